Source: an optimization exercise on an open RTL-to-GDS flow (aim: small area, a short achievable clock period and few clock cycles per item). Production flows keep margins and buffers that such runs may drop.
The RTL was checked by simulation tests, not by an equivalence proof against the original design.
Order is by start time. A run may have started before the one above it ended, and the first run may already hold edits.
Some runs may be left out. An edit can pass the tests and still lose a function that they never use.

==> design.v <==
module fp_round #(
    parameter W = 28
) (
    input  wire              sign,
    input  wire signed [11:0] exp,
    input  wire [W-1:0]      m,
    output wire [31:0]       z
);
    wire        tiny = (exp < 12'sd1);
    wire [11:0] sh_raw = 12'sd1 - exp;
    wire [11:0] sh = tiny ? ((sh_raw > 2*W) ? 2*W : sh_raw) : 12'd0;
    wire [2*W-1:0] ext = {m, {W{1'b0}}} >> sh;
    wire [W-1:0]   ms  = ext[2*W-1:W];
    wire           lost = |ext[W-1:0];
    wire [23:0] sig    = ms[W-1:W-24];
    wire        guard  = ms[W-25];
    wire        sticky = (|ms[W-26:0]) | lost;
    wire [7:0]  ef     = tiny ? 8'd0 : exp[7:0];
    wire [30:0] pack = {ef, sig[22:0]};
    wire        rnd    = guard & (sticky | sig[0]);
    wire [30:0] rounded = pack + {30'd0, rnd};
    wire overflow = !tiny && (exp >= 12'sd255);
    assign z = (m == {W{1'b0}}) ? {sign, 31'd0} :
               overflow         ? {sign, 8'hFF, 23'd0} :
                                  {sign, rounded};
endmodule
module fp_mul (
    input  wire [31:0] a,
    input  wire [31:0] b,
    output wire [31:0] z
);
    wire       sa = a[31], sb = b[31];
    wire [7:0] ea = a[30:23], eb = b[30:23];
    wire [22:0] fa = a[22:0], fb = b[22:0];
    wire nan_a  = (ea == 8'hFF) && (fa != 0);
    wire nan_b  = (eb == 8'hFF) && (fb != 0);
    wire inf_a  = (ea == 8'hFF) && (fa == 0);
    wire inf_b  = (eb == 8'hFF) && (fb == 0);
    wire zero_a = (ea == 8'h00) && (fa == 0);
    wire zero_b = (eb == 8'h00) && (fb == 0);
    wire s = sa ^ sb;
    wire [23:0] ma = {ea != 0, fa};
    wire [23:0] mb = {eb != 0, fb};
    wire [9:0]  eae = (ea == 0) ? 10'd1 : {2'b0, ea};
    wire [9:0]  ebe = (eb == 0) ? 10'd1 : {2'b0, eb};
    wire [47:0] p = ma * mb;
    function [5:0] lzc48(input [47:0] v);
        integer i;
        begin
            lzc48 = 6'd48;
            for (i = 0; i < 48; i = i + 1)
                if (v[i]) lzc48 = 6'd47 - i[5:0];
        end
    endfunction
    wire [5:0]  lz = lzc48(p);
    wire [47:0] mn = p << lz;
    wire signed [11:0] ex = $signed({2'b0, eae}) + $signed({2'b0, ebe})
                            - 12'sd126 - $signed({6'b0, lz});
    wire [31:0] rz;
    fp_round #(.W(48)) u_round (.sign(s), .exp(ex), .m(mn), .z(rz));
    assign z = (nan_a || nan_b || (inf_a && zero_b) || (zero_a && inf_b)) ? 32'h7FC00000 :
               (inf_a || inf_b) ? {s, 8'hFF, 23'd0} :
               rz;
endmodule
module fp_add (
    input  wire [31:0] a,
    input  wire [31:0] b,
    output wire [31:0] z
);
    wire nan_a = (a[30:23] == 8'hFF) && (a[22:0] != 0);
    wire nan_b = (b[30:23] == 8'hFF) && (b[22:0] != 0);
    wire inf_a = (a[30:23] == 8'hFF) && (a[22:0] == 0);
    wire inf_b = (b[30:23] == 8'hFF) && (b[22:0] == 0);
    wire        swap = (b[30:0] > a[30:0]);
    wire [31:0] l = swap ? b : a;
    wire [31:0] s = swap ? a : b;
    wire [23:0] ml = {l[30:23] != 0, l[22:0]};
    wire [23:0] ms = {s[30:23] != 0, s[22:0]};
    wire [7:0]  el = (l[30:23] == 0) ? 8'd1 : l[30:23];
    wire [7:0]  es = (s[30:23] == 0) ? 8'd1 : s[30:23];
    wire [7:0]  d  = el - es;
    wire [50:0]  bgr = {1'b0, ml, 26'd0};
    wire [101:0] sext = {1'b0, ms, 26'd0, 51'd0} >> d;
    wire [50:0]  sml = sext[101:51] | {50'd0, |sext[50:0]};
    wire        sub = l[31] ^ s[31];
    wire [50:0] r = sub ? (bgr - sml) : (bgr + sml);
    function [5:0] lzc51(input [50:0] v);
        integer i;
        begin
            lzc51 = 6'd51;
            for (i = 0; i < 51; i = i + 1)
                if (v[i]) lzc51 = 6'd50 - i[5:0];
        end
    endfunction
    wire [5:0]  lz = lzc51(r);
    wire [50:0] mn = r << lz;
    wire signed [11:0] ex = $signed({4'b0, el}) + 12'sd1 - $signed({6'b0, lz});
    wire        sg = (r == 0) ? (l[31] & s[31]) : l[31];
    wire [31:0] rz;
    fp_round #(.W(51)) u_round (.sign(sg), .exp(ex), .m(mn), .z(rz));
    assign z = (nan_a || nan_b || (inf_a && inf_b && (a[31] != b[31]))) ? 32'h7FC00000 :
               inf_a ? a :
               inf_b ? b :
               rz;
endmodule
module fp_div (
    input  wire        clk,
    input  wire        rst,
    input  wire        start,
    input  wire [31:0] a,
    input  wire [31:0] b,
    output reg         done,
    output reg  [31:0] z
);
    wire [7:0]  ea = a[30:23], eb = b[30:23];
    wire [22:0] fa = a[22:0],  fb = b[22:0];
    wire nan_a  = (ea == 8'hFF) && (fa != 0);
    wire nan_b  = (eb == 8'hFF) && (fb != 0);
    wire inf_a  = (ea == 8'hFF) && (fa == 0);
    wire inf_b  = (eb == 8'hFF) && (fb == 0);
    wire zero_a = (ea == 8'h00) && (fa == 0);
    wire zero_b = (eb == 8'h00) && (fb == 0);
    wire s      = a[31] ^ b[31];
    function [4:0] lzc24(input [23:0] v);
        integer i;
        begin
            lzc24 = 5'd24;
            for (i = 0; i < 24; i = i + 1)
                if (v[i]) lzc24 = 5'd23 - i[4:0];
        end
    endfunction
    wire [23:0] ma = {ea != 0, fa};
    wire [23:0] mb = {eb != 0, fb};
    wire [4:0]  lza = lzc24(ma);
    wire [4:0]  lzb = lzc24(mb);
    wire [23:0] na = ma << lza;
    wire [23:0] nb = mb << lzb;
    wire signed [11:0] xa = $signed({4'b0, (ea == 0) ? 8'd1 : ea}) - $signed({7'b0, lza});
    wire signed [11:0] xb = $signed({4'b0, (eb == 0) ? 8'd1 : eb}) - $signed({7'b0, lzb});
    wire is_nan  = nan_a || nan_b || (inf_a && inf_b) || (zero_a && zero_b);
    wire is_inf  = inf_a || zero_b;
    wire is_zero = zero_a || inf_b;
    reg        busy;
    reg [4:0]  cnt;
    reg [24:0] rem;
    reg [23:0] dvs;
    reg [26:0] q;
    reg        sgn;
    reg signed [11:0] xq;
    reg [1:0]  spec;        
    reg        last;
    wire [25:0] diff = {1'b0, rem} - {2'b0, dvs};
    wire        ge   = !diff[25];
    wire        lz = !q[26];
    wire [27:0] mq = lz ? {q[25:0], |rem, 1'b0} : {q, |rem};
    wire signed [11:0] xr = xq - $signed({11'b0, lz});
    wire [31:0] rz;
    fp_round #(.W(28)) u_round (.sign(sgn), .exp(xr), .m(mq), .z(rz));
    always @(posedge clk) begin
        if (rst) begin
            busy <= 1'b0;
            done <= 1'b0;
            last <= 1'b0;
            cnt  <= 5'd0;
            rem  <= 25'd0;
            dvs  <= 24'd0;
            q    <= 27'd0;
            sgn  <= 1'b0;
            xq   <= 12'sd0;
            spec <= 2'd0;
            z    <= 32'd0;
        end else begin
            done <= 1'b0;
            last <= 1'b0;
            if (start) begin
                busy <= 1'b1;
                cnt  <= 5'd26;
                rem  <= {1'b0, na};
                dvs  <= nb;
                q    <= 27'd0;
                sgn  <= s;
                xq   <= xa - xb + 12'sd127;
                spec <= is_nan ? 2'd1 : is_inf ? 2'd2 : is_zero ? 2'd3 : 2'd0;
            end else if (busy) begin
                q   <= {q[25:0], ge};
                rem <= {(ge ? diff[23:0] : rem[23:0]), 1'b0};
                cnt <= cnt - 5'd1;
                if (cnt == 5'd0) begin
                    busy <= 1'b0;
                    last <= 1'b1;
                end
            end
            if (last) begin
                done <= 1'b1;
                case (spec)
                    2'd1:    z <= 32'h7FC00000;
                    2'd2:    z <= {sgn, 8'hFF, 23'd0};
                    2'd3:    z <= {sgn, 31'd0};
                    default: z <= rz;
                endcase
            end
        end
    end
endmodule
module pid4 (
    input  wire        clk,
    input  wire        rst,
    input  wire        cmd_valid,
    output wire        cmd_ready,
    input  wire [1:0]  cmd_op,       
    input  wire [1:0]  cmd_wheel,
    input  wire [31:0] cmd_a0,       
    input  wire [31:0] cmd_a1,       
    input  wire [31:0] cmd_a2,       
    input  wire [15:0] cmd_dt,       
    output reg         rsp_valid,
    output reg  [31:0] rsp_out,      
    output reg         rsp_numerr,   
    output reg  [31:0] rsp_integ     
);
    localparam OP_UPDATE = 2'd0;
    localparam OP_RESET  = 2'd1;
    localparam OP_GAINS  = 2'd2;
    localparam OP_RANGE  = 2'd3;
    localparam S_IDLE = 4'd0;
    localparam S_P    = 4'd1;    
    localparam S_T    = 4'd2;    
    localparam S_I1   = 4'd3;    
    localparam S_I2   = 4'd4;    
    localparam S_U    = 4'd5;    
    localparam S_V    = 4'd6;    
    localparam S_D0   = 4'd7;    
    localparam S_D1   = 4'd8;    
    localparam S_S1   = 4'd9;    
    localparam S_S2   = 4'd10;   
    localparam S_OUT  = 4'd11;   
    reg [127:0] kp, ki, kd, lim, integ, prev;
    reg [3:0]  state;
    reg [1:0]  w;
    reg [31:0] e, dtf;
    reg [31:0] p, t, i, v, d, s;
    wire [31:0] kp_w    = kp[32*w +: 32];
    wire [31:0] ki_w    = ki[32*w +: 32];
    wire [31:0] kd_w    = kd[32*w +: 32];
    wire [31:0] lim_w   = lim[32*w +: 32];
    wire [31:0] integ_w = integ[32*w +: 32];
    wire [31:0] prev_w  = prev[32*w +: 32];
    assign cmd_ready = (state == S_IDLE);
    wire accept = cmd_valid && cmd_ready;
    function [31:0] u2f(input [24:0] x);
        integer k;
        reg [4:0] lz;
        reg [24:0] n;
        begin
            lz = 5'd0;
            for (k = 0; k < 25; k = k + 1)
                if (x[k]) lz = 5'd24 - k[4:0];
            n = x << lz;
            if (x == 25'd0)
                u2f = 32'd0;
            else
                u2f = {1'b0, 8'd151 - {3'b0, lz}, n[23:1]};
        end
    endfunction
    reg  [31:0] mul_a, mul_b, add_a, add_b;
    wire [31:0] mul_z, add_z;
    fp_mul u_mul (.a(mul_a), .b(mul_b), .z(mul_z));
    fp_add u_add (.a(add_a), .b(add_b), .z(add_z));
    always @(*) begin
        mul_a = e;
        mul_b = dtf;
        add_a = integ_w;
        add_b = t;
        case (state)
            S_P:  begin mul_a = kp_w; mul_b = e;        end
            S_T:  begin mul_a = e;     mul_b = dtf;      end
            S_I2: begin mul_a = ki_w; mul_b = integ_w; end
            S_V:  begin mul_a = kd_w; mul_b = v;        end
            default: ;
        endcase
        case (state)
            S_I1: begin add_a = integ_w; add_b = t;               end
            S_U:  begin add_a = e;        add_b = {~prev_w[31], prev_w[30:0]}; end
            S_S1: begin add_a = p;        add_b = i;               end
            S_S2: begin add_a = s;        add_b = d;               end
            default: ;
        endcase
    end
    wire        div_done;
    wire [31:0] div_z;
    fp_div u_div (
        .clk(clk), .rst(rst), .start(state == S_D0),
        .a(v), .b(dtf), .done(div_done), .z(div_z)
    );
    wire [31:0] lw     = lim_w;
    wire        s_nan  = (s[30:23] == 8'hFF) && (s[22:0] != 0);
    wire        s_big  = s[30:0] > lw[30:0];
    wire [31:0] clamped = s_nan         ? 32'd0 :
                          (s_big && !s[31]) ? lw :
                          (s_big &&  s[31]) ? {1'b1, lw[30:0]} :
                          s;
    always @(posedge clk) begin
        if (rst) begin
            state      <= S_IDLE;
            w          <= 2'd0;
            e          <= 32'd0;
            dtf        <= 32'd0;
            p          <= 32'd0;
            t          <= 32'd0;
            i          <= 32'd0;
            v          <= 32'd0;
            d          <= 32'd0;
            s          <= 32'd0;
            rsp_valid  <= 1'b0;
            rsp_out    <= 32'd0;
            rsp_numerr <= 1'b0;
            rsp_integ  <= 32'd0;
            kp         <= 128'd0;
            ki         <= 128'd0;
            kd         <= 128'd0;
            lim        <= 128'd0;
            integ      <= 128'd0;
            prev       <= 128'd0;
        end else begin
            rsp_valid <= 1'b0;
            case (state)
                S_IDLE: if (accept) begin
                    w <= cmd_wheel;
                    case (cmd_op)
                        OP_UPDATE: begin
                            e     <= cmd_a0;
                            dtf   <= u2f({9'd0, cmd_dt});
                            state <= S_P;
                        end
                        OP_RESET: begin
                            integ[32*cmd_wheel +: 32] <= 32'd0;
                            prev[32*cmd_wheel +: 32]  <= 32'd0;
                        end
                        OP_GAINS: begin
                            kp[32*cmd_wheel +: 32] <= cmd_a0;
                            ki[32*cmd_wheel +: 32] <= cmd_a1;
                            kd[32*cmd_wheel +: 32] <= cmd_a2;
                        end
                        OP_RANGE: begin
                            lim[32*cmd_wheel +: 32] <= u2f(cmd_a0[24:0]);
                        end
                    endcase
                end
                S_P:  begin p <= mul_z;        state <= S_T;  end
                S_T:  begin t <= mul_z;        state <= S_I1; end
                S_I1: begin integ[32*w +: 32] <= add_z; state <= S_I2; end
                S_I2: begin i <= mul_z;        state <= S_U;  end
                S_U:  begin v <= add_z;        state <= S_V;  end
                S_V:  begin v <= mul_z;        state <= S_D0; end
                S_D0: begin prev[32*w +: 32] <= e;      state <= S_D1; end
                S_D1: if (div_done) begin d <= div_z; state <= S_S1; end
                S_S1: begin s <= add_z;        state <= S_S2; end
                S_S2: begin s <= add_z;        state <= S_OUT; end
                S_OUT: begin
                    rsp_valid  <= 1'b1;
                    rsp_out    <= clamped;
                    rsp_numerr <= s_nan;
                    rsp_integ  <= integ_w;
                    state      <= S_IDLE;
                end
                default: state <= S_IDLE;
            endcase
        end
    end
endmodule
==> run.sh <==
#!/bin/bash
# synth_recipe.tcl (not shown) runs the flow's synth.tcl, then flattens the netlist and writes it again
# the make line also repeats each setting of config.mk as NAME=value (left out here)
make -C /OpenROAD-flow-scripts/flow DESIGN_CONFIG=/design/flow/config.mk WORK_HOME=/design/flow/orfs CLKGATE_MAP_FILE= SYNTH_SCRIPT=/design/flow/synth_recipe.tcl finish
==> config.mk <==
export PLATFORM = sky130hd
export DESIGN_NAME = pid4
export DESIGN_NICKNAME = pid4
export VERILOG_FILES = /design/flow/design.v
export SDC_FILE = /design/flow/constraint.sdc
export NUM_CORES = 4
export LEC_CHECK = 0
export CAP_MARGIN = 20
export CORE_MARGIN = 2
export CORE_UTILIZATION = 30
export SLEW_MARGIN = 20
==> constraint.sdc <==
create_clock -name core_clock -period 22.0 [get_ports {clk}]
set_input_delay 4.4000 -clock core_clock [delete_from_list [all_inputs] [get_ports {clk}]]
set_output_delay 4.4000 -clock core_clock [all_outputs]
set_load 0.01 [all_outputs]
==> metrics.md, run 1 <==
| Metric | Value |
|---|---|
| Post-synthesis cell type count | `roughly 130` |
| Final Hold Vio Count | `0` |
| Core area | `~0.36 mm²` |
| CP Capture Type | `register` |
| Final design utilization | `roughly 34%` |
| Post-Syn Area | `around 0.11 mm²` |
| PortBufs | `between 150 and 200` |
| CP max FO | `30` |
| Sink Count | `between 1000 and 1500` |
| DR vias | `114500` |
| Die area | `roughly 0.37 mm²` |
| Clk root buf | `clkbuf_16` |
| Fin crit period | `roughly 21 ns` |
| Slew margin rel. | `13.09%` |
| Hold_buf cts | `0` |
| CTS Buf Count | `about 130` |
| Fmax | `between 40 and 50 MHz` |
| Async set-reset flop share out of synthesis | `0%` |
| Critical path arrival | `about 22 ns` |
| Gate count of the mapped netlist | `14360` |
| Post-detail-place hpwl | `between 300000 and 400000 µm` |
| YS warnings | `4` |
| All-layer global routing usage | `25.51%` |
| Placement Cell Area | `about 0.12 mm²` |
| Placement Rows | `between 200 and 250` |
| Synthesized Nets | `roughly 15000` |
| CP bufs+invs | `9` |
| Prevailing post-synth register cell | `dfxtp_1` |
| Synth area leaders | `dfxtp_1 (22%), fa_1 (9.0%), nor2_1 (7.3%)` |
| Synth area leader | `dfxtp_1` |
| Kind of critical path | `reg2reg` |
| Largest net degree at the start of global routing | `between 200 and 250` |
| Hold Crit Class | `reg2reg` |
| Routed WL | `roughly 490000 µm` |
| Initial antenna violation count | `32` |
| Cell with the most instances on the worst path | `ha_1` |
| Critical path's largest stage delay | `roughly 0.99 ns` |
| Routed length per instance | `approximately 26 µm` |
| Tcrit/Tclk final | `between 90% and 100%` |
| Drt first pass iters | `10` |
| Final Cell Area | `0.1221 mm²` |
| Via density | `between 6 and 7` |
| Initial Utilization | `30.19%` |
| Worst EP required | `~23 ns` |
| Max cap viols | `0` |
| Remaining antenna violation count | `0` |
| Area grow syn2layout | `11.45%` |
| Avg Cell Area, Syn | `between 7 and 8 µm²` |
| Fraction of layout cells with a size suffix above 1 | `around 8.7%` |
| Reg clk slew, reported paths | `roughly 0.060 ns` |
| EDFF count, synth | `0` |
| # setup viols final | `0` |
| Longest Clk Path Bufs | `3` |
| CP startpoint kind | `register` |
| Die height | `about 610 µm` |
| Vias in the first global route | `106400` |
| Yosys top cell area share | `between 20 and 25%` |
| Gpl congestion | `1.043` |
| I/O pins | `about 190` |
| Later-pin clock latency in the skew report | `between 0.8 and 0.9 ns` |
| Status | `complete, no violations` |
| CTS HTree Levels | `4` |
| Die W | `608.3 µm` |
| Worst Skew | `~0.076 ns` |
| Nets | `15020` |
| DR DRC count | `0` |
| First-pass GRT wire length | `727800 µm` |
| Final Max Slew Viols | `0` |
| Total grt overflow | `0` |
| CTS tree | `built` |
| Count of state elements after synthesis | `between 1000 and 1500` |
| Worst path slowest cell | `a222oi_1` |
| Post-synthesis sequential area ratio | `between 20% and 30%` |
| Initial drt markers | `15810` |
| Worst-margin pin slew | `around 1.3 ns` |
| Largest delay share family, worst path | `compound AO/OA/AOI/OAI gates` |
[logic make-up (layout without fill, tap and decap cells)]
kind of cell | Yosys count | after routing | share of synthesized area, %
and+or+nand+nor | 5280 | 5281 | 21.55
AOI/OAI and AO/OA | 4107 | 4107 | 25.67
buffers and inverters | 1903 | 1662 | 6.731
DFF | 1225 | 1225 | 22.39
adders and majority gates | 886 | 886 | 13.48
muxes | 691 | 691 | 8.027
xor gates and xnor gates | 267 | 267 | 2.152
other | 0 | 15 | 0
[cell usage in the layout (no fill, tap or decap), drive strengths merged, types with 73 or more instances in the layout]
cell           Yosys  routed
nor2            2125    2126
nand2           1443    1443
dfxtp           1225    1225
a21oi            974     974
inv              804     810
a22oi            636     636
o21ai            635     635
fa               491     491
mux2i            481     481
buf              196     431
ha               395     395
nand3            377     377
nor3             347     347
a211oi           245     245
a22o             205     205
clkbuf           898     189
clkdlybuf4s50      0     184
xnor2            183     183
o211ai           147     147
mux4             143     143
or2              137     137
nor4             137     137
nand4            134     134
a21o             133     133
nand2b           125     125
and2             111     111
a221oi           111     111
o22ai            109     109
a31oi            101     101
and3              93      93
o31ai             85      85
xor2              84      84
or3               73      73
[area by class of cell]
| class | count | area [µm²] |
|---|---|---|
| multi-input cells | 11230 | 78720 |
| flip-flops and latches | 1225 | 24540 |
| repair buffers | 616 | 5236 |
| well taps | 4794 | 5998 |
| clock buffers | 188 | 3841 |
| fillers | 38650 | 240700 |
| diodes | 15 | 37.54 |
| clock inverters | 49 | 675.6 |
| inverters | 809 | 3039 |
[synthesized netlist by cell type, types with 72 or more instances]
cell type and number:
a211oi_1 240, a21o_1 133, a21oi_1 969, a221oi_1 107
a22o_1 205, a22oi_1 636, a31oi_1 100, and2_1 102
and3_1 93, buf_1 118, clkbuf_1 892, dfxtp_1 1225
fa_1 491, ha_1 395, inv_1 793, mux2i_1 481
mux4_2 143, nand2_1 1441, nand2b_1 125, nand3_1 375
nand4_1 133, nor2_1 2121, nor3_1 342, nor4_1 131
o211ai_1 147, o21ai_0 569, o22ai_1 108, o31ai_1 81
or2_2 133, or3_1 72, xnor2_1 182, xor2_1 84
[routing by layer]
metal / wire (µm) / vias to the layer above / part of all wire [%] / GRT usage, %
li1: - / 50950 / - / -
met1: 207600 / 55990 / 42 / 34.77
met2: 209900 / 6300 / 42 / 38.22
met3: 48150 / 1179 / 9.7 / 4.899
met4: 28600 / 30 / 5.8 / 12.84
met5: 203 / - / 0.041 / 0
[per-stage QoR]
step	TNS, ns	setup slack (ns)	hold WS [ns]	instances
CTS	0	0.4458	0.4525	18900
detailed placement	0	0.4961	0.4403	18660
floorplan	0	2.174	0.4191	14360
finish	0	1.137	0.4513	18930
global route	-0.008921	-0.008921	0.4696	18920
global placement	0	0.5640	0.4290	18660
[what timing repair did]
action,in CTS,in global routing
resized for setup,0,17
setup endpoints to repair,0,110
setup buffers,0,8
hold endpoints to repair,0,0
[worst reg2reg max path, delay by kind of cell (launching register included)]
| family | cells | cell delay [ns] |
|---|---|---|
| simple gates | 25 | 6.80 |
| fa+ha+maj | 7 | 2.28 |
| compound gates | 22 | 7.34 |
| buf+inv | 9 | 1.68 |
| flops | 1 | 0.69 |
| xor+xnor | 3 | 1.01 |
| mux | 2 | 0.96 |
[path summary, 6_finish.rpt]
kind / slack [ns] / startpoint / to / cells past startpoint
worst min register to register: 0.45 / e[25]$_SDFFE_PP0P_ / e[25]$_SDFFE_PP0P_ / 2
worst max-delay path: 1.14 / w[1]$_SDFFE_PP0P_ / v[30]$_SDFFE_PP0P_ / 68
worst min-delay path: 0.45 / e[25]$_SDFFE_PP0P_ / e[25]$_SDFFE_PP0P_ / 2
worst max register to register: 1.14 / w[1]$_SDFFE_PP0P_ / v[30]$_SDFFE_PP0P_ / 68
[sequential cells by signal, indices dropped and copies added, names as in the netlist, 128 cells and up]
name / flops
ki: 128
kp: 128
lim: 128
kd: 128
integ: 128
prev: 128
Testbench counts, summed over its fixed seeds: cycles 108,469, updates 2,699.
Power of run 1 is left out: the tool's default activity adds up to more than one toggle a clock period on the data nets, which glitch-free logic cannot reach.
==> inputs of run 2 (changes only) <==
==> design.v (replaced) <==
module lzc #(
    parameter W  = 28,
    parameter LW = 5            
) (
    input  wire [W-1:0]  x,
    output wire [LW-1:0] n
);
    localparam P = 1 << LW;     
    wire [P-1:0] xp = {x, 1'b1, {(P-W-1){1'b0}}};
    genvar l, i;
    generate
        for (l = 0; l <= LW; l = l + 1) begin : lv
            wire [(P >> l) - 1:0] v;
            wire [((P >> l) * (l > 0 ? l : 1)) - 1:0] c;
            if (l == 0) begin : b0
                assign v = xp;
                assign c = {P{1'b0}};
            end else begin : bl
                for (i = 0; i < (P >> l); i = i + 1) begin : g
                    wire vh = lv[l-1].v[2*i+1];
                    wire vl = lv[l-1].v[2*i];
                    assign v[i] = vh | vl;
                    if (l == 1) begin : c1
                        assign c[i] = !vh;
                    end else begin : cn
                        wire [l-2:0] ch = lv[l-1].c[(2*i+1)*(l-1) +: (l-1)];
                        wire [l-2:0] cl = lv[l-1].c[(2*i)*(l-1) +: (l-1)];
                        assign c[i*l +: l] = vh ? {1'b0, ch} : {1'b1, cl};
                    end
                end
            end
        end
    endgenerate
    assign n = lv[LW].c[LW-1:0];
endmodule
module fp_tail (
    input  wire               sgn,
    input  wire [26:0]        t,
    input  wire [4:0]         shr,
    input  wire signed [11:0] ef,
    input  wire               stk,
    output wire [31:0]        z
);
    wire [26:0] tz  = t >> shr;
    wire [26:0] msk = ~(27'h7FFFFFF << shr);
    wire        lost = |(t & msk);
    wire [23:0] sig    = tz[26:3];
    wire        guard  = tz[2];
    wire        sticky = tz[1] | tz[0] | lost | stk;
    wire        ovf    = sig[23] && (ef > 12'sd254);
    wire [30:0] pack   = {sig[23] ? ef[7:0] : 8'd0, sig[22:0]};
    wire        rnd    = guard & (sticky | sig[0]);
    wire [30:0] rounded = pack + {30'd0, rnd};
    assign z = ovf ? {sgn, 8'hFF, 23'd0} : {sgn, rounded};
endmodule
module fp_norm #(
    parameter W  = 28,
    parameter LW = 5,
    parameter RS = 1
) (
    input  wire               sgn,
    input  wire [W-1:0]       x,
    input  wire signed [11:0] e,
    input  wire               stk,
    output wire [31:0]        z
);
    wire        e_pos = (e > 12'sd0);
    wire [11:0] em1   = e - 12'sd1;
    wire [W-1:0] stop = (e_pos && em1 < W) ? ({{(W-1){1'b0}}, 1'b1} << (W - 1 - em1)) : {W{1'b0}};
    wire [LW-1:0] lz;
    lzc #(.W(W), .LW(LW)) u_lzc (.x(x | stop), .n(lz));
    wire [LW-1:0] shl = (RS && !e_pos) ? {LW{1'b0}} : lz;
    wire [W-1:0]  y   = x << shl;
    wire [11:0] nsh = 12'sd1 - e;
    wire [4:0]  shr = (!RS || e_pos) ? 5'd0 : ((nsh > 12'd27) ? 5'd27 : nsh[4:0]);
    wire signed [11:0] ef = e - $signed({{(12-LW){1'b0}}, shl});
    wire [31:0] rz;
    fp_tail u_tail (.sgn(sgn), .t({y[W-1:W-26], |y[W-27:0]}), .shr(shr), .ef(ef), .stk(stk), .z(rz));
    assign z = (x == {W{1'b0}}) ? {sgn, 31'd0} : rz;
endmodule
module fp_mul_a #(
    parameter WB   = 24,
    parameter BINT = 0
) (
    input  wire [31:0]        a,
    input  wire [31:0]        b,
    output wire [WB+51:0]     m
);
    localparam W = WB + 24;
    wire [7:0]  ea = a[30:23];
    wire [22:0] fa = a[22:0];
    wire nan_a  = (ea == 8'hFF) && (fa != 0);
    wire inf_a  = (ea == 8'hFF) && (fa == 0);
    wire zero_a = (ea == 8'h00) && (fa == 0);
    wire [23:0] ma = {ea != 0, fa};
    wire [9:0]  eae = (ea == 0) ? 10'd1 : {2'b0, ea};
    wire [WB-1:0] mb;
    wire nan_b, inf_b, zero_b, sb;
    wire signed [11:0] e;
    generate if (BINT) begin : g_int
        assign mb = b[WB-1:0];
        assign nan_b = 1'b0;
        assign inf_b = 1'b0;
        assign zero_b = (b[WB-1:0] == 0);
        assign sb = 1'b0;
        assign e = $signed({2'b0, eae}) + WB;
    end else begin : g_flt
        wire [7:0]  eb = b[30:23];
        wire [22:0] fb = b[22:0];
        assign mb = {eb != 0, fb};
        assign nan_b  = (eb == 8'hFF) && (fb != 0);
        assign inf_b  = (eb == 8'hFF) && (fb == 0);
        assign zero_b = (eb == 8'h00) && (fb == 0);
        assign sb = b[31];
        wire [9:0] ebe = (eb == 0) ? 10'd1 : {2'b0, eb};
        assign e = $signed({2'b0, eae}) + $signed({2'b0, ebe}) - 12'sd126;
    end endgenerate
    wire s = a[31] ^ sb;
    wire [1:0] spec = (nan_a || nan_b || (inf_a && zero_b) || (zero_a && inf_b)) ? 2'd1 :
                      (inf_a || inf_b) ? 2'd2 :
                      (zero_a || zero_b) ? 2'd3 : 2'd0;
    wire [W-1:0] x = ma * mb;
    wire [4:0] la, lb;
    lzc #(.W(24), .LW(5)) u_lza (.x(ma), .n(la));
    lzc #(.W(WB), .LW(5)) u_lzb (.x(mb), .n(lb));
    wire [5:0] lsum = la + lb;
    wire        e_pos = (e > 12'sd0);
    wire [11:0] emax  = e - 12'sd1;             
    wire [5:0]  sh1   = !e_pos ? 6'd0 : ((emax < {6'd0, lsum}) ? emax[5:0] : lsum);
    wire        cfix  = e_pos && ({6'd0, sh1} < emax);
    wire [11:0] nsh   = 12'sd1 - e;
    wire [4:0]  shr   = e_pos ? 5'd0 : ((nsh > 12'd27) ? 5'd27 : nsh[4:0]);
    wire signed [11:0] ef = e - $signed({6'd0, sh1});
    assign m = {spec, s, e_pos, cfix, sh1, shr, ef, x};
endmodule
module fp_mul_b #(
    parameter WB = 24
) (
    input  wire [WB+51:0] m,
    output wire [31:0]    z
);
    localparam W = WB + 24;
    wire [1:0]  spec  = m[W+27:W+26];
    wire        s     = m[W+25];
    wire        e_pos = m[W+24];
    wire        cfix  = m[W+23];
    wire [5:0]  sh1   = m[W+22:W+17];
    wire [4:0]  shr   = m[W+16:W+12];
    wire signed [11:0] ef0 = m[W+11:W];
    wire [W-1:0] x    = m[W-1:0];
    wire [W-1:0] y1  = x << sh1;
    wire        fix  = cfix && !y1[W-1];
    wire [W-1:0] y   = fix ? {y1[W-2:0], 1'b0} : y1;
    wire [26:0] tl   = {y[W-1:W-26], |y[W-27:0]};
    wire [26:0] tx   = {x[W-1:W-26], |x[W-27:0]};
    wire [26:0] tr   = tx >> shr;
    wire        lost = |(tx & ~(27'h7FFFFFF << shr));
    wire [26:0] t    = e_pos ? tl : {tr[26:1], tr[0] | lost};
    wire signed [11:0] ef = ef0 - $signed({11'd0, fix});
    wire [31:0] rz;
    fp_tail u_tail (.sgn(s), .t(t), .shr(5'd0), .ef(ef), .stk(1'b0), .z(rz));
    assign z = (spec == 2'd1) ? 32'h7FC00000 :
               (spec == 2'd2) ? {s, 8'hFF, 23'd0} :
               (spec == 2'd3) ? {s, 31'd0} : rz;
endmodule
module fp_add_a (
    input  wire [31:0] a,
    input  wire [31:0] b,
    output wire [40:0] m
);
    wire [7:0] ea = a[30:23], eb = b[30:23];
    wire nan_a = (ea == 8'hFF) && (a[22:0] != 0);
    wire nan_b = (eb == 8'hFF) && (b[22:0] != 0);
    wire inf_a = (ea == 8'hFF) && (a[22:0] == 0);
    wire inf_b = (eb == 8'hFF) && (b[22:0] == 0);
    wire [1:0] spec = (nan_a || nan_b || (inf_a && inf_b && (a[31] != b[31]))) ? 2'd1 :
                      (inf_a || inf_b) ? 2'd2 : 2'd0;
    wire sinf = inf_a ? a[31] : b[31];
    wire [7:0]  eae = (ea == 0) ? 8'd1 : ea;
    wire [7:0]  ebe = (eb == 0) ? 8'd1 : eb;
    wire [8:0]  dab = {1'b0, eae} - {1'b0, ebe};
    wire [7:0]  dba = ebe - eae;
    wire        swap = dab[8];                  
    wire        deq  = (eae == ebe);
    wire [23:0] ma  = {ea != 0, a[22:0]};
    wire [23:0] mb  = {eb != 0, b[22:0]};
    wire [7:0]  d   = swap ? dba : dab[7:0];
    wire [7:0]  el  = swap ? ebe : eae;
    wire [23:0] ml  = swap ? mb : ma;
    wire [23:0] ms  = swap ? ma : mb;
    wire        sub = a[31] ^ b[31];
    wire [4:0]  dsh = (d > 8'd26) ? 5'd26 : d[4:0];
    wire [25:0] sa  = {ms, 2'b00};
    wire [25:0] ssh = sa >> dsh;
    wire        sst = |(sa & ~(26'h3FFFFFF << dsh));
    wire [27:0] big = {1'b0, ml, 3'b000};
    wire [27:0] sml = {1'b0, ssh, sst};
    wire [27:0] rg  = sub ? (big - sml) : (big + sml);
    wire [24:0] dmab = {1'b0, ma} - {1'b0, mb};
    wire [23:0] dmba = mb - ma;
    wire        mge  = !dmab[24];
    wire [23:0] rc   = mge ? dmab[23:0] : dmba;
    wire        close = deq && sub;
    wire [27:0] r   = close ? {1'b0, rc, 3'b000} : rg;
    wire        sl  = close ? (mge ? a[31] : b[31]) : (swap ? b[31] : a[31]);
    assign m = {spec, sinf, a[31] & b[31], sl, el, r};
endmodule
module fp_add_b (
    input  wire [40:0] m,
    output wire [31:0] z
);
    wire [1:0]  spec  = m[40:39];
    wire        sinf  = m[38];
    wire        szero = m[37];
    wire        sl    = m[36];
    wire [7:0]  el    = m[35:28];
    wire [27:0] r     = m[27:0];
    wire        sg = (r == 0) ? szero : sl;
    wire signed [11:0] ex = $signed({4'b0, el}) + 12'sd1;
    wire [31:0] rz;
    fp_norm #(.W(28), .LW(5), .RS(0)) u_norm (.sgn(sg), .x(r), .e(ex), .stk(1'b0), .z(rz));
    assign z = (spec == 2'd1) ? 32'h7FC00000 :
               (spec == 2'd2) ? {sinf, 8'hFF, 23'd0} : rz;
endmodule
module fp_div_pre (
    input  wire [15:0] dt,
    output wire [15:0] dn,
    output wire [3:0]  sh,
    output wire        dz
);
    wire [3:0] lz;
    lzc #(.W(16), .LW(5)) u_lzc (.x(dt), .n({dz, lz}));
    assign dn = dt << lz;
    assign sh = lz;
endmodule
module fp_div_init (
    input  wire [31:0]  a,
    input  wire [3:0]   sh,
    input  wire         dz,
    output wire [113:0] st
);
    wire [7:0]  ea = a[30:23];
    wire [22:0] fa = a[22:0];
    wire nan_a  = (ea == 8'hFF) && (fa != 0);
    wire inf_a  = (ea == 8'hFF) && (fa == 0);
    wire zero_a = (ea == 8'h00) && (fa == 0);
    wire [23:0] m = {ea != 0, fa};
    wire [9:0]  eae = (ea == 0) ? 10'd1 : {2'b0, ea};
    wire signed [11:0] e = $signed({2'b0, eae}) + $signed({8'd0, sh}) - 12'sd15;
    wire [1:0] spec = (nan_a || (zero_a && dz)) ? 2'd1 :
                      (inf_a || dz)             ? 2'd2 :
                      zero_a                    ? 2'd3 : 2'd0;
    assign st = {spec, a[31], e, 26'd0, 26'd0, m[8:0], 4'd0, m[23:9], 19'd0};
endmodule
module fp_div_step #(
    parameter N = 1
) (
    input  wire [113:0] si,
    input  wire [15:0]  dn,
    output wire [113:0] so
);
    wire [25:0] qp [0:N];
    wire [25:0] qn [0:N];
    wire [8:0]  nb [0:N];
    wire [18:0] ws [0:N];
    wire [18:0] wc [0:N];
    assign qp[0] = si[98:73];
    assign qn[0] = si[72:47];
    assign nb[0] = si[46:38];
    assign ws[0] = si[37:19];
    assign wc[0] = si[18:0];
    wire [18:0] dpos = {3'b000, dn};
    genvar k;
    generate
        for (k = 0; k < N; k = k + 1) begin : st
            wire [18:0] s2 = {ws[k][17:0], nb[k][8]};
            wire [18:0] c2 = {wc[k][17:0], 1'b0};
            wire [3:0]  yh = s2[18:15] + c2[18:15];
            wire        qpos = !yh[3];                
            wire        qneg = yh[3] && (yh != 4'b1111);
            wire [18:0] ad = qpos ? ~dpos : (qneg ? dpos : 19'd0);
            wire [18:0] c2q = {c2[18:1], qpos};
            wire [18:0] sm = s2 ^ c2q ^ ad;
            wire [18:0] cy = (s2 & c2q) | (s2 & ad) | (c2q & ad);
            assign ws[k+1] = sm;
            assign wc[k+1] = {cy[17:0], 1'b0};
            assign nb[k+1] = {nb[k][7:0], 1'b0};
            assign qp[k+1] = {qp[k][24:0], qpos};
            assign qn[k+1] = {qn[k][24:0], qneg};
        end
    endgenerate
    assign so = {si[113:99], qp[N], qn[N], nb[N], ws[N], wc[N]};
endmodule
module fp_div_fin1 (
    input  wire [113:0] st,
    input  wire [15:0]  dn,
    output wire [41:0]  f
);
    wire [25:0] qp   = st[98:73];
    wire [25:0] qn   = st[72:47];
    wire [18:0] ws   = st[37:19];
    wire [18:0] wc   = st[18:0];
    wire [18:0] w    = ws + wc;
    wire        neg  = w[18];
    wire [18:0] wd   = w + {3'b000, dn};
    wire        stk  = neg ? (wd != 19'd0) : (w != 19'd0);
    wire [25:0] q    = qp - qn - {25'd0, neg};
    assign f = {st[113:99], q, stk};
endmodule
module fp_div_fin2 (
    input  wire [41:0] f,
    output wire [31:0] z
);
    wire [1:0]  spec = f[41:40];
    wire        sgn  = f[39];
    wire signed [11:0] e = f[38:27];
    wire [25:0] q    = f[26:1];
    wire        stk  = f[0];
    wire [31:0] rz;
    fp_norm #(.W(28), .LW(5), .RS(1)) u_norm (.sgn(sgn), .x({q, 2'b00}), .e(e), .stk(stk), .z(rz));
    assign z = (spec == 2'd1) ? 32'h7FC00000 :
               (spec == 2'd2) ? {sgn, 8'hFF, 23'd0} :
               (spec == 2'd3) ? {sgn, 31'd0} : rz;
endmodule
module pid4 (
    input  wire        clk,
    input  wire        rst,
    input  wire        cmd_valid,
    output wire        cmd_ready,
    input  wire [1:0]  cmd_op,       
    input  wire [1:0]  cmd_wheel,
    input  wire [31:0] cmd_a0,       
    input  wire [31:0] cmd_a1,       
    input  wire [31:0] cmd_a2,       
    input  wire [15:0] cmd_dt,       
    output reg         rsp_valid,
    output reg  [31:0] rsp_out,      
    output reg         rsp_numerr,   
    output reg  [31:0] rsp_integ     
);
    localparam OP_UPDATE = 2'd0;
    localparam OP_RESET  = 2'd1;
    localparam OP_GAINS  = 2'd2;
    localparam OP_RANGE  = 2'd3;
    localparam DPS = 3;
    localparam NS  = 9;
    localparam SD0 = 5;                
    localparam SD  = SD0 + NS + 1;     
    localparam SS  = SD + 2;           
    localparam SL  = SS + 1;           
    reg stall;                         
    assign cmd_ready = !stall;
    wire accept = cmd_valid && !stall && !rst;
    reg [SL-1:0] vld;                  
    reg [1:0]    op [0:SL-1];
    reg [1:0]    wh [0:SL-1];
    integer j;
    always @(posedge clk) begin
        if (rst) begin
            vld   <= {SL{1'b0}};
            stall <= 1'b0;
        end else begin
            stall <= !stall && vld[0] && op[0] == OP_UPDATE && vld[1] && op[1] == OP_UPDATE &&
                     wh[0] == wh[1];
            if (stall)
                vld <= {vld[SL-2:2], 1'b0, vld[1:0]};
            else
                vld <= {vld[SL-2:0], accept};
        end
        if (!stall) begin
            op[0] <= cmd_op;
            wh[0] <= cmd_wheel;
            op[1] <= op[0];
            wh[1] <= wh[0];
        end
        for (j = 2; j < SL; j = j + 1) begin
            op[j] <= op[j-1];
            wh[j] <= wh[j-1];
        end
    end
    reg [31:0] kp [0:3];
    reg [31:0] ki [0:3];
    reg [31:0] kd [0:3];
    reg [31:0] prev [0:3];
    reg [31:0] integ [0:3];
    reg [24:0] lim [0:3];
    reg [31:0] e0;
    reg [15:0] dt0;
    always @(posedge clk) begin
        if (!stall) begin
            e0  <= cmd_a0;
            dt0 <= cmd_dt;
        end
    end
    integer w;
    always @(posedge clk) begin
        for (w = 0; w < 4; w = w + 1) begin
            if (rst) begin
                kp[w] <= 32'd0;
                ki[w] <= 32'd0;
                kd[w] <= 32'd0;
            end else if (accept && cmd_op == OP_GAINS && cmd_wheel == w) begin
                kp[w] <= cmd_a0;
                ki[w] <= cmd_a1;
                kd[w] <= cmd_a2;
            end
        end
    end
    wire [31:0] prev_r = prev[wh[0]];
    wire [40:0] ua_z;
    fp_add_a u_add_ua (.a(e0), .b({~prev_r[31], prev_r[30:0]}), .m(ua_z));
    wire [67:0] ta_z;
    fp_mul_a #(.WB(16), .BINT(1)) u_mul_ta (.a(e0), .b({16'd0, dt0}), .m(ta_z));
    wire [15:0] dn_z;
    wire [3:0]  dsh_z;
    wire        dz_z;
    fp_div_pre u_dpre (.dt(dt0), .dn(dn_z), .sh(dsh_z), .dz(dz_z));
    reg [40:0] ua1;
    reg [67:0] ta1;
    reg [31:0] e1, kp1, kd1, ki1;
    reg [15:0] dn1;
    reg [3:0]  dsh1;
    reg        dz1;
    always @(posedge clk) begin
        if (!stall) begin
            ua1 <= ua_z;
            ta1 <= ta_z;
            e1  <= e0;
            kp1 <= kp[wh[0]];
            kd1 <= kd[wh[0]];
            ki1 <= ki[wh[0]];
            dn1 <= dn_z; dsh1 <= dsh_z; dz1 <= dz_z;
        end
    end
    always @(posedge clk) begin
        for (w = 0; w < 4; w = w + 1) begin
            if (rst)
                prev[w] <= 32'd0;
            else if (!stall && vld[0] && wh[0] == w && op[0] == OP_UPDATE)
                prev[w] <= e0;
            else if (!stall && vld[0] && wh[0] == w && op[0] == OP_RESET)
                prev[w] <= 32'd0;
        end
    end
    wire [31:0] u_z, t_z;
    fp_add_b u_add_ub (.m(ua1), .z(u_z));
    fp_mul_b #(.WB(16)) u_mul_tb (.m(ta1), .z(t_z));
    wire [75:0] pa_z;
    fp_mul_a u_mul_pa (.a(kp1), .b(e1), .m(pa_z));
    wire [31:0] isum_z;
    wire        f2r = vld[2] && wh[2] == wh[1] && op[2] == OP_RESET;
    wire        f3u = vld[3] && wh[3] == wh[1] && op[3] == OP_UPDATE;
    wire        f3r = vld[3] && wh[3] == wh[1] && op[3] == OP_RESET;
    wire [31:0] integ_n = (f2r || f3r) ? 32'd0 : f3u ? isum_z : integ[wh[1]];
    reg [31:0] u2, t2, kd2, ki2, integ2;
    reg [75:0] pa2;
    reg [24:0] l2;
    reg [15:0] dn2;
    reg [3:0]  dsh2;
    reg        dz2;
    always @(posedge clk) begin
        u2  <= u_z;
        t2  <= t_z;
        pa2 <= pa_z;
        kd2 <= kd1;
        ki2 <= ki1;
        l2  <= e1[24:0];
        dn2 <= dn1; dsh2 <= dsh1; dz2 <= dz1;
        integ2 <= integ_n;
    end
    wire [40:0] ia_z;
    fp_add_a u_add_ia (.a(integ2), .b(t2), .m(ia_z));
    wire [31:0] p_z;
    fp_mul_b u_mul_pb (.m(pa2), .z(p_z));
    wire [75:0] va_z;
    fp_mul_a u_mul_va (.a(kd2), .b(u2), .m(va_z));
    reg [40:0] ia3;
    reg [75:0] va3;
    reg [31:0] ki3, ki4, p3, p4, p5, p6;
    reg [24:0] l3;
    reg [15:0] dn3, dn4;
    reg [3:0]  dsh3, dsh4;
    reg        dz3, dz4;
    always @(posedge clk) begin
        ia3 <= ia_z;
        va3 <= va_z;
        p3  <= p_z;
        p4  <= p3;
        p5  <= p4;
        p6  <= p5;
        ki3 <= ki2;
        ki4 <= ki3;
        l3  <= l2;
        dn3 <= dn2; dsh3 <= dsh2; dz3 <= dz2;
        dn4 <= dn3; dsh4 <= dsh3; dz4 <= dz3;
    end
    fp_add_b u_add_ib (.m(ia3), .z(isum_z));
    always @(posedge clk) begin
        for (w = 0; w < 4; w = w + 1) begin
            if (rst)
                integ[w] <= 32'd0;
            else if (vld[3] && wh[3] == w && op[3] == OP_UPDATE)
                integ[w] <= isum_z;
            else if (vld[3] && wh[3] == w && op[3] == OP_RESET)
                integ[w] <= 32'd0;
        end
    end
    wire [31:0] v_z;
    fp_mul_b u_mul_vb (.m(va3), .z(v_z));
    reg [31:0] v4;
    always @(posedge clk) v4 <= v_z;
    reg [31:0] ig [4:SS];
    always @(posedge clk) begin
        ig[4] <= (op[3] == OP_RANGE) ? {7'd0, l3} : isum_z;
        for (j = 5; j <= SS; j = j + 1)
            ig[j] <= ig[j-1];
    end
    wire [75:0] iia_z;
    fp_mul_a u_mul_ia (.a(ki4), .b(ig[4]), .m(iia_z));
    reg [75:0] iia5;
    always @(posedge clk) iia5 <= iia_z;
    wire [31:0] i_z;
    fp_mul_b u_mul_ib (.m(iia5), .z(i_z));
    reg [31:0] i6;
    always @(posedge clk) i6 <= i_z;
    wire [40:0] s1a_z;
    fp_add_a u_add_s1a (.a(p6), .b(i6), .m(s1a_z));
    reg [40:0] s1a7;
    always @(posedge clk) s1a7 <= s1a_z;
    wire [31:0] s1_z;
    fp_add_b u_add_s1b (.m(s1a7), .z(s1_z));
    reg [31:0] s1 [8:SD];
    always @(posedge clk) begin
        s1[8] <= s1_z;
        for (j = 9; j <= SD; j = j + 1)
            s1[j] <= s1[j-1];
    end
    wire [113:0] dinit;
    fp_div_init u_dinit (.a(v4), .sh(dsh4), .dz(dz4), .st(dinit));
    reg [113:0] ds [SD0:SD-2];
    reg [15:0] dd [SD0:SD-2];
    genvar g;
    generate
        for (g = 0; g < NS; g = g + 1) begin : g_div
            localparam N = (26 - DPS * g < DPS) ? 26 - DPS * g : DPS;
            wire [113:0] si = (g == 0) ? dinit : ds[SD0 - 1 + g];
            wire [15:0] di = (g == 0) ? dn4 : dd[SD0 - 1 + g];
            wire [113:0] so;
            fp_div_step #(.N(N)) u_step (.si(si), .dn(di), .so(so));
            always @(posedge clk) begin
                ds[SD0 + g] <= so;
                dd[SD0 + g] <= di;
            end
        end
    endgenerate
    wire [41:0] df_z;
    fp_div_fin1 u_dfin1 (.st(ds[SD-2]), .dn(dd[SD-2]), .f(df_z));
    reg [41:0] df;
    always @(posedge clk) df <= df_z;
    wire [31:0] d_z;
    fp_div_fin2 u_dfin2 (.f(df), .z(d_z));
    reg [31:0] d;
    always @(posedge clk) d <= d_z;
    wire [40:0] sa_z;
    fp_add_a u_add_sa (.a(s1[SD]), .b(d), .m(sa_z));
    reg [40:0] sa;
    always @(posedge clk) sa <= sa_z;
    wire [31:0] s_z;
    fp_add_b u_add_sb (.m(sa), .z(s_z));
    reg [31:0] s;
    always @(posedge clk) s <= s_z;
    function [31:0] u2f(input [24:0] x);
        integer k;
        reg [4:0] lz;
        reg [24:0] n;
        begin
            lz = 5'd0;
            for (k = 0; k < 25; k = k + 1)
                if (x[k]) lz = 5'd24 - k[4:0];
            n = x << lz;
            if (x == 25'd0)
                u2f = 32'd0;
            else
                u2f = {1'b0, 8'd151 - {3'b0, lz}, n[23:1]};
        end
    endfunction
    wire [1:0]  wl = wh[SS];
    wire [31:0] lw = u2f(lim[wl]);
    wire        s_nan = (s[30:23] == 8'hFF) && (s[22:0] != 0);
    wire        s_big = s[30:0] > lw[30:0];
    wire [31:0] clamped = s_nan ? 32'd0 :
                          s_big ? {s[31], lw[30:0]} :
                          s;
    always @(posedge clk) begin
        for (w = 0; w < 4; w = w + 1) begin
            if (rst)
                lim[w] <= 25'd0;
            else if (vld[SS] && wl == w && op[SS] == OP_RANGE)
                lim[w] <= ig[SS][24:0];
        end
    end
    always @(posedge clk) begin
        if (rst) rsp_valid <= 1'b0;
        else     rsp_valid <= vld[SS] && op[SS] == OP_UPDATE;
        rsp_out    <= clamped;
        rsp_numerr <= s_nan;
        rsp_integ  <= ig[SS];
    end
endmodule
==> flow/run.sh (new file) <==
#!/bin/bash
# The standard layout (standard.sh: the standard flow's synthesis, floorplan, power grid,
# placement, clock tree, routing, at the design's clock period and
# constraints), with ORFS's repair_timing asked to leave 14 ns of setup slack
# instead of 0, so that it sizes and buffers the logic for a shorter achieved
# period. make's full output goes to flow_make.log here; each ORFS step also
# keeps its own log under orfs/logs.
set -euo pipefail
cd "$(dirname "$0")/.."
bash standard.sh SETUP_SLACK_MARGIN=14 finish > flow_make.log 2>&1
==> standard.sh (new file) <==
#!/bin/bash
# synth_recipe.tcl (not shown) runs the flow's synth.tcl, then flattens the netlist and writes it again
# the make line also repeats each setting of config.mk as NAME=value (left out here)
make -C /OpenROAD-flow-scripts/flow DESIGN_CONFIG=/design/flow/config.mk WORK_HOME=/design/flow/orfs CLKGATE_MAP_FILE= SYNTH_SCRIPT=/design/flow/synth_recipe.tcl "${@:-finish}"
--- a/config.mk
+++ b/config.mk
@@ -8,4 +8,4 @@
 export CAP_MARGIN = 20
 export CORE_MARGIN = 2
-export CORE_UTILIZATION = 30
+export CORE_UTILIZATION = 45
 export SLEW_MARGIN = 20
removed: run.sh
==> run 2 against run 1 <==
Against the previous run:
- synthesized cell count grew 110%
- critical path depth decreased by 20
- clock skew increased by 0.016 ns
- sequential cell count is 2522 higher
- first-iteration DRC count up 25%
- sequential share of layout area increased by 5.4 points
- global-route usage increased by 2.7 points
- critical endpoint is now ua1[26]$_DFFE_PN_
- non-clock buffer count is 766 higher
- largest cell class unchanged
- the layout now fails its checks (capacitance limit, slew limit)
- routed wire length increased by 80%
==> metrics.md, run 2 <==
| Metric | Value |
|---|---|
| Area grow syn2layout | `13.75%` |
| Initial drt markers | `between 15000 and 20000` |
| Final design utilization | `~51%` |
| Reg with most FFs | `ds` |
| Fin crit period | `about 10 ns` |
| Top Registers | `ds (711), ig (448), s1 (256)` |
| PnR worst setup slack | `between 10 and 15 ns` |
| Final Max Slew Viols | `8` |
| Final Hold Vio Count | `0` |
| Cell with the most instances on the worst path | `a21o_1` |
| Tcrit/Tclk final | `44.43%` |
| Total grt overflow | `0` |
| Violated Checks | `capacitance limit, slew limit` |
| Most instantiated cells after synthesis | `nand2_1 (4457), dfxtp_1 (3434), inv_1 (3258)` |
| Hold Crit Class | `reg2reg` |
| Gpl congestion | `~0.96` |
| Post-synthesis cell type count | `142` |
| Routed WL | `roughly 900000 µm` |
| Die height | `between 700 and 800 µm` |
| Prevailing post-synth register cell | `dfxtp_1` |
| Sink Count | `around 3700` |
| HP Start | `ds[12][76]$_DFF_P_` |
| CP Capture Type | `register` |
| RSZ-0062 raised after global routing | `true` |
| Later-pin clock latency in the skew report | `about 1.1 ns` |
| Commonest non-fill, non-tap cell in the layout | `nand2_1` |
| Synth area leader | `dfxtp_1` |
| Critical path arrival | `about 11 ns` |
| Avg Cell Area, Syn | `about 8.8 µm²` |
| Worst path slowest cell | `or4_4` |
| Largest delay share family, worst path | `compound AO/OA/AOI/OAI gates` |
| Top-count cell post-synth | `nand2_1` |
| Placement Rows | `~280` |
| Initial antenna violation count | `64` |
| R2R Path Start | `wh[0][0]$_DFFE_PN_` |
| CP bufs+invs | `8` |
| Reg clk slew, reported paths | `around 0.060 ns` |
| DR DRC count | `0` |
| Via density | `roughly 5.7` |
| Largest net degree at the start of global routing | `around 120` |
| CP max FO | `7` |
| Status | `complete, but fails checks` |
| Drt first pass iters | `8` |
| Clk root buf | `clkbuf_16` |
| Fmax | `102.3 MHz` |
| Max cap viols | `1` |
| YS warnings | `27` |
| All-layer global routing usage | `between 20% and 30%` |
| Nets | `around 34000` |
| Post-synthesis sequential area ratio | `28.93%` |
| Longest Clk Path Bufs | `4` |
| Final hold slack | `0.2707 ns` |
| Critical path's largest stage delay | `around 0.55 ns` |
| CTS Buf Count | `400` |
| Crit path from | `wh[0][0]$_DFFE_PN_` |
| Max FFs per register | `around 710` |
| Synth area leaders | `dfxtp_1 (25%), fa_1 (16%), ha_1 (7.1%)` |
| I/O pins | `roughly 190` |
| PortBufs | `roughly 190` |
| Die W | `between 700 and 800 µm` |
| DR vias | `222600` |
| Initial Utilization | `45.16%` |
| Count of state elements after synthesis | `3747` |
| Core area | `around 0.6 mm²` |
| Yosys top cell area share | `25.45%` |
| Kind of critical path | `reg2reg` |
| Vias in the first global route | `between 200k and 250k` |
| Pre-CTS setup slack | `around 9.5 ns` |
| First-pass GRT wire length | `between 1000000 and 1500000 µm` |
| Routed length per instance | `between 20 and 25 µm` |
| CTS tree | `built` |
| Async set-reset flop share out of synthesis | `0%` |
| # setup viols final | `0` |
| Post-Syn Area | `0.2701 mm²` |
| Slew margin rel. | `-4.288%` |
| CP startpoint kind | `register` |
| Post-Route Setup TNS | `0 ns` |
| Fraction of layout cells with a size suffix above 1 | `roughly an eighth` |
| R2R Setup Slk | `12.22 ns` |
| CTS HTree Levels | `5` |
| Filler instances | `~55000` |
| Remaining antenna violation count | `0` |
| Post-detail-place hpwl | `~630000 µm` |
| EDFF count, synth | `313` |
| Gate count of the mapped netlist | `30540` |
| Most frequent cells in the layout | `nand2_1 (4418), dfxtp_1 (3371), inv_1 (3223), a21oi_1 (2191), fa_1 (2172)` |
| Worst EP required | `22.73 ns` |
| Worst Skew | `a little over 0.09 ns` |
| Die area | `around 0.61 mm²` |
| Synthesized Nets | `about 34000` |
| Worst-margin pin slew | `approximately 1.6 ns` |
[run 2: logic make-up (layout without fill, tap and decap cells)]
logic type,count (synthesis),count (layout),synth area share (%)
AND/OR/NAND/NOR,9751,9761,16.43
adder cells (fa/ha/maj),3739,3739,23.42
flip-flops,3747,3747,28.93
buffers and inverters,5064,5426,7.149
AO/OA/AOI/OAI,5930,5932,13.70
multiplexers,1348,1348,7.232
XOR/XNOR,962,962,3.139
other,0,77,0
[run 2: path summary, 6_finish.rpt]
| kind | endpoint | cells after the start |
|---|---|---|
| worst max-delay path | ua1[26]$_DFFE_PN_ | 48 |
| worst min-delay path | ds[13][78]$_DFF_P_ | 0 |
| worst max register to register | ua1[26]$_DFFE_PN_ | 48 |
| worst min register to register | ds[13][78]$_DFF_P_ | 0 |
[run 2: cell type report]
cell class                 instances  area (µm²)  area share [%]
sequential                      3747       78320           25.49
multi-input combinational      21740      178200           58.00
timing repair inverter             1       7.507        0.002443
inverter                        3296       12480           4.061
clock buffer                     536       11200           3.644
tap                             8008       10020           3.261
clock inverter                   211        2899          0.9436
timing repair buffer            1382       13910           4.529
antenna                           77       192.7         0.06271
[run 2: per-layer routing]
metal	GRT usage, %	vias to the layer above	part of all wire, %
li1	-	102500	-
met1	38.15	109200	42
met2	45.27	8854	45
met3	3.978	1954	7.2
met4	12.32	18	5.2
met5	0	-	0.012
[run 2: metrics by stage]
step           cell area, µm²  std cells
6_report               307200      39000
5_1_grt                307200      38990
4_1_cts                301600      38640
3_5_place_dp           279300      37450
3_3_place_gp           279300      37450
2_1_floorplan          270500      30540
[run 2: what timing repair did]
action,4_1_cts,5_1_grt
endpoints found under the setup margin,669,647
setup buffers,387,254
cloned,53,28
resized for setup,830,679
endpoints found under the hold margin,0,0
hold buffers,0,0
pin swaps,318,419
Testbench counts for the RTL of run 2, summed over its fixed seeds: cycles 3,354, updates 2,699.
Power of run 2 is left out for the same reason.
==> inputs of run 3 (changes only) <==
--- a/design.v
+++ b/design.v
@@ -407,5 +407,10 @@
         end
     end
-    wire [31:0] prev_r = prev[wh[0]];
+    wire        pfw = vld[0] && wh[0] == cmd_wheel;
+    wire [31:0] prev_n = (pfw && op[0] == OP_UPDATE) ? e0 :
+                         (pfw && op[0] == OP_RESET)  ? 32'd0 : prev[cmd_wheel];
+    reg  [31:0] prev_r;
+    always @(posedge clk)
+        if (!stall) prev_r <= prev_n;
     wire [40:0] ua_z;
     fp_add_a u_add_ua (.a(e0), .b({~prev_r[31], prev_r[30:0]}), .m(ua_z));
==> run 3 against run 2 <==
Against the previous run:
- the run now finishes clean
- synthesized area up 0.69%
- worst setup slack better by 1.1 ns
- final area up 0.30%
- via count up 0.62%
- routed wire length down 0.51%
==> metrics.md, run 3 <==
| Metric | Value |
|---|---|
| Post-Syn Area | `between 0.2 and 0.3 mm²` |
| Area grow syn2layout | `13.32%` |
| Gpl congestion | `between 0.9 and 1` |
| Async set-reset flop share out of synthesis | `0%` |
| Die height | `around 800 µm` |
| Reg with most FFs | `ds` |
| Placement Cell Area | `~0.28 mm²` |
| Nets | `between 30000 and 40000` |
| CP Capture Type | `register` |
| Hold Crit Class | `reg2reg` |
| R2R Setup Slk | `around 13 ns` |
| Remaining antenna violation count | `0` |
| Final Max Slew Viols | `0` |
| Final Cell Area | `0.3082 mm²` |
| Critical path's largest stage delay | `between 0.5 and 0.6 ns` |
| Synthesized Nets | `34650` |
| Post-synthesis cell type count | `140` |
| Largest net degree at the start of global routing | `roughly 100` |
| CTS HTree Levels | `5` |
| Worst EP required | `22.93 ns` |
| Drt first pass iters | `6` |
| Die area | `between 0.6 and 0.7 mm²` |
| Hold EP | `l3[22]$_DFF_P_` |
| CP startpoint kind | `register` |
| Worst Skew | `between 0.15 and 0.2 ns` |
| Worst path slowest cell | `or4_4` |
| R2R Path Start | `t2[24]$_SDFF_PP1_` |
| EDFF count, synth | `between 300 and 400` |
| Yosys top cell area share | `roughly a quarter` |
| # setup viols final | `0` |
| Initial Utilization | `45.15%` |
| Slew margin rel. | `8.075%` |
| YS warnings | `27` |
| Commonest non-fill, non-tap cell in the layout | `nand2_1` |
| Status | `complete, no violations` |
| Sink Count | `roughly 3800` |
| CP bufs+invs | `7` |
| RR Endpoint | `ia3[27]$_SDFF_PP0_` |
| Max cap viols | `0` |
| Gate count of the mapped netlist | `30800` |
| DR DRC count | `0` |
| Filler instances | `roughly 56000` |
| Max FFs per register | `711` |
| Worst-margin pin slew | `around 1.4 ns` |
| Final Hold Vio Count | `0` |
| PortBufs | `between 150 and 200` |
| Synth area leader | `dfxtp_1` |
| All-layer global routing usage | `27.75%` |
| Cell with the most instances on the worst path | `a21oi_1` |
| CP max FO | `5` |
| Most instantiated cells after synthesis | `nand2_1 (4403), dfxtp_1 (3434), inv_1 (3268)` |
| Core area | `between 0.6 and 0.7 mm²` |
| CTS tree | `built` |
| Longest Clk Path Bufs | `4` |
| RSZ-0062 raised after global routing | `true` |
| Fin crit period | `8.664 ns` |
| Post-detail-place hpwl | `~630000 µm` |
| Post-synthesis sequential area ratio | `roughly 29%` |
| Routed length per instance | `approximately 23 µm` |
| Via density | `approximately 5.7` |
| Later-pin clock latency in the skew report | `between 1 and 1.5 ns` |
| Critical path arrival | `roughly 9.6 ns` |
| Clk root buf | `clkbuf_16` |
| Prevailing post-synth register cell | `dfxtp_1` |
| DR vias | `around 220k` |
| Initial antenna violation count | `between 40 and 50` |
| Hold path depth | `0` |
| HP Start | `l2[22]$_DFF_P_` |
| Fmax | `115.4 MHz` |
| Final hold slack | `0.2421 ns` |
| R2r worst-path depth | `46` |
| Count of state elements after synthesis | `roughly 3800` |
| Total grt overflow | `0` |
| Die W | `~780 µm` |
| Top Registers | `ds (711), ig (448), s1 (256)` |
| First-pass GRT wire length | `approximately 1300000 µm` |
| I/O pins | `about 190` |
| Post-Route Setup TNS | `0 ns` |
| Reg clk slew, reported paths | `0.06 ns` |
| Placement Rows | `285` |
| CTS Buf Count | `404` |
| Top-count cell post-synth | `nand2_1` |
| Fraction of layout cells with a size suffix above 1 | `11.81%` |
| Tcrit/Tclk final | `just under 40%` |
| Kind of critical path | `reg2reg` |
| Avg Cell Area, Syn | `just under 9 µm²` |
| Initial drt markers | `18970` |
| Synth area leaders | `dfxtp_1 (25%), fa_1 (16%), ha_1 (7.1%)` |
| Most frequent cells in the layout | `nand2_1 (4356), dfxtp_1 (3359), inv_1 (3211), a21oi_1 (2235), fa_1 (2171)` |
| Routed WL | `around 900000 µm` |
| Largest delay share family, worst path | `compound AO/OA/AOI/OAI gates` |
| Hold_buf cts | `0` |
| Vias in the first global route | `about 220k` |
[run 3: changes by cell type after synthesis, sizes merged, moves of 40 or more]
cell,change
nand3,-119
nor2,+81
a21o,+59
clkbuf,+58
nand2,-51
a21oi,+48
mux2,+42
nor2b,+40
o21ai,+40
[run 3: timing repair]
action                     4_1_cts  5_1_grt
pin swaps                      302      449
cloned                          38       34
hold endpoints to repair         0        0
setup endpoints to repair      563      531
setup buffers                  403      256
resized for setup              726      771
[run 3: how the worst max path moves through the flow]
stage                          from                 end  cells past startpoint
5_1_grt           t2[24]$_SDFF_PP1_  ia3[27]$_SDFF_PP0_                     46
4_1_cts        prev_r[23]$_DFFE_PN_   ua1[24]$_DFFE_PN_                     44
6_report          t2[24]$_SDFF_PP1_  ia3[27]$_SDFF_PP0_                     46
2_1_floorplan      stall$_SDFF_PP0_           cmd_ready                      2
3_5_place_dp       e0[24]$_DFFE_PN_   ua1[25]$_DFFE_PN_                     43
3_3_place_gp       e0[24]$_DFFE_PN_   ua1[25]$_DFFE_PN_                     43
[run 3: logic make-up (layout without fill, tap and decap cells)]
family | after synthesis | count (layout) | share of synthesized area (%)
AO/OA/AOI/OAI | 6075 | 6078 | 13.91
buffers and inverters | 5114 | 5448 | 7.120
other | 0 | 21 | 0
multiplexers | 1350 | 1350 | 7.124
flip-flops | 3779 | 3779 | 29.09
AND/OR/NAND/NOR | 9804 | 9817 | 16.46
XOR/XNOR | 944 | 944 | 3.056
adder cells (fa/ha/maj) | 3735 | 3735 | 23.24
[run 3: final cells by class]
class	instances	area [µm²]	share of cell area, %
Multi-Input combinational cell	21920	178900	58.04
Sequential cell	3779	79270	25.72
Timing Repair Buffer	1386	13400	4.347
Inverter	3303	12500	4.057
Clock buffer	533	11280	3.661
Tap cell	8036	10050	3.263
Clock inverter	223	2706	0.8782
Antenna cell	21	52.55	0.01705
Timing Repair inverter	3	22.52	0.007308
[run 3: metal layers]
| metal | global-route usage [%] | vias to the layer above | routed length [µm] |
|---|---|---|---|
| li1 | - | 103300 | - |
| met1 | 36.75 | 110100 | 370600 |
| met2 | 45.63 | 8710 | 408100 |
| met3 | 3.691 | 1932 | 61590 |
| met4 | 11.85 | 10 | 43310 |
| met5 | 0 | - | 74 |
[run 3: worst register-to-register path, delay by kind of cell, from the launching register on]
kind                       cells  cell delay (ns)
AOI/OAI and AO/OA             25             4.18
and+or+nand+nor                7             1.39
adders and majority gates      4             1.09
muxes                          3             0.87
buffers and inverters          7             0.77
DFF                            1             0.34
[run 3: per-stage QoR]
stage                     cells  setup WS, ns  utilization [%]
after floorplan           30800         13.36                -
after global routing      39190         12.92            51.16
after CTS                 38900         13.48            50.17
after detailed placement  37700         11.24            46.71
after global placement    37700         11.30            46.71
final                     39210         13.34            51.17
Testbench counts for the RTL of run 3, summed over its fixed seeds: cycles 3,354, updates 2,699.
Power of run 3 is left out for the same reason.
==> inputs of run 4 (changes only) <==
--- a/config.mk
+++ b/config.mk
@@ -6,6 +6,6 @@
 export NUM_CORES = 4
 export LEC_CHECK = 0
-export CAP_MARGIN = 20
+export CAP_MARGIN = 40
 export CORE_MARGIN = 2
 export CORE_UTILIZATION = 45
-export SLEW_MARGIN = 20
+export SLEW_MARGIN = 40
==> run 4 against run 3 <==
Against the previous run:
- die area is the same
- sequential share of layout area is 0.064 points higher
- register-to-register slack got worse by 0.09 ns
- worst setup slack worse by 0.088 ns
- critical path depth did not move
- highest routed layer unchanged
==> metrics.md, run 4 <==
| Metric | Value |
|---|---|
| RSZ-0062 raised after global routing | `true` |
| Core area | `around 0.6 mm²` |
| Reg clk slew, reported paths | `~0.06 ns` |
| Async set-reset flop share out of synthesis | `0%` |
| First-pass GRT wire length | `~1300000 µm` |
| I/O pins | `between 150 and 200` |
| Critical path arrival | `9.49 ns` |
| Slew margin rel. | `36.45%` |
| Synthesized Nets | `about 35000` |
| CP max FO | `5` |
| Critical path's largest stage delay | `between 0.5 and 0.6 ns` |
| Post-Syn Area | `approximately 0.27 mm²` |
| Remaining antenna violation count | `0` |
| Final Hold Vio Count | `0` |
| Prevailing post-synth register cell | `dfxtp_1` |
| Tcrit/Tclk final | `39.78%` |
| Worst EP required | `between 20 and 25 ns` |
| CTS HTree Levels | `5` |
| # setup viols final | `0` |
| Top-count cell post-synth | `nand2_1` |
| Longest Clk Path Bufs | `4` |
| YS warnings | `27` |
| Routed WL | `877700 µm` |
| Initial Utilization | `45.15%` |
| CTS tree | `built` |
| Worst path slowest cell | `or4_4` |
| Initial drt markers | `19150` |
| Initial antenna violation count | `42` |
| Largest delay share family, worst path | `compound AO/OA/AOI/OAI gates` |
| Count of state elements after synthesis | `approximately 3800` |
| Top Registers | `ds (711), ig (448), s1 (256)` |
| Pre-CTS setup slack | `approximately 11 ns` |
| Routed length per instance | `between 20 and 25 µm` |
| DR vias | `around 220k` |
| Most instantiated cells after synthesis | `nand2_1 (4403), dfxtp_1 (3434), inv_1 (3268)` |
| Post-detail-place hpwl | `between 600000 and 700000 µm` |
| Placement Rows | `285` |
| Worst Skew | `just over 0.08 ns` |
| Die area | `0.6106 mm²` |
| Later-pin clock latency in the skew report | `1.05 ns` |
| CP bufs+invs | `8` |
| Synth area leaders | `dfxtp_1 (25%), fa_1 (16%), ha_1 (7.1%)` |
| Fmax | `around 110 MHz` |
| Status | `complete, no violations` |
| Total grt overflow | `0` |
| Gate count of the mapped netlist | `slightly above 30000` |
| Most frequent cells in the layout | `nand2_1 (4357), dfxtp_1 (3366), inv_1 (3218), a21oi_1 (2229), fa_1 (2172)` |
| Nets | `approximately 35000` |
| Via density | `5.706` |
| Drt first pass iters | `6` |
| Fin crit period | `~9 ns` |
| Die height | `781.4 µm` |
| Largest net degree at the start of global routing | `101` |
| Kind of critical path | `reg2reg` |
| PnR worst setup slack | `13.25 ns` |
| Max cap viols | `0` |
| Die W | `781.4 µm` |
| EDFF count, synth | `345` |
| Final Max Slew Viols | `0` |
| Synth area leader | `dfxtp_1` |
| DR DRC count | `0` |
| Reg with most FFs | `ds` |
| Commonest non-fill, non-tap cell in the layout | `nand2_1` |
| CP startpoint kind | `register` |
| CTS Buf Count | `402` |
| Hold Crit Class | `reg2reg` |
| Fraction of layout cells with a size suffix above 1 | `about an eighth` |
| Sink Count | `between 3000 and 4000` |
| CP Capture Type | `register` |
| Yosys top cell area share | `between 20% and 30%` |
| Avg Cell Area, Syn | `around 8.8 µm²` |
| Post-synthesis cell type count | `140` |
| Max FFs per register | `711` |
| All-layer global routing usage | `around 28%` |
| Area grow syn2layout | `13.01%` |
| Vias in the first global route | `between 200k and 250k` |
| PortBufs | `~190` |
| Worst-margin pin slew | `approximately 0.94 ns` |
| Post-Route Setup TNS | `0 ns` |
| Gpl congestion | `between 0.9 and 1` |
| Post-synthesis sequential area ratio | `approximately 29%` |
| Clk root buf | `clkbuf_16` |
run 4: changes by cell type in the layout (fill, tap and decap cells not counted), moves of 11 or more:
cell,before,now
buf_4,934,821
buf_6,111,137
inv_6,34,22
nor2_1,2024,2013
nor2_2,24,38
o21ai_0,1095,1078
o21ai_1,78,89
run 4: timing repair:
action                     in CTS  in global routing
setup buffers                 293                254
gates resized for setup       671                769
pin swaps                     282                465
setup endpoints to repair     493                553
gates cloned                   39                 20
hold buffers                    0                  0
run 4: path summary, 6_finish.rpt:
check | slack [ns] | cells after the start | endpoint | from
setup reg to reg | 13.25 | 46 | ua1[24]$_DFFE_PN_ | prev_r[25]$_DFFE_PN_
hold reg to reg | 0.29 | 0 | ds[8][50]$_DFF_P_ | ds[7][47]$_DFF_P_
hold / removal | 0.29 | 0 | ds[8][50]$_DFF_P_ | ds[7][47]$_DFF_P_
setup / recovery | 13.25 | 46 | ua1[24]$_DFFE_PN_ | prev_r[25]$_DFFE_PN_
run 4: cell families after synthesis:
| group | Yosys count | share of synthesized area (%) |
|---|---|---|
| AO/OA/AOI/OAI | 6075 | 13.91 |
| XOR/XNOR | 944 | 3.056 |
| adder cells (fa/ha/maj) | 3735 | 23.24 |
| buffers and inverters | 5114 | 7.120 |
| flip-flops | 3779 | 29.09 |
| multiplexers | 1350 | 7.124 |
| AND/OR/NAND/NOR | 9804 | 16.46 |
run 4: layout make-up:
type / instances / area, µm²
diodes: 26 / 65.06
inverters: 3303 / 12490
well taps: 8036 / 10050
clock inverters: 206 / 2436
flip-flops and latches: 3779 / 79260
repair inverters: 3 / 22.52
fillers: 56060 / 295000
multi-input cells: 21920 / 179200
repair buffers: 1282 / 12380
clock buffers: 542 / 11470
run 4: worst reg2reg max path: cells and delay by family (launching register included):
family	cells	cell delay, ns
flops	1	0.39
xor+xnor	1	0.14
simple gates	10	1.42
mux	3	0.74
compound gates	21	4.16
buf+inv	8	0.88
fa+ha+maj	3	0.75
run 4: routing by layer:
metal	wire length, µm	up-vias	global-route usage (%)
met3	60950	1831	3.848
met1	369500	109900	36.74
met4	41560	4	11.31
li1	-	103000	-
met5	27	-	0
met2	405700	8318	45.47
run 4: through the flow:
| step | util (%) | hold slack (ns) | instance area [µm²] | std cells |
|---|---|---|---|---|
| CTS | 50.08 | 0.2651 | 301600 | 38800 |
| detailed placement | 46.79 | 0.3121 | 281800 | 37720 |
| global placement | 46.71 | 0.3096 | 281300 | 37700 |
| global route | 51.02 | 0.2825 | 307300 | 39080 |
| floorplan | - | 0.3096 | 272500 | 30800 |
| finish | 51.03 | 0.2861 | 307300 | 39100 |
Power of run 4 is left out for the same reason.

static timing again, ports no longer ideal:
The flow's constraints put no driver on any port. The routed layouts listed below were extracted and timed again, unchanged, in two steps.
Step 1: set_driving_cell puts a clkbuf_16 on clk and a buf_2 on each other input, an assumption about the parent block.
Step 2 adds t to the input delays and takes it off the output delays; t is the mean of the earliest and latest rising clock arrival at the registers after step 1. Input paths then give back, and output paths get back, about the clock's delay inside the block.
a / b / c = ideal ports / drivers / drivers and shift; a / b = the first two.
run | t, ns | setup WS [ns] | worst setup path after step 2 | slew at the worst register clock pin (ns) | pins driven straight from the clock port
run 1 | 0.867 | 1.137 / 1.137 / 1.137 | register to register | 0.07 / 0.07 | 1
run 2 | 1.147 | 12.225 / 12.225 / 12.225 | register to register | 0.08 / 0.08 | 1
run 3 | 1.153 | 13.336 / 13.336 / 13.336 | register to register | 0.08 / 0.08 | 1
run 4 | 1.147 | 13.247 / 13.247 / 13.247 | register to register | 0.08 / 0.08 | 1
